Source: an optimization exercise on an open RTL-to-GDS flow (aim: small area, a short achievable clock period and few clock cycles). Production flows keep margins and buffers that such runs may drop. Function was checked by simulation only, so behaviour that the tests miss may differ from the original. Order is by start time. A run may have started before the one above it ended, and the first run may already hold edits. Not every run is shown, and edits may drop behaviour that the tests do not exercise.

## flow/run.sh

```bash
#!/bin/bash
# synth_recipe.tcl (not shown) runs the flow's synth.tcl, then flattens the netlist and writes it again
# the make line also repeats each setting of config.mk as NAME=value (left out here)
make -C /OpenROAD-flow-scripts/flow DESIGN_CONFIG=/design/flow/config.mk WORK_HOME=/design/flow/orfs CLKGATE_MAP_FILE= SYNTH_SCRIPT=/design/flow/synth_recipe.tcl finish
```

## flow/config.mk

```make
export PLATFORM = sky130hd
export DESIGN_NAME = bstu
export DESIGN_NICKNAME = bstu
export VERILOG_FILES = /design/flow/design.v
export SDC_FILE = /design/flow/constraint.sdc
export NUM_CORES = 4
export LEC_CHECK = 0
export CAP_MARGIN = 20
export CORE_MARGIN = 2
export CORE_UTILIZATION = 40
export SLEW_MARGIN = 20
```

## flow/constraint.sdc

```tcl
create_clock -name core_clock -period 13.0 [get_ports {clk}]
set_input_delay 2.6000 -clock core_clock [delete_from_list [all_inputs] [get_ports {clk}]]
set_output_delay 2.6000 -clock core_clock [all_outputs]
set_load 0.01 [all_outputs]
```

## flow/design.v

```verilog
module bstu (
    input  wire        clk,
    input  wire        rst,         
    input  wire        reg_we,
    input  wire [3:0]  reg_addr,
    input  wire [31:0] reg_wdata,
    output reg  [31:0] reg_rdata,
    output wire        irq,
    output wire        rd_valid,
    output wire [31:0] rd_addr,
    input  wire        rd_ready,
    input  wire [7:0]  rd_data,
    input  wire        rd_err,
    output wire        wr_valid,
    output wire [31:0] wr_addr,
    output wire [7:0]  wr_data,
    input  wire        wr_ready,
    input  wire        wr_err
);
    localparam R_CMD = 4'd0, R_STATUS = 4'd1, R_CTRL = 4'd2, R_CAP = 4'd3,
               R_SRC = 4'd4, R_DST = 4'd5, R_N = 4'd6, R_EINFO = 4'd7;
    localparam E_ITEMSIZE = 4'd1, E_ILLEGAL = 4'd2, E_RANGE = 4'd3,
               E_OVERLAP = 4'd4, E_BUS = 4'd5;
    localparam OP_TBYTE = 4'd2, OP_UTBYTE = 4'd3, OP_TBIT = 4'd4, OP_UTBIT = 4'd5;
    localparam S_IDLE = 3'd0, S_SIMPLE = 3'd1, S_SETUP = 3'd2, S_GATHER = 3'd3,
               S_SCATTER = 3'd4, S_NEXT = 3'd5;
    localparam M_COPY = 2'd0, M_K8 = 2'd1, M_TFWD = 2'd2, M_TINV = 2'd3;
    reg [31:0] cmd_q;
    reg        busy, done, err, lost;
    reg [3:0]  ecode;
    reg        ie;
    reg [31:0] einfo;
    reg [31:0] src_q, dst_q, n_q;
    reg [31:0] tin  [0:3];
    reg [31:0] tout [0:3];
    reg [3:0]  op;
    reg [7:0]  isz;        
    reg [31:0] len_q;      
    reg        phase;      
    reg [2:0]  state;
    reg [3:0]  grp;        
    reg [1:0]  mode;
    reg [2:0]  tcnt;       
    reg [31:0] ocnt, icnt, inner;
    reg [31:0] gk, gw, gj, sk, sw, si;
    reg [31:0] g_outer, g_win, g_ptr;
    reg [31:0] s_outer, s_win, s_ptr;
    reg [2:0]  j;
    reg [7:0]  gbuf [0:7];
    wire        cmd_wr    = reg_we && (reg_addr == R_CMD);
    wire        accept    = cmd_wr && !busy && !err;
    wire [3:0]  w_opc     = reg_wdata[3:0];
    wire [7:0]  w_s       = reg_wdata[15:8];
    wire        w_is_t    = (w_opc >= OP_TBYTE) && (w_opc <= OP_UTBIT);
    wire        w_legal_z = (reg_wdata == 32'd0) || (reg_wdata == 32'd1);
    wire        w_legal_t = w_is_t && (reg_wdata[31:16] == 16'd0) && (reg_wdata[7:6] == 2'd0);
    wire        w_illegal = !w_legal_z && !w_legal_t;
    wire [39:0] w_len     = n_q * w_s;
    wire [40:0] src_end   = {9'd0, src_q} + {1'b0, w_len};
    wire [40:0] dst_end   = {9'd0, dst_q} + {1'b0, w_len};
    wire        w_range   = (src_end > 41'h1_0000_0000) || (dst_end > 41'h1_0000_0000);
    wire        w_overlap = (w_len != 40'd0) &&
                            ({9'd0, src_q} < dst_end) && ({9'd0, dst_q} < src_end);
    wire [63:0] a_flat;
    wire [63:0] x_k8;
    wire [63:0] x_fwd [1:7];
    wire [63:0] x_inv [1:7];
    genvar gi, gb, gt;
    generate
        for (gi = 0; gi < 8; gi = gi + 1) begin : g_flat
            assign a_flat[8*gi +: 8] = gbuf[gi];
        end
        for (gi = 0; gi < 8; gi = gi + 1) begin : g_k8i
            for (gb = 0; gb < 8; gb = gb + 1) begin : g_k8j
                assign x_k8[8*gi + gb] = a_flat[8*gb + gi];
            end
        end
        for (gt = 1; gt < 8; gt = gt + 1) begin : g_tail
            for (gi = 0; gi < 64; gi = gi + 1) begin : g_bit
                if (gi < 8 * gt) begin : g_in
                    assign x_fwd[gt][gi] = a_flat[8 * (gi % gt) + (gi / gt)];
                    assign x_inv[gt][gi] = a_flat[(gi % 8) * gt + (gi / 8)];
                end else begin : g_out
                    assign x_fwd[gt][gi] = 1'b0;
                    assign x_inv[gt][gi] = 1'b0;
                end
            end
        end
    endgenerate
    reg [63:0] x_out;
    always @(*) begin
        case (mode)
            M_COPY:  x_out = a_flat;
            M_K8:    x_out = x_k8;
            M_TFWD:  x_out = (tcnt == 3'd0) ? 64'd0 : x_fwd[tcnt];
            default: x_out = (tcnt == 3'd0) ? 64'd0 : x_inv[tcnt];
        endcase
    end
    wire [127:0] tin_flat = {tin[3], tin[2], tin[1], tin[0]};
    wire [127:0] ktile_out;
    generate
        for (gt = 0; gt < 2; gt = gt + 1) begin : g_half
            for (gi = 0; gi < 8; gi = gi + 1) begin : g_ki
                for (gb = 0; gb < 8; gb = gb + 1) begin : g_kj
                    assign ktile_out[64*gt + 8*gi + gb] = tin_flat[64*gt + 8*gb + gi];
                end
            end
        end
    endgenerate
    assign rd_valid = (state == S_GATHER);
    assign rd_addr  = g_ptr;
    assign wr_valid = (state == S_SCATTER);
    assign wr_addr  = s_ptr;
    assign wr_data  = x_out[8*j +: 8];
    wire rd_fire = rd_valid && rd_ready;
    wire wr_fire = wr_valid && wr_ready;
    assign irq = ie && (done || err);
    always @(*) begin
        case (reg_addr)
            R_CMD:    reg_rdata = cmd_q;
            R_STATUS: reg_rdata = {24'd0, ecode, lost, err, done, busy};
            R_CTRL:   reg_rdata = {31'd0, ie};
            R_CAP:    reg_rdata = 32'd1;
            R_SRC:    reg_rdata = src_q;
            R_DST:    reg_rdata = dst_q;
            R_N:      reg_rdata = n_q;
            R_EINFO:  reg_rdata = einfo;
            4'd8, 4'd9, 4'd10, 4'd11:
                      reg_rdata = tin[reg_addr[1:0]];
            default:  reg_rdata = tout[reg_addr[1:0]];
        endcase
    end
    always @(posedge clk) begin
        if (!rst && reg_we && !busy) begin
            case (reg_addr)
                R_SRC: src_q <= reg_wdata;
                R_DST: dst_q <= reg_wdata;
                R_N:   n_q   <= reg_wdata;
                4'd8, 4'd9, 4'd10, 4'd11: tin[reg_addr[1:0]] <= reg_wdata;
                default: ;
            endcase
        end
        if (!rst && state == S_SIMPLE && op == 4'd1) begin
            tout[0] <= ktile_out[31:0];
            tout[1] <= ktile_out[63:32];
            tout[2] <= ktile_out[95:64];
            tout[3] <= ktile_out[127:96];
        end
    end
    wire [31:0] m_elems = {n_q[31:3], 3'd0};
    wire [31:0] windows = {3'd0, n_q[31:3]};
    wire [31:0] s8      = {21'd0, isz, 3'd0};
    wire [31:0] tail_off = len_q - n_q[2:0] * isz;
    always @(posedge clk) begin
        if (rst) begin
            cmd_q <= 32'd0;
            busy  <= 1'b0;
            done  <= 1'b0;
            err   <= 1'b0;
            lost  <= 1'b0;
            ecode <= 4'd0;
            ie    <= 1'b0;
            einfo <= 32'd0;
            state <= S_IDLE;
        end else begin
            if (reg_we) begin
                case (reg_addr)
                    R_CMD: begin
                        if (busy || err) begin
                            lost <= 1'b1;
                        end else begin
                            cmd_q <= reg_wdata;
                            done  <= 1'b0;
                            op    <= w_opc;
                            isz   <= w_s;
                            len_q <= w_len[31:0];
                            phase <= 1'b0;
                            if (w_illegal) begin
                                err <= 1'b1; ecode <= E_ILLEGAL; einfo <= 32'd0;
                            end else if (w_legal_z) begin
                                busy <= 1'b1; state <= S_SIMPLE;
                            end else if (w_s == 8'd0) begin
                                err <= 1'b1; ecode <= E_ITEMSIZE; einfo <= 32'd0;
                            end else if (w_range) begin
                                err <= 1'b1; ecode <= E_RANGE; einfo <= 32'd0;
                            end else if (w_overlap) begin
                                err <= 1'b1; ecode <= E_OVERLAP; einfo <= 32'd0;
                            end else if (w_len == 40'd0) begin
                                busy <= 1'b1; state <= S_SIMPLE;
                            end else begin
                                busy <= 1'b1; state <= S_SETUP;
                            end
                        end
                    end
                    R_STATUS: begin
                        if (reg_wdata[1]) done <= 1'b0;
                        if (reg_wdata[2]) begin
                            err <= 1'b0; ecode <= 4'd0; einfo <= 32'd0;
                        end
                        if (reg_wdata[3]) lost <= 1'b0;
                    end
                    R_CTRL: ie <= reg_wdata[0];
                    R_SRC, R_DST, R_N, 4'd8, 4'd9, 4'd10, 4'd11:
                        if (busy) lost <= 1'b1;
                    default: ;
                endcase
            end
            case (state)
                S_SIMPLE: begin
                    busy  <= 1'b0;
                    done  <= 1'b1;
                    state <= S_IDLE;
                end
                S_SETUP: begin
                    j <= 3'd0;
                    case (op)
                        OP_TBYTE: begin
                            grp <= 4'd1; mode <= M_COPY;
                            ocnt <= n_q; inner <= {24'd0, isz}; icnt <= {24'd0, isz};
                            g_outer <= src_q; g_win <= src_q; g_ptr <= src_q;
                            s_outer <= dst_q; s_win <= dst_q; s_ptr <= dst_q;
                            gk <= {24'd0, isz}; gw <= 32'd1; gj <= 32'd0;
                            sk <= 32'd1; sw <= n_q; si <= 32'd0;
                        end
                        OP_UTBYTE: begin
                            grp <= 4'd1; mode <= M_COPY;
                            ocnt <= n_q; inner <= {24'd0, isz}; icnt <= {24'd0, isz};
                            g_outer <= src_q; g_win <= src_q; g_ptr <= src_q;
                            s_outer <= dst_q; s_win <= dst_q; s_ptr <= dst_q;
                            gk <= 32'd1; gw <= n_q; gj <= 32'd0;
                            sk <= {24'd0, isz}; sw <= 32'd1; si <= 32'd0;
                        end
                        default: begin   
                            ocnt <= {24'd0, isz};
                            tcnt <= n_q[2:0];
                            if (!phase && windows != 32'd0) begin
                                grp <= 4'd8; mode <= M_K8;
                                inner <= windows; icnt <= windows;
                                g_outer <= src_q; g_win <= src_q; g_ptr <= src_q;
                                s_outer <= dst_q; s_win <= dst_q; s_ptr <= dst_q;
                                if (op == OP_TBIT) begin
                                    gk <= 32'd1; gw <= s8; gj <= {24'd0, isz};
                                    sk <= m_elems; sw <= 32'd1; si <= windows;
                                end else begin
                                    gk <= m_elems; gw <= 32'd1; gj <= windows;
                                    sk <= 32'd1; sw <= s8; si <= {24'd0, isz};
                                end
                            end else begin
                                phase <= 1'b1;
                                grp <= {1'b0, n_q[2:0]};
                                mode <= (op == OP_TBIT) ? M_TFWD : M_TINV;
                                inner <= 32'd1; icnt <= 32'd1;
                                g_outer <= src_q + tail_off; g_win <= src_q + tail_off;
                                g_ptr <= src_q + tail_off;
                                s_outer <= dst_q + tail_off; s_win <= dst_q + tail_off;
                                s_ptr <= dst_q + tail_off;
                                gw <= 32'd0; sw <= 32'd0;
                                if (op == OP_TBIT) begin
                                    gk <= 32'd1; gj <= {24'd0, isz};
                                    sk <= {29'd0, n_q[2:0]}; si <= 32'd1;
                                end else begin
                                    gk <= {29'd0, n_q[2:0]}; gj <= 32'd1;
                                    sk <= 32'd1; si <= {24'd0, isz};
                                end
                            end
                        end
                    endcase
                    state <= S_GATHER;
                end
                S_GATHER: begin
                    if (rd_fire) begin
                        if (rd_err) begin
                            busy <= 1'b0; err <= 1'b1; ecode <= E_BUS; einfo <= g_ptr;
                            state <= S_IDLE;
                        end else begin
                            gbuf[j] <= rd_data;
                            g_ptr <= g_ptr + gj;
                            if ({1'b0, j} == grp - 4'd1) begin
                                j <= 3'd0;
                                state <= S_SCATTER;
                            end else begin
                                j <= j + 3'd1;
                            end
                        end
                    end
                end
                S_SCATTER: begin
                    if (wr_fire) begin
                        if (wr_err) begin
                            busy <= 1'b0; err <= 1'b1; ecode <= E_BUS; einfo <= s_ptr;
                            state <= S_IDLE;
                        end else begin
                            s_ptr <= s_ptr + si;
                            if ({1'b0, j} == grp - 4'd1) begin
                                j <= 3'd0;
                                state <= S_NEXT;
                            end else begin
                                j <= j + 3'd1;
                            end
                        end
                    end
                end
                S_NEXT: begin
                    if (icnt != 32'd1) begin
                        icnt  <= icnt - 32'd1;
                        g_win <= g_win + gw; g_ptr <= g_win + gw;
                        s_win <= s_win + sw; s_ptr <= s_win + sw;
                        state <= S_GATHER;
                    end else if (ocnt != 32'd1) begin
                        ocnt    <= ocnt - 32'd1;
                        icnt    <= inner;
                        g_outer <= g_outer + gk; g_win <= g_outer + gk; g_ptr <= g_outer + gk;
                        s_outer <= s_outer + sk; s_win <= s_outer + sk; s_ptr <= s_outer + sk;
                        state   <= S_GATHER;
                    end else if ((op == OP_TBIT || op == OP_UTBIT) && !phase &&
                                 n_q[2:0] != 3'd0) begin
                        phase <= 1'b1;
                        state <= S_SETUP;
                    end else begin
                        busy  <= 1'b0;
                        done  <= 1'b1;
                        state <= S_IDLE;
                    end
                end
                default: ;
            endcase
        end
    end
endmodule
```

==> results of run 1 <==
## logic make-up after synthesis
logic type                 Yosys count  share of synthesized area
xor gates and xnor gates           363                     0.0438
buffers and inverters              707                     0.0372
AOI/OAI and AO/OA                 1874                      0.171
muxes                              174                     0.0386
and+or+nand+nor                   2487                      0.165
DFF                               1020                      0.411
adders and majority gates          657                      0.134
## cell usage after synthesis (all sizes together), types with 154 or more instances
cell and n:
a21o 154, a21oi 506, and2 282, clkbuf 280
edfxtp 944, fa 204, ha 453, inv 348
nand2 795, nor2 563, nor3 156, o21ai 404
xnor2 200, xor2 163
## worst max-delay path, delay by kind of cell
family	cells	cell delay, ns
AND/OR/NAND/NOR	8	1.68
XOR/XNOR	1	0.17
buffers and inverters	5	1.49
AO/OA/AOI/OAI	17	3.83
adder cells (fa/ha/maj)	7	2.89
## worst max path at each step
stage                       start          to  slack [ns]  cells past startpoint
floorplan                     rst  tout[0][0]        0.56                      3
global placement    reg_wdata[14]    einfo[0]        0.33                     40
detailed placement  reg_wdata[14]    einfo[0]        0.28                     40
CTS                 reg_wdata[14]    einfo[0]        1.06                     40
global route        reg_wdata[14]        busy        0.46                     39
finish              reg_wdata[14]        busy        0.96                     38
## routing by layer
layer / routed length, um / part of all wire
met4: 14200 / 0.051
met5: 27 / 0.000096
met1: 114000 / 0.41
met3: 26800 / 0.095
met2: 126000 / 0.45
## final cells by class
cell class / instances / area share
diodes: 26 / 0.000799
clock buffers: 137 / 0.0372
clock inverters: 77 / 0.0112
inverters: 351 / 0.0162
multi-input cells: 5555 / 0.496
flip-flops and latches: 1020 / 0.367
well taps: 2370 / 0.0364
repair buffers: 330 / 0.0355
## stage by stage
stage	hold slack (ns)	cells	utilization	setup WS [ns]	instance area (um2)
after floorplan	0.409	7282	-	0.555	72800
after global placement	0.424	9622	0.428	0.326	77400
after detailed placement	0.430	9625	0.428	0.284	77400
after CTS	0.443	9839	0.450	1.06	81300
after global routing	0.449	9840	0.450	0.463	81300
final	0.441	9866	0.450	0.962	81400
==> impl_metrics.toml, run 1 <==
[clocking]
cts_root_buffer = "clkbuf_16"
htreeDepth = 3
cts_tree = "built"
postCtsSetupRepairBufs = 0
numCtsBuffers = 115
clkSlewWorstSetupHoldPaths_ns = 0.06
cts_resized = 0
clock_latency_ns = 0.79
cts_buffer_depth = 3
cts.sinks = 1020
cts_hold_buf = 0

[logic_synthesis]
synthArstFlopShare = 0
synth_cell_types = 104
synth_warnings = 130
synth_area_leader_cell = "edfxtp_1"
synth_top_area_share = 0.390
avgSynthCellArea_um2 = 9.99
syn_inst = 7282
syn_nets = 7990
synth_area_leaders = "edfxtp_1 (39%), ha_1 (7.8%), fa_1 (5.6%)"
syn-cell-area_mm2 = 0.0728
yosysSeqAreaShare = 0.411
yosys_most_used_dff = "edfxtp_1"
synth-seq-cells = 1020
synth_edf_count = 944

[die]
die_h_um = 430
num_rows = 156
die_area_mm2 = 0.185
die_width_um = 430
io_pins = 158
core-area_mm2 = 0.181
start_util = 0.403

[run_status]
outcome = "complete, no violations"

[routing]
vias = 61100
route.detailed.drc = 0
wire_per_inst_um = 28.5
ant_nets = 0
firstDrtPassIters = 10
wirelength_mm = 281
vias_per_cell = 6.19
drt-initial-drc-count = 7447

[global_route]
overflow = 0
grt_usage = 0.296
grt_first_pass_wirelength_mm = 404
top_usage_layer = "met2"
grt_pass1_vias = 57900
grt_max_degree = 184
grtUsageMet2 = 0.460
grt_use_met1 = 0.402
antenna_found_initial = 23
use_met3 = 0.0536

[finish]
area_growth_pct = 11.9
final_cell_mix = "edfxtp_1 (944), nand2_1 (792), nor2_1 (549)"
multi_input_area_mm2 = 0.0404
fillers = 17000
nNetsFinal = 8081
drive_gt1_frac = 0.0801
final_common_cell = "edfxtp_1"
regArea_mm2 = 0.0299

[critical_path]
regToRegEndpoint = "busy"
timing.rr.start = "n_q[0]"
cpPeakStageDelay_ns = 0.75
end_kind = "register"
start_kind = "input pin"
cp_slowest_cell = "clkdlybuf4s50_1"
worstSetupPathType = "in2reg"
rrSetupSlack_ns = 2.53
worst_path_most_repeated_cell = "fa_1"
r2r_cells = 39
worst-path-max-fanout = 32
required_ns = 13.67
crit_arrival_ns = 12.71

[sta]
finalSetupViolations = 0
hold_viol_final = 0
min_period_ns = 12.04
fmax_mhz = 83.1
slew_headroom = 0.246
report.final.slew_viol_count = 0
setup_tns_ns = 0
worstMarginPinSlew_ns = 1.12
fin_crit_sh = 0.926
rsz0062_at_grt = "false"
clock_skew_ns = 0.0524

[min_path]
min_path_type = "reg2reg"
worstHoldStart = "tin[3][17]"
min_path_cells = 0
hold_end = "tout[2][14]"

[placed_design]
gp_congestion = 1.01
io_buffers = 157
hpwl_mm = 204

[job]
drv_cap = 0
Testbench counts, summed over its fixed seeds: cycles 1,830,376.
Power of run 1 is not shown: the default activity estimate is doubtful for this run.
==> run 2, diff against run 1 <==
==> flow/design.v (replaced) <==
module bstu (
    input  wire        clk,
    input  wire        rst,         
    input  wire        reg_we,
    input  wire [3:0]  reg_addr,
    input  wire [31:0] reg_wdata,
    output reg  [31:0] reg_rdata,
    output wire        irq,
    output wire        rd_valid,
    output wire [31:0] rd_addr,
    input  wire        rd_ready,
    input  wire [7:0]  rd_data,
    input  wire        rd_err,
    output wire        wr_valid,
    output wire [31:0] wr_addr,
    output wire [7:0]  wr_data,
    input  wire        wr_ready,
    input  wire        wr_err
);
    localparam R_CMD = 4'd0, R_STATUS = 4'd1, R_CTRL = 4'd2, R_CAP = 4'd3,
               R_SRC = 4'd4, R_DST = 4'd5, R_N = 4'd6, R_EINFO = 4'd7;
    localparam E_ITEMSIZE = 4'd1, E_ILLEGAL = 4'd2, E_RANGE = 4'd3,
               E_OVERLAP = 4'd4, E_BUS = 4'd5;
    localparam OP_TBYTE = 4'd2, OP_UTBYTE = 4'd3, OP_TBIT = 4'd4, OP_UTBIT = 4'd5;
    localparam S_IDLE = 3'd0, S_DEC = 3'd1, S_MUL = 3'd2, S_CHK = 3'd3,
               S_INIT = 3'd4, S_RUN = 3'd5;
    reg [31:0] cmd_q;
    reg        busy, done, err, lost;
    reg [3:0]  ecode;
    reg        ie;
    reg        e_rd;       
    reg [31:0] src_q, dst_q, n_q;
    reg [31:0] tin  [0:3];
    reg [31:0] tout [0:3];
    wire [3:0] op  = cmd_q[3:0];
    wire [7:0] isz = cmd_q[15:8];
    reg [2:0]  state;
    reg [2:0]  mcnt;
    reg [39:0] acc;        
    reg        tail;       
    reg        rv, wv;     
    reg [2:0]  i;          
    reg [2:0]  gsz;        
    reg [31:0] c_g;        
    reg [7:0]  c_r;        
    reg        w_rend, w_fin;    
    reg        ori;        
    reg [31:0] rptr, rbase, wptr, wbase;
    reg [7:0]  buf_r [0:7];       
    wire is_tbit  = (op == OP_TBIT);
    wire is_utbit = (op == OP_UTBIT);
    wire is_bit   = is_tbit || is_utbit;
    wire [2:0]  tcnt = n_q[2:0];
    wire [31:0] wcnt = {3'd0, n_q[31:3]};
    wire        k8   = is_bit && !tail;
    wire [1:0] rkind = (op == OP_TBYTE || is_tbit) ? 2'd1 : (is_utbit && !tail) ? 2'd2 : 2'd0;
    wire [1:0] wkind = (op == OP_UTBYTE || is_utbit) ? 2'd1 : (is_tbit && !tail) ? 2'd2 : 2'd0;
    wire run = (state == S_RUN);
    assign rd_valid = run && rv;
    assign wr_valid = run && wv;
    assign rd_addr  = rptr;
    assign wr_addr  = wptr;
    wire rd_fire = rd_valid && rd_ready;
    wire wr_fire = wr_valid && wr_ready;
    wire bus_err = (rd_fire && rd_err) || (wr_fire && wr_err);
    wire adv     = run && (!rv || rd_ready) && (!wv || wr_ready) && !bus_err;
    wire gend  = (i == gsz);
    wire rend  = (c_g == 32'd0);
    wire rfin  = rend && (c_r == 8'd0);
    wire [63:0] a_flat;
    genvar gi, gb, gt;
    generate
        for (gi = 0; gi < 8; gi = gi + 1) begin : g_flat
            assign a_flat[8*gi +: 8] = buf_r[gi];
        end
    endgenerate
    reg [7:0] line;
    integer li;
    always @(*) begin
        for (li = 0; li < 8; li = li + 1)
            line[li] = ori ? buf_r[li][i] : buf_r[i][li];
    end
    wire [63:0] x_fwd [1:7];
    wire [63:0] x_inv [1:7];
    generate
        for (gt = 1; gt < 8; gt = gt + 1) begin : g_tail
            for (gi = 0; gi < 64; gi = gi + 1) begin : g_bit
                if (gi < 8 * gt) begin : g_in
                    assign x_fwd[gt][gi] = a_flat[8 * (gi % gt) + (gi / gt)];
                    assign x_inv[gt][gi] = a_flat[(gi % 8) * gt + (gi / 8)];
                end else begin : g_out
                    assign x_fwd[gt][gi] = 1'b0;
                    assign x_inv[gt][gi] = 1'b0;
                end
            end
        end
    endgenerate
    reg [63:0] x_tail;
    always @(*) begin
        x_tail = 64'd0;
        if (tcnt != 3'd0)
            x_tail = is_tbit ? x_fwd[tcnt] : x_inv[tcnt];
    end
    assign wr_data = tail ? x_tail[8*i +: 8] : line;
    wire [127:0] tin_flat = {tin[3], tin[2], tin[1], tin[0]};
    wire [127:0] ktile_out;
    generate
        for (gt = 0; gt < 2; gt = gt + 1) begin : g_half
            for (gi = 0; gi < 8; gi = gi + 1) begin : g_ki
                for (gb = 0; gb < 8; gb = gb + 1) begin : g_kj
                    assign ktile_out[64*gt + 8*gi + gb] = tin_flat[64*gt + 8*gb + gi];
                end
            end
        end
    endgenerate
    assign irq = ie && (done || err);
    wire [31:0] einfo = (ecode == E_BUS) ? (e_rd ? rptr : wptr) : 32'd0;
    always @(*) begin
        case (reg_addr)
            R_CMD:    reg_rdata = cmd_q;
            R_STATUS: reg_rdata = {24'd0, ecode, lost, err, done, busy};
            R_CTRL:   reg_rdata = {31'd0, ie};
            R_CAP:    reg_rdata = 32'd1;
            R_SRC:    reg_rdata = src_q;
            R_DST:    reg_rdata = dst_q;
            R_N:      reg_rdata = n_q;
            R_EINFO:  reg_rdata = einfo;
            4'd8, 4'd9, 4'd10, 4'd11:
                      reg_rdata = tin[reg_addr[1:0]];
            default:  reg_rdata = tout[reg_addr[1:0]];
        endcase
    end
    wire        legal_z = (cmd_q == 32'd0) || (cmd_q == 32'd1);
    wire        legal_t = (op >= OP_TBYTE) && (op <= OP_UTBIT) &&
                          (cmd_q[31:16] == 16'd0) && (cmd_q[7:6] == 2'd0);
    wire [39:0] mul_add = {acc[38:0], 1'b0} + (isz[mcnt] ? {8'd0, n_q} : 40'd0);
    wire [40:0] src_end = {9'd0, src_q} + {1'b0, acc};
    wire [40:0] dst_end = {9'd0, dst_q} + {1'b0, acc};
    wire        c_range = (src_end > 41'h1_0000_0000) || (dst_end > 41'h1_0000_0000);
    wire        c_overlap = (acc != 40'd0) &&
                            ({9'd0, src_q} < dst_end) && ({9'd0, dst_q} < src_end);
    wire [31:0] rstride = (rkind == 2'd1) ? {24'd0, isz} : (rkind == 2'd2) ? wcnt : 32'd1;
    wire [31:0] wstride = (wkind == 2'd1) ? {24'd0, isz} : (wkind == 2'd2) ? wcnt : 32'd1;
    wire [31:0] rptr_s  = rptr + rstride;
    wire [31:0] wptr_s  = wptr + wstride;
    wire [31:0] rptr_1  = rptr + 32'd1;
    wire [31:0] wptr_1  = wptr + 32'd1;
    wire [31:0] rbase_1 = rbase + 32'd1;
    wire [31:0] wbase_1 = wbase + 32'd1;
    always @(posedge clk) begin
        if (!rst && reg_we && !busy) begin
            case (reg_addr)
                R_SRC: src_q <= reg_wdata;
                R_DST: dst_q <= reg_wdata;
                R_N:   n_q   <= reg_wdata;
                4'd8, 4'd9, 4'd10, 4'd11: tin[reg_addr[1:0]] <= reg_wdata;
                default: ;
            endcase
        end
        if (!rst && state == S_DEC && cmd_q == 32'd1) begin
            tout[0] <= ktile_out[31:0];
            tout[1] <= ktile_out[63:32];
            tout[2] <= ktile_out[95:64];
            tout[3] <= ktile_out[127:96];
        end
    end
    integer br, bc;
    always @(posedge clk) begin
        if (adv && rv) begin
            for (br = 0; br < 8; br = br + 1)
                for (bc = 0; bc < 8; bc = bc + 1) begin
                    if (!ori && i == br[2:0]) buf_r[br][bc] <= rd_data[bc];
                    if (ori && i == bc[2:0])  buf_r[br][bc] <= rd_data[br];
                end
        end
    end
    always @(posedge clk) begin
        if (rst) begin
            cmd_q <= 32'd0;
            busy  <= 1'b0;
            done  <= 1'b0;
            err   <= 1'b0;
            lost  <= 1'b0;
            ecode <= 4'd0;
            ie    <= 1'b0;
            state <= S_IDLE;
        end else begin
            if (reg_we) begin
                case (reg_addr)
                    R_CMD: begin
                        if (busy || err) begin
                            lost <= 1'b1;
                        end else begin
                            cmd_q <= reg_wdata;
                            done  <= 1'b0;
                            busy  <= 1'b1;
                            state <= S_DEC;
                        end
                    end
                    R_STATUS: begin
                        if (reg_wdata[1]) done <= 1'b0;
                        if (reg_wdata[2]) begin
                            err <= 1'b0; ecode <= 4'd0;
                        end
                        if (reg_wdata[3]) lost <= 1'b0;
                    end
                    R_CTRL: ie <= reg_wdata[0];
                    R_SRC, R_DST, R_N, 4'd8, 4'd9, 4'd10, 4'd11:
                        if (busy) lost <= 1'b1;
                    default: ;
                endcase
            end
            case (state)
                S_DEC: begin
                    acc  <= 40'd0;
                    mcnt <= 3'd7;
                    if (legal_z) begin
                        busy <= 1'b0; done <= 1'b1; state <= S_IDLE;
                    end else if (!legal_t) begin
                        busy <= 1'b0; err <= 1'b1; ecode <= E_ILLEGAL; state <= S_IDLE;
                    end else if (isz == 8'd0) begin
                        busy <= 1'b0; err <= 1'b1; ecode <= E_ITEMSIZE; state <= S_IDLE;
                    end else begin
                        state <= S_MUL;
                    end
                end
                S_MUL: begin
                    acc  <= mul_add;
                    mcnt <= mcnt - 3'd1;
                    if (mcnt == 3'd0) state <= S_CHK;
                end
                S_CHK: begin
                    if (c_range) begin
                        busy <= 1'b0; err <= 1'b1; ecode <= E_RANGE; state <= S_IDLE;
                    end else if (c_overlap) begin
                        busy <= 1'b0; err <= 1'b1; ecode <= E_OVERLAP; state <= S_IDLE;
                    end else if (acc == 40'd0) begin
                        busy <= 1'b0; done <= 1'b1; state <= S_IDLE;
                    end else begin
                        state <= S_INIT;
                    end
                end
                S_INIT: begin
                    rptr <= src_q; rbase <= src_q;
                    wptr <= dst_q; wbase <= dst_q;
                    i <= 3'd0; ori <= 1'b0; rv <= 1'b1; wv <= 1'b0;
                    c_r <= isz - 8'd1;
                    if (!is_bit) begin
                        tail <= 1'b0; gsz <= 3'd0; c_g <= n_q - 32'd1;
                    end else if (wcnt != 32'd0) begin
                        tail <= 1'b0; gsz <= 3'd7; c_g <= wcnt - 32'd1;
                    end else begin
                        tail <= 1'b1; gsz <= tcnt - 3'd1; c_g <= 32'd0;
                    end
                    state <= S_RUN;
                end
                S_RUN: begin
                    if (bus_err) begin
                        busy <= 1'b0; err <= 1'b1; ecode <= E_BUS; state <= S_IDLE;
                        e_rd <= rd_fire && rd_err;
                    end else if (adv) begin
                        i <= gend ? 3'd0 : i + 3'd1;
                        if (rv) begin
                            if (!gend || (rkind == 2'd1 && !rend) || rkind == 2'd0)
                                rptr <= rptr_s;
                            else if ((rkind == 2'd1 && !rfin) || (rkind == 2'd2 && !rend)) begin
                                rptr <= rbase_1; rbase <= rbase_1;
                            end else begin
                                rptr <= rptr_1; rbase <= rptr_1;
                            end
                        end
                        if (wv) begin
                            if (!gend || (wkind == 2'd1 && !w_rend) || wkind == 2'd0)
                                wptr <= wptr_s;
                            else if ((wkind == 2'd1 && !w_fin) || (wkind == 2'd2 && !w_rend)) begin
                                wptr <= wbase_1; wbase <= wbase_1;
                            end else begin
                                wptr <= wptr_1; wbase <= wptr_1;
                            end
                        end
                        if (gend) begin
                            if (rv) begin
                                w_rend <= rend;
                                w_fin  <= rfin;
                                if (rend) begin
                                    c_g <= tail ? 32'd0 : k8 ? wcnt - 32'd1 : n_q - 32'd1;
                                    c_r <= c_r - 8'd1;
                                end else begin
                                    c_g <= c_g - 32'd1;
                                end
                            end
                            if (k8) ori <= ~ori;
                            if (!tail) begin
                                wv <= rv;
                                if (rv && rfin) rv <= 1'b0;
                            end else begin
                                wv <= rv;
                                rv <= wv && !w_fin;
                            end
                            if (wv && (tail ? w_fin : !rv)) begin
                                if (!tail && is_bit && tcnt != 3'd0) begin
                                    tail <= 1'b1; gsz <= tcnt - 3'd1; c_g <= 32'd0;
                                    c_r <= isz - 8'd1; ori <= 1'b0;
                                    rv <= 1'b1; wv <= 1'b0;
                                end else begin
                                    busy <= 1'b0; done <= 1'b1; state <= S_IDLE;
                                end
                            end
                        end
                    end
                end
                default: ;
            endcase
        end
    end
endmodule
==> run 2 against run 1 <==
  * Synthesized cell count fell by 28%
  * Wire length fell by 27%
  * Utilization fell by 0.19 points
  * Still clean
  * Clock-buffer cell count fell by 24
  * Register-to-register slack improved by 3.1 ns
  * Sequential share of layout area fell by 0.30 points
  * Critical endpoint is now reg_rdata[5]
  * Synthesized area fell by 32%
  * Global-route usage rose by 1.9 points
  * Hold slack got worse by 0.0049 ns
  * Clock skew rose by 0.0072 ns
  * Critical path type is now in2out
==> impl_metrics.toml, run 2 <==
[clocking]
cts_tree = "built"
cts_resized = 0
postCtsSetupRepairBufs = 0
clkSlewWorstSetupHoldPaths_ns = 0.06
cts_buffer_depth = 3
cts_root_buffer = "clkbuf_16"
clock_latency_ns = 0.70
cts.sinks = 684
numCtsBuffers = 78
htreeDepth = 3
cts_hold_buf = 0

[critical_path]
crit_chain = "clkdlybuf4s50_1, buf_4, inv_1, buf_4, nand2_1, or3_2, nor2_1, a2111oi_0, o21a_1, a21oi_1, clkdlybuf4s50_1"
crit_arrival_ns = 6.77
required_ns = 10.40
worstPathBufferInverterCount = 5
cp_slowest_cell = "a2111oi_0"
cpPeakStageDelay_ns = 0.94
critPathTopFamily = "buffers and inverters"
end_kind = "output port"
start_kind = "input pin"
worst-path-max-fanout = 37
worstSetupPathType = "in2out"

[logic_synthesis]
synth_area_leaders = "edfxtp_1 (39%), ha_1 (5.9%), a21oi_1 (4.8%)"
synth_edf_count = 640
synth_most_common_cell = "edfxtp_1"
syn_inst = 5230
synth-seq-cells = 684
yosysSeqAreaShare = 0.406
syn_nets = 5521
synthArstFlopShare = 0
yosys_most_used_dff = "edfxtp_1"
synth_cell_types = 104
synth_area_leader_cell = "edfxtp_1"
syn-cell-area_mm2 = 0.0495
synth_warnings = 131
avgSynthCellArea_um2 = 9.46
synth_top_cells_by_count = "edfxtp_1 (640), nand2_1 (616), a21oi_1 (472)"
synth_top_area_share = 0.389

[sta]
slew_headroom = 0.199
setup_tns_ns = 0
rsz0062_at_grt = "false"
worstMarginPinSlew_ns = 1.17
fin_crit_sh = 0.720
min_period_ns = 9.37
worst_hold_slack_ns = 0.436
finalSetupViolations = 0
clock_skew_ns = 0.0595
fmax_mhz = 107
report.final.slew_viol_count = 0
hold_viol_final = 0

[placed_design]
hpwl_mm = 148
gp_congestion = 1.01
io_buffers = 157

[global_route]
grt_first_pass_wirelength_mm = 294
grtUsageMet2 = 0.461
grt_pass1_vias = 42000
top_usage_layer = "met2"
antenna_found_initial = 24
overflow = 0
grt_usage = 0.315
grt_max_degree = 83
grt_use_met1 = 0.431
use_met3 = 0.0924

[finish]
final_common_cell = "edfxtp_1"
regArea_mm2 = 0.0201
final_cell_mix = "edfxtp_1 (640), nand2_1 (615), a21oi_1 (470)"
finish.utilization = 0.449
multi_input_area_mm2 = 0.0278
drive_gt1_frac = 0.0781
area_growth_pct = 11.7
nNetsFinal = 5488
fillers = 11700

[routing]
route.detailed.drc = 0
vias_per_cell = 6.56
wirelength_mm = 205
drt-initial-drc-count = 6684
firstDrtPassIters = 9
wire_per_inst_um = 29.7
vias = 45400
ant_nets = 0

[die]
start_util = 0.402
io_pins = 158
num_rows = 129
die_width_um = 356
core-area_mm2 = 0.123
die_h_um = 356
die_area_mm2 = 0.126

[run_status]
outcome = "complete, no violations"

[min_path]
min_path_type = "reg2reg"

[job]
drv_cap = 0
[run 2: cell count changes after synthesis, moves of 57 or more]
cell | previous run | this run
xnor2_1 | 199 | 142
and2_1 | 280 | 92
fa_1 | 204 | 5
edfxtp_1 | 944 | 640
o21ai_0 | 398 | 339
ha_1 | 453 | 235
nand2_1 | 795 | 616
nor2_1 | 562 | 377
nor3_1 | 156 | 90
inv_1 | 347 | 89
[run 2: stage by stage]
stage / worst slack (ns) / std cells / cell area, um2
after floorplan: 0.0738 / 5230 / 49500
after global placement: 3.40 / 6754 / 52600
after detailed placement: 3.72 / 6754 / 52600
after CTS: 3.73 / 6897 / 55200
after global routing: 3.50 / 6903 / 55200
final: 3.63 / 6922 / 55200
[run 2: per-layer routing]
layer / part of all wire / up-vias
li1: - / 19900
met5: 0.00042 / -
met4: 0.046 / 14
met2: 0.43 / 2821
met3: 0.12 / 572
met1: 0.40 / 22100
[run 2: kinds of logic after synthesis]
| logic type | Yosys count | share of synthesized area |
|---|---|---|
| simple gates | 1741 | 0.169 |
| compound gates | 1619 | 0.215 |
| flops | 684 | 0.406 |
| buf+inv | 465 | 0.0360 |
| xor+xnor | 269 | 0.0476 |
| fa+ha+maj | 240 | 0.0615 |
| mux | 212 | 0.0644 |
[run 2: cell type report]
type                       instances  area share
multi-input combinational       4081       0.503
timing repair buffer             262      0.0425
inverter                          90     0.00612
sequential                       684       0.364
clock inverter                    30     0.00775
tap                             1637      0.0371
clock buffer                     113      0.0388
antenna                           25     0.00113
[run 2: worst paths after layout]
kind / from / endpoint / slack [ns] / cells after the start
max: reg_addr[3] / reg_rdata[5] / 3.63 / 11
min: tin[3][4] / tout[3][4] / 0.44 / 0
max reg2reg: src_q[0] / ecode[3] / 5.58 / 24
min reg2reg: tin[3][4] / tout[3][4] / 0.44 / 0
Testbench counts for the RTL of run 2, summed over its fixed seeds: cycles 802,896.
Power of run 2 is not shown: the default activity estimate is doubtful for this run.
==> run 3, diff against run 2 <==
--- a/flow/design.v
+++ b/flow/design.v
@@ -38,3 +38,2 @@
     reg [2:0]  mcnt;
-    reg [39:0] acc;        
     reg        tail;       
@@ -48,2 +47,3 @@
     reg [31:0] rptr, rbase, wptr, wbase;
+    reg [1:0]  rhi, whi;   
     reg [7:0]  buf_r [0:7];       
@@ -67,3 +67,5 @@
     wire gend  = (i == gsz);
-    wire rend  = (c_g == 32'd0);
+    wire [31:0] c_g1 = c_g + 32'd1;
+    wire [31:0] gpr  = tail ? 32'd1 : k8 ? wcnt : n_q;
+    wire rend  = (c_g1 == gpr);
     wire rfin  = rend && (c_r == 8'd0);
@@ -135,16 +137,24 @@
                           (cmd_q[31:16] == 16'd0) && (cmd_q[7:6] == 2'd0);
-    wire [39:0] mul_add = {acc[38:0], 1'b0} + (isz[mcnt] ? {8'd0, n_q} : 40'd0);
-    wire [40:0] src_end = {9'd0, src_q} + {1'b0, acc};
-    wire [40:0] dst_end = {9'd0, dst_q} + {1'b0, acc};
-    wire        c_range = (src_end > 41'h1_0000_0000) || (dst_end > 41'h1_0000_0000);
-    wire        c_overlap = (acc != 40'd0) &&
-                            ({9'd0, src_q} < dst_end) && ({9'd0, dst_q} < src_end);
+    wire        mul     = (state == S_MUL);
+    wire        madd    = isz[mcnt];
+    wire [7:0]  nsh_hi  = madd ? c_r : 8'd0;
+    wire        r_over  = rhi[1] || (rhi[0] && rptr != 32'd0);
+    wire        w_over  = whi[1] || (whi[0] && wptr != 32'd0);
+    wire        c_range = r_over || w_over;
+    wire        c_overlap = (n_q != 32'd0) &&
+                            ({1'b0, dst_q} < {rhi[0], rptr}) && ({1'b0, src_q} < {whi[0], wptr});
     wire [31:0] rstride = (rkind == 2'd1) ? {24'd0, isz} : (rkind == 2'd2) ? wcnt : 32'd1;
     wire [31:0] wstride = (wkind == 2'd1) ? {24'd0, isz} : (wkind == 2'd2) ? wcnt : 32'd1;
-    wire [31:0] rptr_s  = rptr + rstride;
-    wire [31:0] wptr_s  = wptr + wstride;
-    wire [31:0] rptr_1  = rptr + 32'd1;
-    wire [31:0] wptr_1  = wptr + 32'd1;
-    wire [31:0] rbase_1 = rbase + 32'd1;
-    wire [31:0] wbase_1 = wbase + 32'd1;
+    wire r_stp  = !gend || rkind == 2'd0 || (rkind == 2'd1 && !rend);
+    wire r_base = !r_stp && ((rkind == 2'd1 && !rfin) || (rkind == 2'd2 && !rend));
+    wire w_stp  = !gend || wkind == 2'd0 || (wkind == 2'd1 && !w_rend);
+    wire w_base = !w_stp && ((wkind == 2'd1 && !w_fin) || (wkind == 2'd2 && !w_rend));
+    wire [31:0] r_x = (r_base && !mul) ? rbase : rptr;
+    wire [31:0] w_x = (w_base && !mul) ? wbase : wptr;
+    wire [31:0] r_y = mul ? (madd ? c_g : 32'd0) : r_stp ? rstride : 32'd1;
+    wire [31:0] w_y = mul ? (madd ? c_g : 32'd0) : w_stp ? wstride : 32'd1;
+    wire [32:0] r_sum = {1'b0, r_x} + {1'b0, r_y};
+    wire [32:0] w_sum = {1'b0, w_x} + {1'b0, w_y};
+    wire [9:0]  rhi_s = {8'd0, rhi} + {9'd0, r_sum[32]} + {2'd0, nsh_hi};
+    wire [9:0]  whi_s = {8'd0, whi} + {9'd0, w_sum[32]} + {2'd0, nsh_hi};
     always @(posedge clk) begin
@@ -214,4 +224,6 @@
                 S_DEC: begin
-                    acc  <= 40'd0;
-                    mcnt <= 3'd7;
+                    rptr <= src_q; wptr <= dst_q;
+                    rhi  <= 2'd0;  whi  <= 2'd0;
+                    c_g  <= n_q;   c_r  <= 8'd0;
+                    mcnt <= 3'd0;
                     if (legal_z) begin
@@ -227,5 +239,9 @@
                 S_MUL: begin
-                    acc  <= mul_add;
-                    mcnt <= mcnt - 3'd1;
-                    if (mcnt == 3'd0) state <= S_CHK;
+                    rptr <= r_sum[31:0];
+                    wptr <= w_sum[31:0];
+                    rhi  <= (rhi_s > 10'd2) ? 2'd2 : rhi_s[1:0];
+                    whi  <= (whi_s > 10'd2) ? 2'd2 : whi_s[1:0];
+                    {c_r, c_g} <= {c_r[6:0], c_g, 1'b0};
+                    mcnt <= mcnt + 3'd1;
+                    if (mcnt == 3'd7) state <= S_CHK;
                 end
@@ -236,3 +252,3 @@
                         busy <= 1'b0; err <= 1'b1; ecode <= E_OVERLAP; state <= S_IDLE;
-                    end else if (acc == 40'd0) begin
+                    end else if (n_q == 32'd0) begin
                         busy <= 1'b0; done <= 1'b1; state <= S_IDLE;
@@ -246,9 +262,9 @@
                     i <= 3'd0; ori <= 1'b0; rv <= 1'b1; wv <= 1'b0;
-                    c_r <= isz - 8'd1;
+                    c_r <= isz - 8'd1; c_g <= 32'd0;
                     if (!is_bit) begin
-                        tail <= 1'b0; gsz <= 3'd0; c_g <= n_q - 32'd1;
+                        tail <= 1'b0; gsz <= 3'd0;
                     end else if (wcnt != 32'd0) begin
-                        tail <= 1'b0; gsz <= 3'd7; c_g <= wcnt - 32'd1;
+                        tail <= 1'b0; gsz <= 3'd7;
                     end else begin
-                        tail <= 1'b1; gsz <= tcnt - 3'd1; c_g <= 32'd0;
+                        tail <= 1'b1; gsz <= tcnt - 3'd1;
                     end
@@ -263,18 +279,8 @@
                         if (rv) begin
-                            if (!gend || (rkind == 2'd1 && !rend) || rkind == 2'd0)
-                                rptr <= rptr_s;
-                            else if ((rkind == 2'd1 && !rfin) || (rkind == 2'd2 && !rend)) begin
-                                rptr <= rbase_1; rbase <= rbase_1;
-                            end else begin
-                                rptr <= rptr_1; rbase <= rptr_1;
-                            end
+                            rptr <= r_sum[31:0];
+                            if (!r_stp) rbase <= r_sum[31:0];
                         end
                         if (wv) begin
-                            if (!gend || (wkind == 2'd1 && !w_rend) || wkind == 2'd0)
-                                wptr <= wptr_s;
-                            else if ((wkind == 2'd1 && !w_fin) || (wkind == 2'd2 && !w_rend)) begin
-                                wptr <= wbase_1; wbase <= wbase_1;
-                            end else begin
-                                wptr <= wptr_1; wbase <= wptr_1;
-                            end
+                            wptr <= w_sum[31:0];
+                            if (!w_stp) wbase <= w_sum[31:0];
                         end
@@ -285,6 +291,6 @@
                                 if (rend) begin
-                                    c_g <= tail ? 32'd0 : k8 ? wcnt - 32'd1 : n_q - 32'd1;
+                                    c_g <= 32'd0;
                                     c_r <= c_r - 8'd1;
                                 end else begin
-                                    c_g <= c_g - 32'd1;
+                                    c_g <= c_g1;
                                 end
==> flow/flow/run.sh (new file) <==
#!/bin/bash
set -euo pipefail
export BUFFER_PORTS_ARGS="-buffer_cell sky130_fd_sc_hd__buf_2"
export SETUP_SLACK_MARGIN=6.8
bash standard.sh > standard.log 2>&1
==> flow/standard.sh (new file) <==
#!/bin/bash
# synth_recipe.tcl (not shown) runs the flow's synth.tcl, then flattens the netlist and writes it again
# the make line also repeats each setting of config.mk as NAME=value (left out here)
make -C /OpenROAD-flow-scripts/flow DESIGN_CONFIG=/design/flow/config.mk WORK_HOME=/design/flow/orfs CLKGATE_MAP_FILE= SYNTH_SCRIPT=/design/flow/synth_recipe.tcl "${@:-finish}"
--- a/flow/config.mk
+++ b/flow/config.mk
@@ -9,3 +9,5 @@
 export CORE_MARGIN = 2
-export CORE_UTILIZATION = 40
+export CORE_UTILIZATION = 50
+export CTS_BUF_LIST = sky130_fd_sc_hd__clkbuf_8
+export PLACE_DENSITY = 0.65
 export SLEW_MARGIN = 20
removed: flow/run.sh
==> run 3 against run 2 <==
  * Cell count is 23% lower
  * Hold slack worse by 0.0033 ns
  * Worst setup slack better by 2.0 ns
  * Largest cell class unchanged
  * Die area is 34% lower
  * Register-to-register slack better by 0.07 ns
  * Synthesized cell count is 24% lower
  * Sequential share of layout area is 2.9 points higher
  * Critical path depth is 18 higher
  * Wire length is 23% lower
  * Fmax is 27% higher
  * Still clean on timing, DRC and antenna
==> impl_metrics.toml, run 3 <==
[logic_synthesis]
yosys_most_used_dff = "edfxtp_1"
synth_top_area_share = 0.446
syn_nets = 4155
synth_area_leader_cell = "edfxtp_1"
synth-seq-cells = 648
synthArstFlopShare = 0
synth_top_cells_by_count = "edfxtp_1 (604), nand2_1 (503), a21oi_1 (361)"
syn_inst = 3953
synth_cell_types = 89
syn-cell-area_mm2 = 0.0406
yosysSeqAreaShare = 0.468
synth_area_leaders = "edfxtp_1 (45%), nand2_1 (4.6%), mux4_2 (4.5%)"
avgSynthCellArea_um2 = 10.3
synth_warnings = 131
synth_edf_count = 604
synth_most_common_cell = "edfxtp_1"

[finish]
drive_gt1_frac = 0.243
final_common_cell = "edfxtp_1"
final_cell_mix = "edfxtp_1 (604), nand2_1 (489), a21oi_1 (297)"
fillers = 6664
nNetsFinal = 4357
area_growth_pct = 19.2
instances_no_fill = 5321

[routing]
wirelength_mm = 158
drt-initial-drc-count = 6119
vias = 36600
route.detailed.drc = 0
wire_per_inst_um = 29.7
firstDrtPassIters = 12
ant_nets = 0
vias_per_cell = 6.88

[placed_design]
io_buffers = 157
gp_congestion = 0.993
hpwl_mm = 103
place_inst = 4910
place_ws_ns = 4.58

[critical_path]
end_kind = "register"
r2r_cells = 29
rrSetupSlack_ns = 5.65
regToRegEndpoint = "rhi[1]"
timing.rr.start = "c_g[6]"
worstSetupPathType = "reg2reg"
cpPeakStageDelay_ns = 0.60
crit_arrival_ns = 7.81
required_ns = 13.47
cp_slowest_cell = "or4_4"
worst-path-max-fanout = 16
worst_path_most_repeated_cell = "a21oi_2"
start_kind = "register"

[global_route]
overflow = 0
grt_pass1_vias = 34200
grt_first_pass_wirelength_mm = 229
antenna_found_initial = 10
grt_usage = 0.370
grt_max_degree = 83

[sta]
report.final.slew_viol_count = 0
worstMarginPinSlew_ns = 1.10
worst_hold_slack_ns = 0.432
slew_headroom = 0.266
fin_crit_sh = 0.565
setup_tns_ns = 0
clock_skew_ns = 0.0648
hold_viol_final = 0
finalSetupViolations = 0
rsz0062_at_grt = "true"
min_period_ns = 7.35
fin_ws_ns = 5.65
fmax_mhz = 136

[clocking]
clkSlewWorstSetupHoldPaths_ns = 0.07
htreeDepth = 3
cts.sinks = 648
cts_buffer_depth = 3
cts_hold_buf = 0
clock_latency_ns = 0.79
cts_root_buffer = "clkbuf_8"
cts_tree = "built"
numCtsBuffers = 111

[die]
io_pins = 158
die_width_um = 289
core-area_mm2 = 0.0805
start_util = 0.505
die_area_mm2 = 0.0836
num_rows = 104
die_h_um = 289

[min_path]
min_path_cells = 0
worstHoldStart = "tin[3][29]"
hold_end = "tout[3][15]"
min_path_type = "reg2reg"

[job]
drv_cap = 0

[run_status]
outcome = "complete, no violations"
[run 3: changes by cell type after synthesis, sizes merged, moves of 37 or more]
cell,previous run,this run
nand2,616,503
nand4,97,48
xor2,127,59
nor3,92,46
o21ai,346,271
nor2b,65,28
nor2,377,188
and2,95,40
ha,235,145
xnor2,142,74
clkbuf,320,264
a21oi,473,361
mux2,28,86
[run 3: cell type report]
cell class / count / area [um2] / area share
Clock inverter: 93 / 697 / 0.0144
Timing Repair Buffer: 415 / 3670 / 0.0757
Sequential cell: 648 / 19000 / 0.393
Timing Repair inverter: 1 / 16.3 / 0.000336
Multi-Input combinational cell: 2876 / 21600 / 0.446
Tap cell: 1060 / 1330 / 0.0274
Clock buffer: 117 / 1610 / 0.0332
Antenna cell: 9 / 22.5 / 0.000465
Inverter: 102 / 437 / 0.00902
[run 3: what timing repair did]
item | 4_1_cts | 5_1_grt
setup buffers | 137 | 32
pin swaps | 146 | 76
gates resized for setup | 274 | 99
setup endpoints to repair | 92 | 76
cloned | 20 | 3
[run 3: cells by family after synthesis]
logic type | count (synthesis) | synth area share
and+or+nand+nor | 1129 | 0.132
DFF | 648 | 0.468
AOI/OAI and AO/OA | 1221 | 0.195
muxes | 237 | 0.0863
buffers and inverters | 430 | 0.0409
adders and majority gates | 151 | 0.0476
xor gates and xnor gates | 137 | 0.0309
[run 3: how the worst max path moves through the flow]
stage             start     end  slack, ns  cells after the start
2_1_floorplan    c_g[0]  rhi[1]       5.92                     31
3_5_place_dp   cmd_q[2]  rhi[1]       4.58                     30
6_report         c_g[6]  rhi[1]       5.65                     29
4_1_cts          c_g[1]  rhi[1]       5.76                     30
3_3_place_gp   cmd_q[2]  rhi[1]       4.59                     30
5_1_grt        cmd_q[1]  rhi[1]       5.44                     30
[run 3: per-layer routing]
| layer | global-route usage | vias to the layer above | share of wire |
|---|---|---|---|
| li1 | - | 15500 | - |
| met1 | 0.502 | 17600 | 0.37 |
| met2 | 0.546 | 2896 | 0.43 |
| met3 | 0.110 | 590 | 0.14 |
| met4 | 0.169 | 4 | 0.055 |
| met5 | 0 | - | 0.00015 |
[run 3: stage by stage]
| stage | utilization | cell area (um2) |
|---|---|---|
| detailed placement | 0.528 | 42600 |
| global route | 0.601 | 48400 |
| CTS | 0.592 | 47600 |
| floorplan | - | 41300 |
| finish | 0.601 | 48400 |
| global placement | 0.528 | 42600 |
[run 3: critical path: cells and delay by family (launching register included)]
family | cells | cell delay, ns
flip-flops | 1 | 0.47
multiplexers | 1 | 0.35
AND/OR/NAND/NOR | 9 | 2.34
adder cells (fa/ha/maj) | 3 | 1.06
buffers and inverters | 4 | 0.83
AO/OA/AOI/OAI | 10 | 1.70
XOR/XNOR | 2 | 0.29
Testbench counts for the RTL of run 3, summed over its fixed seeds: cycles 802,896.
Power of run 3 is not shown: the default activity estimate is doubtful for this run.
==> run 4, diff against run 3 <==
--- a/flow/design.v
+++ b/flow/design.v
@@ -43,2 +43,3 @@
     reg [31:0] c_g;        
+    reg        rk1, rk2, wk1, wk2;    
     reg [7:0]  c_r;        
@@ -46,2 +47,4 @@
     reg        ori;        
+    reg        tprep;      
+    reg [7:0]  tail_q;     
     reg [31:0] rptr, rbase, wptr, wbase;
@@ -55,4 +58,2 @@
     wire        k8   = is_bit && !tail;
-    wire [1:0] rkind = (op == OP_TBYTE || is_tbit) ? 2'd1 : (is_utbit && !tail) ? 2'd2 : 2'd0;
-    wire [1:0] wkind = (op == OP_UTBYTE || is_utbit) ? 2'd1 : (is_tbit && !tail) ? 2'd2 : 2'd0;
     wire run = (state == S_RUN);
@@ -67,5 +68,4 @@
     wire gend  = (i == gsz);
-    wire [31:0] c_g1 = c_g + 32'd1;
-    wire [31:0] gpr  = tail ? 32'd1 : k8 ? wcnt : n_q;
-    wire rend  = (c_g1 == gpr);
+    wire [31:0] gm1  = (is_bit ? wcnt : n_q) - 32'd1;    
+    wire rend  = (c_g == 32'd0);
     wire rfin  = rend && (c_r == 8'd0);
@@ -105,3 +105,8 @@
     end
-    assign wr_data = tail ? x_tail[8*i +: 8] : line;
+    wire [2:0] tsel = tprep ? 3'd0 : i + 3'd1;
+    always @(posedge clk) begin
+        if (run && (tprep || (adv && wv)))
+            tail_q <= x_tail[8*tsel +: 8];
+    end
+    assign wr_data = tail ? tail_q : line;
     wire [127:0] tin_flat = {tin[3], tin[2], tin[1], tin[0]};
@@ -145,8 +150,8 @@
                             ({1'b0, dst_q} < {rhi[0], rptr}) && ({1'b0, src_q} < {whi[0], wptr});
-    wire [31:0] rstride = (rkind == 2'd1) ? {24'd0, isz} : (rkind == 2'd2) ? wcnt : 32'd1;
-    wire [31:0] wstride = (wkind == 2'd1) ? {24'd0, isz} : (wkind == 2'd2) ? wcnt : 32'd1;
-    wire r_stp  = !gend || rkind == 2'd0 || (rkind == 2'd1 && !rend);
-    wire r_base = !r_stp && ((rkind == 2'd1 && !rfin) || (rkind == 2'd2 && !rend));
-    wire w_stp  = !gend || wkind == 2'd0 || (wkind == 2'd1 && !w_rend);
-    wire w_base = !w_stp && ((wkind == 2'd1 && !w_fin) || (wkind == 2'd2 && !w_rend));
+    wire [31:0] rstride = rk1 ? {24'd0, isz} : rk2 ? wcnt : 32'd1;
+    wire [31:0] wstride = wk1 ? {24'd0, isz} : wk2 ? wcnt : 32'd1;
+    wire r_stp  = !gend || !(rk1 || rk2) || (rk1 && !rend);
+    wire r_base = !r_stp && ((rk1 && !rfin) || (rk2 && !rend));
+    wire w_stp  = !gend || !(wk1 || wk2) || (wk1 && !w_rend);
+    wire w_base = !w_stp && ((wk1 && !w_fin) || (wk2 && !w_rend));
     wire [31:0] r_x = (r_base && !mul) ? rbase : rptr;
@@ -261,10 +266,15 @@
                     wptr <= dst_q; wbase <= dst_q;
-                    i <= 3'd0; ori <= 1'b0; rv <= 1'b1; wv <= 1'b0;
-                    c_r <= isz - 8'd1; c_g <= 32'd0;
+                    i <= 3'd0; ori <= 1'b0; rv <= 1'b1; wv <= 1'b0; tprep <= 1'b0;
+                    c_r <= isz - 8'd1;
+                    rk1 <= (op == OP_TBYTE) || is_tbit;
+                    wk1 <= (op == OP_UTBYTE) || is_utbit;
                     if (!is_bit) begin
-                        tail <= 1'b0; gsz <= 3'd0;
+                        tail <= 1'b0; gsz <= 3'd0; c_g <= gm1;
+                        rk2 <= 1'b0; wk2 <= 1'b0;
                     end else if (wcnt != 32'd0) begin
-                        tail <= 1'b0; gsz <= 3'd7;
+                        tail <= 1'b0; gsz <= 3'd7; c_g <= gm1;
+                        rk2 <= is_utbit; wk2 <= is_tbit;
                     end else begin
-                        tail <= 1'b1; gsz <= tcnt - 3'd1;
+                        tail <= 1'b1; gsz <= tcnt - 3'd1; c_g <= 32'd0;
+                        rk2 <= 1'b0; wk2 <= 1'b0;
                     end
@@ -276,2 +286,5 @@
                         e_rd <= rd_fire && rd_err;
+                    end else if (tprep) begin
+                        tprep <= 1'b0;
+                        wv    <= 1'b1;
                     end else if (adv) begin
@@ -291,6 +304,6 @@
                                 if (rend) begin
-                                    c_g <= 32'd0;
+                                    c_g <= tail ? 32'd0 : gm1;
                                     c_r <= c_r - 8'd1;
                                 end else begin
-                                    c_g <= c_g1;
+                                    c_g <= c_g - 32'd1;
                                 end
@@ -302,4 +315,5 @@
                             end else begin
-                                wv <= rv;
-                                rv <= wv && !w_fin;
+                                wv    <= 1'b0;
+                                tprep <= rv;
+                                rv    <= wv && !w_fin;
                             end
@@ -309,2 +323,3 @@
                                     c_r <= isz - 8'd1; ori <= 1'b0;
+                                    rk2 <= 1'b0; wk2 <= 1'b0;
                                     rv <= 1'b1; wv <= 1'b0;
--- a/flow/config.mk
+++ b/flow/config.mk
@@ -9,5 +9,5 @@
 export CORE_MARGIN = 2
-export CORE_UTILIZATION = 50
+export CORE_UTILIZATION = 45
 export CTS_BUF_LIST = sky130_fd_sc_hd__clkbuf_8
-export PLACE_DENSITY = 0.65
+export PLACE_DENSITY = 0.62
 export SLEW_MARGIN = 20
==> run 4 against run 3 <==
  * Fmax is 4.7% higher
  * Clock-buffer cell count is 4 lower
  * Worst setup slack better by 0.33 ns
  * Sequential cell count is 13 higher
  * Final area is 2.3% lower
  * Via count is 1.0% higher
  * Critical path depth is 19 lower
  * Still clean on timing, DRC and antenna
  * Utilization is 8.4 points lower
  * Register-to-register slack better by 1.2 ns
  * First-iteration DRC count is 2.8% lower
  * Hold slack better by 0.0053 ns
==> impl_metrics.toml, run 4 <==
[finish]
multi_input_area_mm2 = 0.0211
regArea_mm2 = 0.0194
final_common_cell = "edfxtp_1"
drive_gt1_frac = 0.184
fillers = 8021
nNetsFinal = 4394
area_growth_pct = 14.1
final_cell_mix = "edfxtp_1 (617), nand2_1 (462), a21oi_1 (336)"

[sta]
fmax_mhz = 143
hold_viol_final = 0
finalSetupViolations = 0
fin_crit_sh = 0.540
min_period_ns = 7.01
setup_tns_ns = 0
report.final.slew_viol_count = 0
slew_headroom = 0.247
worstMarginPinSlew_ns = 1.12
clock_skew_ns = 0.0512
rsz0062_at_grt = "true"

[logic_synthesis]
avgSynthCellArea_um2 = 10.2
synth-seq-cells = 661
synth_area_leaders = "edfxtp_1 (45%), a21oi_1 (4.5%), mux4_2 (4.5%)"
synth_edf_count = 617
syn-cell-area_mm2 = 0.0415
synthArstFlopShare = 0
synth_most_common_cell = "edfxtp_1"
synth-simple-area-share = 0.132
synth-xor-area-share = 0.0205
synth_cell_types = 90
synthAdderAreaFrac = 0.0473
synth_area_leader_cell = "edfxtp_1"
yosysSeqAreaShare = 0.468
synth_compound_area_frac = 0.213
synth_comb_area_leader = "compound AO/OA/AOI/OAI gates"
synth_top_cells_by_count = "edfxtp_1 (617), nand2_1 (468), a21oi_1 (372)"
muxShareOfSynthArea = 0.0755
synth_warnings = 131
synth_top_area_share = 0.447
syn_nets = 4285
yosys_most_used_dff = "edfxtp_1"
syn_inst = 4081

[routing]
vias_per_cell = 6.76
vias = 37000
firstDrtPassIters = 12
wirelength_mm = 158
drt-initial-drc-count = 5947
route.detailed.drc = 0
ant_nets = 0
wire_per_inst_um = 28.9

[critical_path]
worst-path-max-fanout = 8
end_kind = "output port"
worstSetupPathType = "in2out"
required_ns = 10.40
start_kind = "input pin"
r2r_cells = 24
crit_arrival_ns = 4.41

[job]
drv_cap = 0

[global_route]
grt_first_pass_wirelength_mm = 230
grt_pass1_vias = 34300
grt_max_degree = 109
overflow = 0
grt_usage = 0.327
antenna_found_initial = 6

[placed_design]
hpwl_mm = 108
gp_congestion = 0.991
io_buffers = 157

[die]
num_rows = 111
die_area_mm2 = 0.0946
die_h_um = 308
io_pins = 158
start_util = 0.453
die_width_um = 308
core-area_mm2 = 0.0915

[clocking]
clkSlewWorstSetupHoldPaths_ns = 0.06
cts_tree = "built"
cts_buffer_depth = 3
numCtsBuffers = 110
cts_root_buffer = "clkbuf_8"
cts.sinks = 661
clock_latency_ns = 0.77
htreeDepth = 3

[run_status]
outcome = "complete, no violations"

[min_path]
min_path_cells = 0
min_path_type = "reg2reg"
[run 4: cell types whose count changed in the layout (fill, tap and decap cells not counted), sizes merged, moves of 25 or more]
| cell | delta |
|---|---|
| nor3 | +33 |
| nand2 | -35 |
| inv | +25 |
| buf | -65 |
| mux2 | -36 |
| nor2 | +34 |
| o21ai | +40 |
[run 4: worst paths after layout]
| kind | start | endpoint | slack (ns) |
|---|---|---|---|
| setup / recovery | reg_addr[3] | reg_rdata[31] | 5.99 |
| hold / removal | tin[3][25] | tout[2][15] | 0.44 |
| setup reg to reg | c_g[19] | rhi[1] | 6.84 |
| hold reg to reg | tin[3][25] | tout[2][15] | 0.44 |
[run 4: metal layers]
metal,up-vias,part of all wire,track usage,routed length (um)
li1,15900,-,-,-
met1,17900,0.40,0.470,63100
met2,2655,0.43,0.479,67500
met3,422,0.13,0.0733,21000
met4,2,0.042,0.126,6620
met5,-,0.000076,0,12
[run 4: through the flow]
stage	hold WS [ns]	std cells	worst slack, ns	instance area, um2	utilization
floorplan	0.421	4081	6.28	42000	-
global placement	0.423	5150	4.40	43400	0.475
detailed placement	0.427	5151	4.30	43500	0.475
CTS	0.435	5428	5.99	46900	0.512
global route	0.449	5469	5.91	47300	0.517
finish	0.438	5469	5.99	47300	0.517
[run 4: critical path, cell delays in order]
cell      delay [ns]
buf_8           0.10
buf_12          0.14
inv_16          0.06
nand2_8         0.06
or3_4           0.43
buf_12          0.18
o211ai_1        0.30
o21ai_1         0.15
a21oi_2         0.20
buf_2           0.16
[run 4: timing repair]
action                                  in CTS  in global routing
pin swaps                                   50                 47
endpoints found under the setup margin      86                 43
gates resized for setup                    114                 30
gates cloned                                16                  0
hold buffers                                 0                  0
setup buffers                               59                 37
[run 4: cell families (layout without fill, tap and decap cells)]
group / after synthesis / count (layout)
muxes: 204 / 204
adders and majority gates: 153 / 153
buffers and inverters: 469 / 665
DFF: 661 / 661
other: 0 / 3
AOI/OAI and AO/OA: 1348 / 1348
and+or+nand+nor: 1149 / 1152
xor gates and xnor gates: 97 / 97
[run 4: area by class of cell]
class / instances / share of cell area
Clock inverter: 89 / 0.00984
Sequential cell: 661 / 0.410
Timing Repair inverter: 2 / 0.000317
Timing Repair Buffer: 345 / 0.0586
Multi-Input combinational cell: 2954 / 0.447
Clock buffer: 113 / 0.0329
Tap cell: 1186 / 0.0314
Antenna cell: 3 / 0.000159
Inverter: 116 / 0.00986
Testbench counts for the RTL of run 4, summed over its fixed seeds: cycles 805,984.
Power of run 4 is not shown: the default activity estimate is doubtful for this run.
==> run 5, diff against run 4 <==
--- a/flow/design.v
+++ b/flow/design.v
@@ -39,4 +39,5 @@
     reg        tail;       
-    reg        rv, wv;     
-    reg [2:0]  i;          
+    reg        rv;         
+    reg        wv;         
+    reg [2:0]  ri, wi;     
     reg [2:0]  gsz;        
@@ -59,4 +60,4 @@
     wire run = (state == S_RUN);
-    assign rd_valid = run && rv;
-    assign wr_valid = run && wv;
+    assign rd_valid = run && rv && !(tail && (wv || tprep));
+    assign wr_valid = run && wv && !tprep;
     assign rd_addr  = rptr;
@@ -66,7 +67,9 @@
     wire bus_err = (rd_fire && rd_err) || (wr_fire && wr_err);
-    wire adv     = run && (!rv || rd_ready) && (!wv || wr_ready) && !bus_err;
-    wire gend  = (i == gsz);
-    wire [31:0] gm1  = (is_bit ? wcnt : n_q) - 32'd1;    
-    wire rend  = (c_g == 32'd0);
-    wire rfin  = rend && (c_r == 8'd0);
+    wire w_adv   = wr_fire && !bus_err;
+    wire r_adv   = rd_fire && !bus_err && (!wv || ri < wi || (ri == wi && w_adv));
+    wire r_gend = (ri == gsz);
+    wire w_gend = (wi == gsz);
+    wire [31:0] gpr  = is_bit ? wcnt : n_q;    
+    wire rend  = (c_g == 32'd1);
+    wire rfin  = rend && (c_r == 8'd1);
     wire [63:0] a_flat;
@@ -82,3 +85,3 @@
         for (li = 0; li < 8; li = li + 1)
-            line[li] = ori ? buf_r[li][i] : buf_r[i][li];
+            line[li] = ori ? buf_r[li][wi] : buf_r[wi][li];
     end
@@ -105,5 +108,5 @@
     end
-    wire [2:0] tsel = tprep ? 3'd0 : i + 3'd1;
+    wire [2:0] tsel = tprep ? 3'd0 : wi + 3'd1;
     always @(posedge clk) begin
-        if (run && (tprep || (adv && wv)))
+        if (run && (tprep || w_adv))
             tail_q <= x_tail[8*tsel +: 8];
@@ -124,15 +127,23 @@
     wire [31:0] einfo = (ecode == E_BUS) ? (e_rd ? rptr : wptr) : 32'd0;
+    reg [31:0] rg0, rg1, rg2, rg3;
     always @(*) begin
-        case (reg_addr)
-            R_CMD:    reg_rdata = cmd_q;
-            R_STATUS: reg_rdata = {24'd0, ecode, lost, err, done, busy};
-            R_CTRL:   reg_rdata = {31'd0, ie};
-            R_CAP:    reg_rdata = 32'd1;
-            R_SRC:    reg_rdata = src_q;
-            R_DST:    reg_rdata = dst_q;
-            R_N:      reg_rdata = n_q;
-            R_EINFO:  reg_rdata = einfo;
-            4'd8, 4'd9, 4'd10, 4'd11:
-                      reg_rdata = tin[reg_addr[1:0]];
-            default:  reg_rdata = tout[reg_addr[1:0]];
+        case (reg_addr[1:0])
+            2'd0:    rg0 = cmd_q;
+            2'd1:    rg0 = {24'd0, ecode, lost, err, done, busy};
+            2'd2:    rg0 = {31'd0, ie};
+            default: rg0 = 32'd1;
+        endcase
+        case (reg_addr[1:0])
+            2'd0:    rg1 = src_q;
+            2'd1:    rg1 = dst_q;
+            2'd2:    rg1 = n_q;
+            default: rg1 = einfo;
+        endcase
+        rg2 = tin[reg_addr[1:0]];
+        rg3 = tout[reg_addr[1:0]];
+        case (reg_addr[3:2])
+            2'd0:    reg_rdata = rg0;
+            2'd1:    reg_rdata = rg1;
+            2'd2:    reg_rdata = rg2;
+            default: reg_rdata = rg3;
         endcase
@@ -152,5 +163,5 @@
     wire [31:0] wstride = wk1 ? {24'd0, isz} : wk2 ? wcnt : 32'd1;
-    wire r_stp  = !gend || !(rk1 || rk2) || (rk1 && !rend);
+    wire r_stp  = !r_gend || !(rk1 || rk2) || (rk1 && !rend);
     wire r_base = !r_stp && ((rk1 && !rfin) || (rk2 && !rend));
-    wire w_stp  = !gend || !(wk1 || wk2) || (wk1 && !w_rend);
+    wire w_stp  = !w_gend || !(wk1 || wk2) || (wk1 && !w_rend);
     wire w_base = !w_stp && ((wk1 && !w_fin) || (wk2 && !w_rend));
@@ -183,7 +194,7 @@
     always @(posedge clk) begin
-        if (adv && rv) begin
+        if (run && r_adv) begin
             for (br = 0; br < 8; br = br + 1)
                 for (bc = 0; bc < 8; bc = bc + 1) begin
-                    if (!ori && i == br[2:0]) buf_r[br][bc] <= rd_data[bc];
-                    if (ori && i == bc[2:0])  buf_r[br][bc] <= rd_data[br];
+                    if (!ori && ri == br[2:0]) buf_r[br][bc] <= rd_data[bc];
+                    if (ori && ri == bc[2:0])  buf_r[br][bc] <= rd_data[br];
                 end
@@ -266,4 +277,4 @@
                     wptr <= dst_q; wbase <= dst_q;
-                    i <= 3'd0; ori <= 1'b0; rv <= 1'b1; wv <= 1'b0; tprep <= 1'b0;
-                    c_r <= isz - 8'd1;
+                    ri <= 3'd0; wi <= 3'd0; ori <= 1'b0; rv <= 1'b1; wv <= 1'b0; tprep <= 1'b0;
+                    c_r <= isz;
                     rk1 <= (op == OP_TBYTE) || is_tbit;
@@ -271,9 +282,9 @@
                     if (!is_bit) begin
-                        tail <= 1'b0; gsz <= 3'd0; c_g <= gm1;
+                        tail <= 1'b0; gsz <= 3'd0; c_g <= gpr;
                         rk2 <= 1'b0; wk2 <= 1'b0;
                     end else if (wcnt != 32'd0) begin
-                        tail <= 1'b0; gsz <= 3'd7; c_g <= gm1;
+                        tail <= 1'b0; gsz <= 3'd7; c_g <= gpr;
                         rk2 <= is_utbit; wk2 <= is_tbit;
                     end else begin
-                        tail <= 1'b1; gsz <= tcnt - 3'd1; c_g <= 32'd0;
+                        tail <= 1'b1; gsz <= tcnt - 3'd1; c_g <= 32'd1;
                         rk2 <= 1'b0; wk2 <= 1'b0;
@@ -286,17 +297,32 @@
                         e_rd <= rd_fire && rd_err;
-                    end else if (tprep) begin
-                        tprep <= 1'b0;
-                        wv    <= 1'b1;
-                    end else if (adv) begin
-                        i <= gend ? 3'd0 : i + 3'd1;
-                        if (rv) begin
-                            rptr <= r_sum[31:0];
-                            if (!r_stp) rbase <= r_sum[31:0];
+                    end else begin
+                        if (tprep) begin
+                            tprep <= 1'b0;
+                            wv    <= 1'b1;
                         end
-                        if (wv) begin
+                        if (w_adv) begin
                             wptr <= w_sum[31:0];
                             if (!w_stp) wbase <= w_sum[31:0];
+                            if (w_gend) begin
+                                wi <= 3'd0;
+                                wv <= 1'b0;
+                                if (tail ? w_fin : !rv) begin
+                                    if (!tail && is_bit && tcnt != 3'd0) begin
+                                        tail <= 1'b1; gsz <= tcnt - 3'd1; c_g <= 32'd1;
+                                        c_r <= isz; ori <= 1'b0;
+                                        rk2 <= 1'b0; wk2 <= 1'b0;
+                                        rv <= 1'b1; ri <= 3'd0;
+                                    end else begin
+                                        busy <= 1'b0; done <= 1'b1; state <= S_IDLE;
+                                    end
+                                end
+                            end else begin
+                                wi <= wi + 3'd1;
+                            end
                         end
-                        if (gend) begin
-                            if (rv) begin
+                        if (r_adv) begin
+                            rptr <= r_sum[31:0];
+                            if (!r_stp) rbase <= r_sum[31:0];
+                            if (r_gend) begin
+                                ri <= 3'd0;
                                 w_rend <= rend;
@@ -304,3 +330,3 @@
                                 if (rend) begin
-                                    c_g <= tail ? 32'd0 : gm1;
+                                    c_g <= tail ? 32'd1 : gpr;
                                     c_r <= c_r - 8'd1;
@@ -309,21 +335,11 @@
                                 end
-                            end
-                            if (k8) ori <= ~ori;
-                            if (!tail) begin
-                                wv <= rv;
-                                if (rv && rfin) rv <= 1'b0;
-                            end else begin
-                                wv    <= 1'b0;
-                                tprep <= rv;
-                                rv    <= wv && !w_fin;
-                            end
-                            if (wv && (tail ? w_fin : !rv)) begin
-                                if (!tail && is_bit && tcnt != 3'd0) begin
-                                    tail <= 1'b1; gsz <= tcnt - 3'd1; c_g <= 32'd0;
-                                    c_r <= isz - 8'd1; ori <= 1'b0;
-                                    rk2 <= 1'b0; wk2 <= 1'b0;
-                                    rv <= 1'b1; wv <= 1'b0;
+                                if (rfin) rv <= 1'b0;
+                                if (tail) begin
+                                    tprep <= 1'b1;
                                 end else begin
-                                    busy <= 1'b0; done <= 1'b1; state <= S_IDLE;
+                                    wv <= 1'b1; wi <= 3'd0;
+                                    if (k8) ori <= ~ori;
                                 end
+                            end else begin
+                                ri <= ri + 3'd1;
                             end
==> flow/flow/run.sh (replaced) <==
#!/bin/bash
set -euo pipefail
export BUFFER_PORTS_ARGS="-buffer_cell sky130_fd_sc_hd__buf_2"
export SETUP_SLACK_MARGIN=6.5
bash standard.sh > standard.log 2>&1
==> run 5 against run 4 <==
  * Still clean
  * Die area down 1.1%
  * Synthesized area down 1.1%
  * Final area down 0.57%
  * Critical endpoint is now reg_rdata[27]
==> impl_metrics.toml, run 5 <==
[run_status]
outcome = "complete, no violations"

[finish]
instances_no_fill = 5408
finish.utilization = 0.522
area_growth_pct = 14.8
final_common_cell = "edfxtp_1"
regArea_mm2 = 0.0195
multi_input_area_mm2 = 0.0206
nNetsFinal = 4345
fillers = 7941
final_cell_mix = "edfxtp_1 (620), nand2_1 (564), o21ai_0 (336)"
drive_gt1_frac = 0.182

[critical_path]
crit_arrival_ns = 4.29
worstSetupPathType = "in2out"
r2r_cells = 25
cpPeakStageDelay_ns = 0.49
end_kind = "output port"
worst-path-max-fanout = 8
worstPathBufferInverterCount = 4
critical_path_depth = 7
crit_chain = "buf_16, buf_12, buf_16, mux4_2, mux2_4, a221o_1, buf_2"
critPathTopFamily = "multiplexers"
required_ns = 10.40
cp_slowest_cell = "mux4_2"
start_kind = "input pin"
worst_path_most_repeated_cell = "buf_16"

[routing]
route.detailed.drc = 0
wire_per_inst_um = 29.5
vias = 36200
wirelength_mm = 159
ant_nets = 0
vias_per_cell = 6.68
firstDrtPassIters = 12
drt-initial-drc-count = 6189

[logic_synthesis]
synth_top_cells_by_count = "edfxtp_1 (620), nand2_1 (569), o21ai_0 (357)"
avgSynthCellArea_um2 = 10.2
synth_area_leaders = "edfxtp_1 (45%), nand2_1 (5.2%), ha_1 (4.7%)"
synth_warnings = 131
synth-seq-cells = 664
yosysSeqAreaShare = 0.476
synth_area_leader_cell = "edfxtp_1"
synth_edf_count = 620
syn_nets = 4219
syn_inst = 4007
synth_most_common_cell = "edfxtp_1"
synth_top_area_share = 0.454
synth_cell_types = 87
synthArstFlopShare = 0
syn-cell-area_mm2 = 0.0410
yosys_most_used_dff = "edfxtp_1"

[die]
die_h_um = 306
core-area_mm2 = 0.0901
start_util = 0.455
io_pins = 158
die_width_um = 306
num_rows = 110
die_area_mm2 = 0.0935

[placed_design]
gp_congestion = 0.991
io_buffers = 157
place_inst = 5114
hpwl_mm = 109
place_ws_ns = 5.11

[sta]
worstMarginPinSlew_ns = 1.14
fmax_mhz = 145
setup_tns_ns = 0
rsz0062_at_grt = "true"
fin_crit_sh = 0.530
hold_viol_final = 0
report.final.slew_viol_count = 0
clock_skew_ns = 0.0841
fin_ws_ns = 6.11
finalSetupViolations = 0
min_period_ns = 6.89
slew_headroom = 0.240

[clocking]
htreeDepth = 3
cts_buffer_depth = 3
clkSlewWorstSetupHoldPaths_ns = 0.06
cts_tree = "built"
cts_root_buffer = "clkbuf_8"
numCtsBuffers = 113
clock_latency_ns = 0.82
cts.sinks = 664

[job]
drv_cap = 0

[min_path]
min_path_cells = 0
min_path_type = "reg2reg"

[global_route]
grt_pass1_vias = 33500
overflow = 0
grt_usage = 0.329
antenna_found_initial = 3
grt_max_degree = 78
grt_first_pass_wirelength_mm = 229
run 5: cell count changes in the layout (fill, tap and decap cells not counted), moves of 14 or more:
cell / previous run / this run
o211ai_1: 40 / 19
buf_4: 155 / 113
a311oi_1: 21 / 7
a222oi_1: 66 / 25
o21ai_0: 274 / 336
a21oi_2: 36 / 8
a21o_1: 120 / 84
mux2_2: 48 / 80
nand2_1: 462 / 564
a211oi_1: 41 / 16
a221oi_1: 31 / 52
a21oi_1: 336 / 273
run 5: cells by family (layout without fill, tap and decap cells):
group / Yosys count / in the layout / share of synthesized area
and+or+nand+nor: 1218 / 1219 / 0.137
AOI/OAI and AO/OA: 1213 / 1213 / 0.190
DFF: 664 / 664 / 0.476
buffers and inverters: 414 / 636 / 0.0388
muxes: 253 / 253 / 0.0901
adders and majority gates: 161 / 161 / 0.0502
xor gates and xnor gates: 84 / 84 / 0.0179
other: 0 / 2 / 0
run 5: stage by stage:
| step | cell area, um2 | hold WS, ns |
|---|---|---|
| global placement | 42900 | 0.426 |
| detailed placement | 42900 | 0.429 |
| finish | 47000 | 0.407 |
| CTS | 46600 | 0.391 |
| global route | 47000 | 0.423 |
| floorplan | 41200 | 0.421 |
run 5: final cells by class:
| class | instances | share of cell area |
|---|---|---|
| antenna | 2 | 0.000106 |
| tap | 1176 | 0.0313 |
| clock buffer | 119 | 0.0348 |
| multi-input combinational | 2930 | 0.437 |
| timing repair buffer | 317 | 0.0589 |
| sequential | 664 | 0.414 |
| inverter | 107 | 0.00888 |
| clock inverter | 93 | 0.0142 |
run 5: what timing repair did:
item,4_1_cts,5_1_grt
setup endpoints to repair,44,44
cloned,18,4
pin swaps,30,20
hold buffers,0,0
resized for setup,145,48
setup buffers,40,17
run 5: path summary, 6_finish.rpt:
check / from / end / slack, ns
worst max-delay path: reg_addr[0] / reg_rdata[27] / 6.11
worst max register to register: c_g[24] / rhi[1] / 6.45
worst min register to register: tin[2][6] / tout[3][16] / 0.41
worst min-delay path: tin[2][6] / tout[3][16] / 0.41
run 5: worst reg2reg max path, cell delays in order, from the launching register on:
cell	delay [ns]
edfxtp_1	0.40
or4_4	0.60
nor4_4	0.25
and4_4	0.33
nand2_1	0.07
nand2_1	0.13
nand2_1	0.13
nor3_4	0.20
buf_12	0.19
mux2_2	0.35
ha_1	0.22
fa_1	0.50
a211oi_2	0.27
o21ai_0	0.16
nand3_1	0.21
a211oi_1	0.13
o21bai_1	0.17
a21oi_1	0.12
o21bai_2	0.19
o21ai_2	0.13
fa_1	0.44
fa_1	0.45
nand3b_1	0.18
o21ai_0	0.08
a21oi_1	0.10
o31a_1	0.29
run 5: layer usage:
layer | wire length [um] | up-vias | global-route usage
met3 | 22700 | 362 | 0.105
met4 | 5860 | 2 | 0.116
met2 | 66700 | 2559 | 0.473
met5 | 13 | - | 0
li1 | - | 15600 | -
met1 | 64000 | 17600 | 0.466
Testbench counts for the RTL of run 5, summed over its fixed seeds: cycles 813,493.
Power of run 5 is not shown: the default activity estimate is doubtful for this run.
==> run 6, diff against run 5 <==
==> flow/flow/run.sh (replaced) <==
#!/bin/bash
set -euo pipefail
export BUFFER_PORTS_ARGS="-buffer_cell sky130_fd_sc_hd__buf_2"
export SETUP_SLACK_MARGIN=6.8
bash standard.sh > standard.log 2>&1
==> run 6 against run 5 <==
  * Utilization increased by 0.82 points
  * Synthesized cell count unchanged
  * Fmax increased by 1.3%
  * Global-route usage increased by 0.51 points
  * First-iteration DRC count increased by 1.6%
  * Worst setup slack improved by 0.085 ns
  * Cell count increased by 0.65%
  * Die area unchanged
  * Wire length increased by 1.9%
  * Clock skew decreased by 0.019 ns
==> impl_metrics.toml, run 6 <==
[finish]
fillers = 7914
nNetsFinal = 4383
drive_gt1_frac = 0.205
final_cell_mix = "edfxtp_1 (620), nand2_1 (554), o21ai_0 (322)"
final_cell_area_mm2 = 0.0478
final_common_cell = "edfxtp_1"
area_growth_pct = 16.6

[logic_synthesis]
yosysSeqAreaShare = 0.476
syn-cell-area_mm2 = 0.0410
syn_nets = 4219
synth-simple-area-share = 0.137
synth_cell_types = 87
synth_warnings = 131
synth_edf_count = 620
synth_top_area_share = 0.454
synth_compound_area_frac = 0.190
synth-xor-area-share = 0.0179
avgSynthCellArea_um2 = 10.2
synthArstFlopShare = 0
yosys_most_used_dff = "edfxtp_1"
synth-seq-cells = 664
synth_area_leaders = "edfxtp_1 (45%), nand2_1 (5.2%), ha_1 (4.7%)"
muxShareOfSynthArea = 0.0901
syn_inst = 4007
synth_area_leader_cell = "edfxtp_1"
synth_comb_area_leader = "compound AO/OA/AOI/OAI gates"
synth_most_common_cell = "edfxtp_1"
synth_top_cells_by_count = "edfxtp_1 (620), nand2_1 (569), o21ai_0 (357)"
synthAdderAreaFrac = 0.0502

[clocking]
cts_hold_buf = 0
htreeDepth = 3
cts.sinks = 664
cts_buffer_depth = 3
clkSlewWorstSetupHoldPaths_ns = 0.06
cts_root_buffer = "clkbuf_8"
numCtsBuffers = 112
clock_latency_ns = 0.81
cts_tree = "built"

[critical_path]
critPathTopFamily = "multiplexers"
crit_arrival_ns = 4.20
start_kind = "input pin"
cpPeakStageDelay_ns = 0.51
rrSetupSlack_ns = 6.91
crit_start = "reg_addr[0]"
r2r_cells = 31
cp_slowest_cell = "mux4_2"
worstPathBufferInverterCount = 3
required_ns = 10.40
worst_path_most_repeated_cell = "buf_16"
worst-path-max-fanout = 6
timing.rr.start = "c_g[4]"
crit_chain = "buf_16, buf_16, mux4_2, mux2_4, a221o_1, buf_2"
regToRegEndpoint = "rbase[14]"
end_kind = "output port"
worstSetupPathType = "in2out"

[min_path]
hold_end = "tout[0][7]"
worstHoldStart = "tin[1][24]"
min_path_type = "reg2reg"
min_path_cells = 0

[sta]
worst_hold_slack_ns = 0.428
report.final.slew_viol_count = 0
slew_headroom = 0.235
min_period_ns = 6.80
clock_skew_ns = 0.0650
rsz0062_at_grt = "true"
setup_tns_ns = 0
hold_viol_final = 0
fin_crit_sh = 0.523
worstMarginPinSlew_ns = 1.14
finalSetupViolations = 0
fmax_mhz = 147

[routing]
drt-initial-drc-count = 6288
wire_per_inst_um = 29.8
vias = 36700
firstDrtPassIters = 11
wirelength_mm = 162
route.detailed.drc = 0
vias_per_cell = 6.74
ant_nets = 0

[placed_design]
io_buffers = 157
gp_congestion = 1.00
hpwl_mm = 110
place_area_mm2 = 0.0428

[die]
die_h_um = 306
io_pins = 158
num_rows = 110
start_util = 0.455
die_width_um = 306
die_area_mm2 = 0.0935
core-area_mm2 = 0.0901

[global_route]
grt_pass1_vias = 33800
overflow = 0
grt_usage = 0.334
antenna_found_initial = 3
grt_max_degree = 83
grt_first_pass_wirelength_mm = 231

[run_status]
outcome = "complete, no violations"

[job]
drv_cap = 0
run 6: cell counts after synthesis:
No cell type changed its count.
run 6: routing by layer:
metal / track usage / routed length, um / vias to the layer above
met2: 0.480 / 68300 / 2714
met4: 0.124 / 6620 / 0
li1: - / - / 15700
met5: 0 / 0 / -
met3: 0.0964 / 22700 / 425
met1: 0.478 / 64700 / 17900
run 6: repair_timing:
action | CTS | global route
gates cloned | 24 | 4
setup buffers | 60 | 35
hold endpoints to repair | 0 | 0
resized for setup | 159 | 136
setup endpoints to repair | 50 | 53
pin swaps | 41 | 60
run 6: how the worst max path moves through the flow:
stage / endpoint / depth (start not counted)
finish: reg_rdata[18] / 6
CTS: reg_rdata[12] / 5
global route: reg_rdata[18] / 6
global placement: reg_rdata[4] / 9
detailed placement: reg_rdata[4] / 9
floorplan: reg_rdata[12] / 5
run 6: kinds of logic after synthesis:
| kind of cell | count (synthesis) |
|---|---|
| AO/OA/AOI/OAI | 1213 |
| buffers and inverters | 414 |
| multiplexers | 253 |
| AND/OR/NAND/NOR | 1218 |
| adder cells (fa/ha/maj) | 161 |
| flip-flops | 664 |
| XOR/XNOR | 84 |
run 6: final cells by class:
| class | instances | area, um2 | share of cell area |
|---|---|---|---|
| flip-flops and latches | 664 | 19500 | 0.408 |
| clock buffers | 119 | 1640 | 0.0343 |
| well taps | 1176 | 1470 | 0.0308 |
| repair buffers | 354 | 3190 | 0.0667 |
| inverters | 107 | 432 | 0.00903 |
| multi-input cells | 2932 | 21000 | 0.439 |
| clock inverters | 88 | 588 | 0.0123 |
| diodes | 3 | 7.51 | 0.000157 |
run 6: metrics by stage:
stage,cells,utilization,worst slack [ns]
6_report,5443,0.530,6.20
3_5_place_dp,5108,0.475,4.57
2_1_floorplan,4007,-,6.42
5_1_grt,5441,0.530,6.19
3_3_place_gp,5107,0.475,4.63
4_1_cts,5399,0.519,6.20
Power of run 6 is not shown: the default activity estimate is doubtful for this run.

==> port drivers added, routing unchanged <==
In the flow no input, the clock included, has a driving cell. The finished layouts below were timed again as built, in two steps. Step 1, drivers: a clkbuf_16 drives clk and a buf_2 each remaining input, both assumed. Step 2, shift: input delay + t, output delay - t, t = (earliest + latest rising clock arrival at the registers) / 2. This alone moves slack from input paths to output paths. Three values: ideal ports, drivers, drivers and shift; two values: the first two.
run | t, ns | setup WS [ns] | worst hold slack (ns) | worst setup path at the end | worst register clock-pin slew, ns
run 1 | 0.853 | 0.962 / 1.011 / 0.159 | 0.441 / 0.441 / 0.441 | input to register | 0.07 / 0.07
run 2 | 0.744 | 3.634 / 3.609 / 3.609 | 0.436 / 0.436 / 0.436 | input to output | 0.07 / 0.07
run 3 | 0.812 | 5.654 / 5.654 / 5.654 | 0.432 / 0.432 / 0.432 | register to register | 0.08 / 0.08
run 4 | 0.812 | 5.985 / 5.856 / 5.856 | 0.438 / 0.438 / 0.438 | input to output | 0.07 / 0.07
run 5 | 0.843 | 6.111 / 5.899 / 5.899 | 0.407 / 0.407 / 0.407 | input to output | 0.07 / 0.07
run 6 | 0.842 | 6.196 / 5.841 / 5.841 | 0.428 / 0.428 / 0.428 | input to output | 0.07 / 0.07
After both steps every run listed still meets setup and hold. The setup slack of run 1, which loses most, moves by +0.049 ns with the drivers and by -0.803 ns with both steps.
